What follows belongs to an exercise in optimizing a design on an open flow for small area; a production flow would make more cautious choices. Function was checked by simulation only, so behaviour that the tests miss may differ from the original. Runs are listed by start time; runs that overlapped did not see each other's results, and the first one shown may already differ from the original design. Some runs may be left out. An edit can pass the tests and still lose a function that they never use. Power figures rest on the tool's default switching activity, not on a simulated workload.

==> design/flow/design.v <==
module ft_core #(
    parameter RX_CAP      = 64,    
    parameter TX_CAP      = 40,    
    parameter PID_CONTROL = 8'h00,
    parameter PID_DATA    = 8'h01
) (
    input  wire        clk,
    input  wire        rst,           
    input  wire [31:0] now_us,        
    input  wire        lrx_valid,
    input  wire [7:0]  lrx_data,
    output wire        lrx_ready,
    input  wire [7:0]  host_max,
    output wire        hrx_valid,
    output wire [7:0]  hrx_data,
    output wire        hrx_last,
    output wire        hrx_empty,
    output wire [31:0] hrx_ts,
    input  wire        hrx_ready,
    input  wire        hwr_valid,
    input  wire [7:0]  hwr_data,
    input  wire        hwr_last,
    input  wire        hwr_empty,
    output wire        hwr_ready,
    output wire        wr_done,
    output wire [1:0]  wr_status,
    output wire        ltx_valid,
    output wire [7:0]  ltx_data,
    input  wire        ltx_ready
);
    localparam [7:0] FLAG    = 8'h7E;
    localparam [7:0] ESC     = 8'h7D;
    localparam BSQ_MIN_INTERVAL_US = 10000;
    localparam NR = RX_CAP - 1;      
    localparam NT = TX_CAP - 3;      
    localparam [1:0] ST_SEND = 2'd0, ST_BSQ = 2'd1, ST_HOLD = 2'd2, ST_BADPARAM = 2'd3;
    reg [15:0] cap;
    reg        bsq_valid;
    reg [31:0] bsq_time;
    localparam [2:0] RX_OUTSIDE = 3'd0, RX_INSIDE = 3'd1, RX_ESCAPED = 3'd2,
                     RX_DELIVER = 3'd3, RX_BSN = 3'd4;
    reg [2:0]  rx_state;
    reg [6:0]  rx_len;       
    reg [31:0] rx_ts;
    reg        pid_ctl, pid_dat;
    reg [5:0]  rq;           
    reg [5:0]  rd_idx;       
    reg        hv;           
    reg [7:0]  hd;
    reg [8*NR-1:0] rring;
    wire [7:0] rtap  = rring[8*NR-1 -: 8];    
    wire [7:0] rtap2 = rring[8*NR-9 -: 8];    
    wire [5:0] rq_inc = (rq == NR) ? 6'd1 : rq + 6'd1;
    wire is_flag = (lrx_data == FLAG);
    wire is_esc  = (lrx_data == ESC);
    wire rx_in   = (rx_state == RX_INSIDE) || (rx_state == RX_ESCAPED);
    wire app     = (rx_state == RX_ESCAPED) || (rx_state == RX_INSIDE && !is_flag && !is_esc);
    wire slot_ok = (rx_len[6:1] == 6'd0) || rx_len[6] || (rq == rx_len[5:0]);
    assign lrx_ready = (rx_state == RX_OUTSIDE) || (rx_in && (!app || slot_ok));
    wire rx_take  = lrx_valid && lrx_ready;
    wire r_we     = rx_take && app;
    wire [7:0] app_byte = {lrx_data[7:6], lrx_data[5] ^ (rx_state == RX_ESCAPED), lrx_data[4:0]};
    wire frame_fits = (rx_len <= RX_CAP) && ({1'b0, rx_len} <= host_max);
    wire is_bsn     = frame_fits && pid_ctl && rx_len == 7'd3;
    wire is_data    = frame_fits && pid_dat;
    always @(posedge clk) begin
        rring <= {rring[8*NR-9:0], r_we ? app_byte : rtap};
        rq    <= (r_we && rx_len == 7'd1) ? 6'd2 : rq_inc;
    end
    wire rd_hit   = (rq_inc == rd_idx);
    assign hrx_last  = (rd_idx == rx_len[5:0]);
    assign hrx_empty = (rx_len == 7'd1);
    assign hrx_valid = hv;
    assign hrx_data  = hd;
    assign hrx_ts    = rx_ts;
    always @(posedge clk) begin
        if (rst) begin
            rx_state <= RX_OUTSIDE;
            hv       <= 1'b0;
        end else begin
            case (rx_state)
                RX_OUTSIDE: begin
                    if (rx_take && is_flag) begin
                        rx_len   <= 0;
                        rx_ts    <= now_us;
                        rx_state <= RX_INSIDE;
                    end
                end
                RX_INSIDE, RX_ESCAPED: begin
                    if (rx_take) begin
                        if (app) begin
                            rx_state <= RX_INSIDE;
                            if (rx_len == 7'd0) begin
                                pid_ctl <= (app_byte == PID_CONTROL);
                                pid_dat <= (app_byte == PID_DATA);
                            end
                            if (rx_len != RX_CAP + 1)
                                rx_len <= rx_len + 7'd1;
                        end else if (is_esc) begin
                            rx_state <= RX_ESCAPED;
                        end else if (rx_len == 7'd0) begin
                            rx_ts <= now_us;             
                        end else begin
                            rd_idx <= 6'd1;
                            hv     <= (rx_len == 7'd1) && is_data;
                            rx_state <= is_data ? RX_DELIVER :
                                        is_bsn  ? RX_BSN : RX_OUTSIDE;
                        end
                    end
                end
                RX_DELIVER: begin
                    if (hv && hrx_ready && hrx_last) begin
                        hv       <= 1'b0;
                        rx_state <= RX_OUTSIDE;
                    end else if ((!hv || hrx_ready) && !hrx_last && rd_hit) begin
                        hd     <= rtap2;
                        hv     <= 1'b1;
                        rd_idx <= rd_idx + 6'd1;
                    end else if (hrx_ready) begin
                        hv <= 1'b0;
                    end
                end
                default: begin       
                    if (rd_hit) begin
                        rd_idx <= rd_idx + 6'd1;
                        if (rd_idx[1])
                            rx_state <= RX_OUTSIDE;
                    end
                end
            endcase
        end
    end
    wire bsn_busy = (rx_state == RX_BSN);
    wire bsn_load = bsn_busy && rd_hit;
    localparam [1:0] TX_LOAD = 2'd0, TX_DECIDE = 2'd1, TX_SEND = 2'd2, TX_BSQ = 2'd3;
    reg [1:0] tx_state;
    reg [5:0] tx_n;        
    reg [5:0] enc_len;     
    reg [5:0] tq;          
    reg [1:0] snd_phase;   
    reg       snd_esc;     
    reg       lv;
    reg [7:0] ld;
    reg [8*NT-1:0] tring;
    wire [7:0] ttap  = tring[8*NT-1 -: 8];
    wire [7:0] ttap2 = tring[8*NT-9 -: 8];
    wire [5:0] tq_inc = (tq == NT - 1) ? 6'd0 : tq + 6'd1;
    wire wr_special = (hwr_data == FLAG) || (hwr_data == ESC);
    wire tx_full    = (enc_len >= TX_CAP);
    wire t_slot_ok  = hwr_empty || (tx_n == 6'd0) || tx_full || (tq == tx_n);
    assign hwr_ready = (tx_state == TX_LOAD) && !bsn_busy && t_slot_ok;
    wire wr_take = hwr_valid && hwr_ready;
    wire t_we    = wr_take && !hwr_empty;
    always @(posedge clk) begin
        tring <= {tring[8*NT-9:0], t_we ? hwr_data : ttap};
        tq    <= (t_we && tx_n == 6'd0) ? 6'd1 : tq_inc;
    end
    wire [31:0] elapsed  = now_us - bsq_time;
    wire        too_big  = enc_len > TX_CAP;
    wire        can_send = cap >= {10'd0, enc_len};
    wire        bsq_due  = !bsq_valid || elapsed >= BSQ_MIN_INTERVAL_US;
    assign wr_done   = (tx_state == TX_DECIDE) && !bsn_busy;
    assign wr_status = too_big  ? ST_BADPARAM :
                       can_send ? ST_SEND :
                       bsq_due  ? ST_BSQ : ST_HOLD;
    wire lfree     = !lv || ltx_ready;
    wire t_special = (ttap2 == FLAG) || (ttap2 == ESC);
    always @(posedge clk) begin
        if (rst) begin
            tx_state <= TX_LOAD;
            tx_n     <= 0;
            enc_len  <= 3;
            lv       <= 1'b0;
        end else begin
            if (ltx_ready)
                lv <= 1'b0;
            case (tx_state)
                TX_LOAD: begin
                    if (t_we) begin
                        tx_n    <= tx_n + 6'd1;
                        enc_len <= tx_full ? TX_CAP + 1 : enc_len + (wr_special ? 6'd2 : 6'd1);
                    end
                    if (wr_take && hwr_last)
                        tx_state <= TX_DECIDE;
                end
                TX_DECIDE: begin
                    tx_n      <= 0;
                    snd_phase <= 0;
                    snd_esc   <= 1'b0;
                    if (wr_done) begin
                        case (wr_status)
                            ST_SEND: tx_state <= TX_SEND;
                            ST_BSQ:  begin tx_state <= TX_BSQ; enc_len <= 3; end
                            default: begin tx_state <= TX_LOAD; enc_len <= 3; end
                        endcase
                    end
                end
                default: begin       
                    if (lfree) begin
                        case (snd_phase)
                            2'd0: begin
                                ld <= FLAG; lv <= 1'b1;
                                snd_phase <= 2'd1;
                            end
                            2'd1: begin
                                ld <= (tx_state == TX_SEND) ? PID_DATA : PID_CONTROL; lv <= 1'b1;
                                snd_phase <= (tx_state == TX_SEND && enc_len != 6'd3) ? 2'd2 : 2'd3;
                            end
                            2'd2: begin
                                if (tq_inc == tx_n) begin
                                    lv <= 1'b1;
                                    enc_len <= enc_len - 6'd1;
                                    if (enc_len == 6'd4)
                                        snd_phase <= 2'd3;
                                    if (!snd_esc && t_special) begin
                                        ld      <= ESC;
                                        snd_esc <= 1'b1;
                                    end else begin
                                        ld      <= {ttap2[7:6], ttap2[5] ^ snd_esc, ttap2[4:0]};
                                        snd_esc <= 1'b0;
                                        tx_n    <= tx_n + 6'd1;
                                    end
                                end
                            end
                            default: begin
                                ld <= FLAG; lv <= 1'b1;
                                tx_n     <= 0;
                                tx_state <= TX_LOAD;
                            end
                        endcase
                    end
                end
            endcase
        end
    end
    assign ltx_valid = lv;
    assign ltx_data  = ld;
    always @(posedge clk) begin
        if (rst) begin
            cap       <= 16'd0;
            bsq_valid <= 1'b0;
        end else begin
            if (bsn_load)
                cap <= {rtap2, cap[15:8]};
            else if (wr_done && wr_status == ST_SEND)
                cap <= 16'd0;
            if (wr_done && wr_status == ST_BSQ) begin
                bsq_valid <= 1'b1;
                bsq_time  <= now_us;
            end
        end
    end
endmodule
==> design/flow/run.sh <==
#!/bin/bash
# synth_recipe.tcl (not shown) runs the flow's synth.tcl, then flattens the netlist and writes it again
# the make line also repeats each setting of config.mk as NAME=value (left out here)
make -C /OpenROAD-flow-scripts/flow DESIGN_CONFIG=/design/flow/config.mk WORK_HOME=/design/flow/orfs CLKGATE_MAP_FILE= SYNTH_SCRIPT=/design/flow/synth_recipe.tcl finish
==> design/flow/config.mk <==
export PLATFORM = sky130hd
export DESIGN_NAME = ft_core
export DESIGN_NICKNAME = ft_core
export VERILOG_FILES = /design/flow/design.v
export SDC_FILE = /design/flow/constraint.sdc
export NUM_CORES = 4
export LEC_CHECK = 0
export CAP_MARGIN = 20
export CORE_MARGIN = 2
export CORE_UTILIZATION = 40
export SLEW_MARGIN = 20
==> design/flow/constraint.sdc <==
create_clock -name core_clock -period 10.0 [get_ports {clk}]
set_input_delay 2.0000 -clock core_clock [delete_from_list [all_inputs] [get_ports {clk}]]
set_output_delay 2.0000 -clock core_clock [all_outputs]
set_load 0.01 [all_outputs]
==> results of run 1 <==
-- cells in the mapped netlist (5+ instances only) --
cell type	number	area, um^2
a21o_1	14	105.1
a21oi_1	66	330.3
a22oi_1	19	142.6
a31oi_1	9	56.30
a32o_1	5	50.05
and2_1	9	56.30
and3_1	15	93.84
clkbuf_1	42	157.7
dfxtp_1	848	16980
edfxtp_1	98	2943
ha_1	62	775.7
inv_1	75	281.5
mux2_2	17	191.4
nand2_1	80	300.3
nand2b_1	12	75.07
nand3_1	34	170.2
nand4_1	20	125.1
nor2_1	90	337.8
nor2b_1	12	75.07
nor3_1	18	90.09
nor3b_1	11	82.58
nor4_1	15	93.84
o211ai_1	11	82.58
o21a_1	9	67.56
o21ai_0	41	205.2
o41ai_1	5	43.79
or3_1	6	37.54
xnor2_1	31	271.5
xor2_1	35	306.5
-- power groups by stage --
stage               registers (mW)  clock network [mW]  logic [mW]
global placement              4.29                   0       0.824
global route                  4.24                3.61       0.935
CTS                           4.21                3.47       0.839
finish                        4.21                3.35       0.837
detailed placement            4.29                   0       0.834
floorplan                     4.24                   0       0.611
-- registers in the layout (all words and copies together) (netlist names), 7 cells and up --
name,cells
rx_len,7
bsq_time,32
rx_ts,32
rring,504
ld,8
cap,16
tring,296
hd,8
-- worst paths after layout --
kind	startpoint	to	slack [ps]	cells after the start
worst max register to register	bsq_time[0]$_DFFE_PP_	bsq_time[4]$_DFFE_PP_	5780	14
worst min register to register	rring[15]$_DFF_P_	rring[23]$_DFF_P_	310	0
worst max-delay path	now_us[0]	wr_status[0]	1640	16
worst min-delay path	rring[15]$_DFF_P_	rring[23]$_DFF_P_	310	0
-- cells in the final DEF, fill, tap and decap left out, types with 6 or more instances in the layout --
| master | count |
|---|---|
| dfxtp_1 | 848 |
| a21o_1 | 14 |
| a31oi_1 | 9 |
| and2_1 | 9 |
| clkbuf_8 | 11 |
| or3_1 | 6 |
| nor2b_1 | 12 |
| mux2_2 | 17 |
| clkbuf_1 | 14 |
| a22oi_1 | 19 |
| clkinv_2 | 13 |
| inv_1 | 75 |
| a21oi_1 | 65 |
| xor2_1 | 35 |
| nand3_1 | 34 |
| nand2b_1 | 12 |
| nor3b_1 | 10 |
| nor3_1 | 18 |
| nand4_1 | 20 |
| nor2_1 | 90 |
| nand2_1 | 80 |
| xnor2_1 | 31 |
| o21ai_0 | 41 |
| and3_1 | 15 |
| edfxtp_1 | 98 |
| o211ai_1 | 11 |
| clkbuf_16 | 96 |
| clkdlybuf4s50_1 | 120 |
| nor4_1 | 12 |
| buf_4 | 6 |
| o21a_1 | 9 |
| ha_1 | 62 |
-- cell families after synthesis --
kind of cell	Yosys count
adders and majority gates	64
buffers and inverters	120
and+or+nand+nor	337
AOI/OAI and AO/OA	236
xor gates and xnor gates	66
DFF	946
muxes	19
-- stage by stage --
| stage | instance area, um^2 | power (mW) | cells | setup WS (ps) | hold WS (ps) |
|---|---|---|---|---|---|
| 6_report | 30390 | 8.403 | 2873 | 1643 | 312.2 |
| 5_1_grt | 30390 | 8.784 | 2872 | 1395 | 317.2 |
| 4_1_cts | 30380 | 8.520 | 2872 | 1660 | 309.4 |
| 3_5_place_dp | 27390 | 5.124 | 2716 | 1669 | 312.1 |
| 3_3_place_gp | 27380 | 5.111 | 2716 | 1742 | 309.7 |
| 2_1_floorplan | 25240 | 4.848 | 1788 | 2824 | 309.6 |
-- final cells by class --
| type | count | share of cell area [%] |
|---|---|---|
| Timing Repair Buffer | 126 | 4.101 |
| Multi-Input combinational cell | 722 | 16.07 |
| Clock buffer | 121 | 8.576 |
| Clock inverter | 35 | 1.276 |
| Inverter | 76 | 0.9387 |
| Sequential cell | 946 | 65.55 |
| Antenna cell | 1 | 0.008235 |
| Tap cell | 846 | 3.483 |
-- metal layers --
| metal | part of all wire [%] | track usage (%) | up-vias |
|---|---|---|---|
| met3 | 5.2 | 3.203 | 82 |
| li1 | - | - | 6432 |
| met5 | 0 | 0 | - |
| met4 | 2.5 | 5.480 | 0 |
| met2 | 44 | 20.27 | 268 |
| met1 | 48 | 18.02 | 6175 |
==> results.sh, run 1 <==
export IMPL_cts_resized=0
export IMPL_synth_compound_gate_area_share_pct=6.206
export IMPL_max_clock_freq_ghz=0.1197
export IMPL_die_h_um=255.2
export IMPL_routed_via_density=4.510
export IMPL_final_util_pct=48.44
export IMPL_netlist_area_mm2=0.02524
export IMPL_finClkSkew_ps=21.10
export IMPL_grt_antenna_before_repair=1
export IMPL_cts_root_buffer="clkbuf_16"
export IMPL_p_int_mw=6.399
export IMPL_yosysSeqAreaShare_pct=78.92
export IMPL_synth_xor_area_share_pct=2.290
export IMPL_clkTransAtPathRegs_ps=60
export IMPL_slowest_stage="clkdlybuf4s50_1"
export IMPL_worst_pin_slew_ps=962.6
export IMPL_grt_start_max_net_pins=35
export IMPL_post_drt_wl_per_cell_um=14.72
export IMPL_cts_max_level=3
export IMPL_die_area_mm2=0.06513
export IMPL_multi_input_area_mm2=0.004883
export IMPL_hold_class="reg2reg"
export IMPL_cts_buffers=88
export IMPL_cts_hold_buf=0
export IMPL_num_rows=92
export IMPL_num_vias=12960
export IMPL_synth_simple_area_share_pct=6.672
export IMPL_syn_num_nets=1916
export IMPL_period_needed_ps=8357
export IMPL_ys_flop_type="dfxtp_1"
export IMPL_synthCells=1788
export IMPL_relSlewSlack_pct=35.34
export IMPL_timing_final_max_slew_violations=0
export IMPL_fp_dieW_um=255.2
export IMPL_power_share_clock_pct=39.9
export IMPL_cts_tree="done"
export IMPL_cp_start_kind="input port"
export IMPL_nFillCells=5365
export IMPL_setup_viol=0
export IMPL_grt_ovfl_total=0
export IMPL_dp_hpwl_um=26970
export IMPL_synth_edf_count=98
export IMPL_ys_ff_latch=946
export IMPL_status="finished clean"
export IMPL_p_leak_nw=11.96
export IMPL_cts_sinks=946
export IMPL_power_switching_mw=2.003
export IMPL_required_ps=8000
export IMPL_postRouteAntennaNets=0
export IMPL_rsz0062_at_grt="no"
export IMPL_pwr_share_seq_pct=50.1
export IMPL_insertion_delay_ps=630
export IMPL_syn_avg_cell_area_um2=14.12
export IMPL_gp_congestion=0.7963
export IMPL_power_frac_comb_pct=10.0
export IMPL_synth_comb_area_leader="simple AND/OR/NAND/NOR gates"
export IMPL_yosys_mux_area_fraction_pct=0.8378
export IMPL_coreArea_mm2=0.06274
export IMPL_ir_drop_v=0.0001170
export IMPL_nNetsFinal=2088
export IMPL_period_share_pct=83.57
export IMPL_port_buffers=120
export IMPL_p_per_area_mw_per_mm2=276.5
export IMPL_path_cells="clkdlybuf4s50_1 > inv_1 > ha_1 > inv_1 > fa_1 > a21o_1 > a221o_1 > a32o_1 > or3_1 > a221oi_1 > nand3_1 > a2111oi_2 > o2111a_2 > nand4_2 > a21bo_1 > clkdlybuf4s50_1"
export IMPL_grt_pass1_wl_um=68360
export IMPL_p_sw_share_pct=23.84
export IMPL_crit_path_max_fanout=8
export IMPL_postCtsSetupBuffers=0
export IMPL_path_class="in2out"
export IMPL_grt_pass1_vias=12930
export IMPL_drtPass1Iterations=5
export IMPL_synth_cell_types=73
export IMPL_cp_top_family="compound AO/OA/AOI/OAI gates"
export IMPL_drt_initial_drc_count=702
export IMPL_seq_area_mm2=0.01992
export IMPL_totalWireLength_um=42290
export IMPL_cp_slowest_stage_delay_ps=530
export IMPL_synthAdderAreaFrac_pct=3.232
export IMPL_cap_violations=0
export IMPL_ys_warnings_count=1
export IMPL_setup_tns_ps=0
export IMPL_path_buf_inv=4
export IMPL_start_util_pct=40.23
export IMPL_crit_arrival_ps=6360
export IMPL_postSynth_asyncResetShare_pct=0
export IMPL_endpoint_kind="output port"
export IMPL_drive_gt1_share_pct=8.983
export IMPL_track_usage_pct=13.25
export IMPL_drc=0
export IMPL_ios=121
export IMPL_finalHoldViolations=0
export IMPL_area_growth_pct=20.40
export IMPL_clock_tree_buffer_depth=3
==> run 2, diff against run 1 <==
--- a/design/flow/design.v
+++ b/design/flow/design.v
@@ -30,13 +30,22 @@
 );
     localparam [7:0] FLAG    = 8'h7E;
     localparam [7:0] ESC     = 8'h7D;
-    localparam BSQ_MIN_INTERVAL_US = 10000;
+    localparam [31:0] BSQ_MIN_INTERVAL_US = 10000;
     localparam NR = RX_CAP - 1;      
     localparam NT = TX_CAP - 3;      
+    function ge_u8(input [7:0] a, input [7:0] b);
+        integer i;
+        reg g;
+        begin
+            g = 1'b1;
+            for (i = 0; i < 8; i = i + 1)
+                g = (a[i] & ~b[i]) | (~(a[i] ^ b[i]) & g);
+            ge_u8 = g;
+        end
+    endfunction
     localparam [1:0] ST_SEND = 2'd0, ST_BSQ = 2'd1, ST_HOLD = 2'd2, ST_BADPARAM = 2'd3;
     reg [15:0] cap;
     reg        bsq_valid;
-    reg [31:0] bsq_time;
     localparam [2:0] RX_OUTSIDE = 3'd0, RX_INSIDE = 3'd1, RX_ESCAPED = 3'd2,
                      RX_DELIVER = 3'd3, RX_BSN = 3'd4;
     reg [2:0]  rx_state;
@@ -46,6 +55,7 @@
     reg [5:0]  rq;           
     reg [5:0]  rd_idx;       
     reg        hv;           
+    wire       bsn_load;     
     reg [7:0]  hd;
     reg [8*NR-1:0] rring;
     wire [7:0] rtap  = rring[8*NR-1 -: 8];    
@@ -60,7 +70,7 @@
     wire rx_take  = lrx_valid && lrx_ready;
     wire r_we     = rx_take && app;
     wire [7:0] app_byte = {lrx_data[7:6], lrx_data[5] ^ (rx_state == RX_ESCAPED), lrx_data[4:0]};
-    wire frame_fits = (rx_len <= RX_CAP) && ({1'b0, rx_len} <= host_max);
+    wire frame_fits = (rx_len != RX_CAP + 1) && ge_u8(host_max, {1'b0, rx_len});
     wire is_bsn     = frame_fits && pid_ctl && rx_len == 7'd3;
     wire is_data    = frame_fits && pid_dat;
     always @(posedge clk) begin
@@ -121,7 +131,7 @@
                     end
                 end
                 default: begin       
-                    if (rd_hit) begin
+                    if (bsn_load) begin
                         rd_idx <= rd_idx + 6'd1;
                         if (rd_idx[1])
                             rx_state <= RX_OUTSIDE;
@@ -131,7 +141,6 @@
         end
     end
     wire bsn_busy = (rx_state == RX_BSN);
-    wire bsn_load = bsn_busy && rd_hit;
     localparam [1:0] TX_LOAD = 2'd0, TX_DECIDE = 2'd1, TX_SEND = 2'd2, TX_BSQ = 2'd3;
     reg [1:0] tx_state;
     reg [5:0] tx_n;        
@@ -146,7 +155,7 @@
     wire [7:0] ttap2 = tring[8*NT-9 -: 8];
     wire [5:0] tq_inc = (tq == NT - 1) ? 6'd0 : tq + 6'd1;
     wire wr_special = (hwr_data == FLAG) || (hwr_data == ESC);
-    wire tx_full    = (enc_len >= TX_CAP);
+    wire tx_full    = (enc_len[5:1] == TX_CAP / 2);
     wire t_slot_ok  = hwr_empty || (tx_n == 6'd0) || tx_full || (tq == tx_n);
     assign hwr_ready = (tx_state == TX_LOAD) && !bsn_busy && t_slot_ok;
     wire wr_take = hwr_valid && hwr_ready;
@@ -155,11 +164,37 @@
         tring <= {tring[8*NT-9:0], t_we ? hwr_data : ttap};
         tq    <= (t_we && tx_n == 6'd0) ? 6'd1 : tq_inc;
     end
-    wire [31:0] elapsed  = now_us - bsq_time;
-    wire        too_big  = enc_len > TX_CAP;
-    wire        can_send = cap >= {10'd0, enc_len};
-    wire        bsq_due  = !bsq_valid || elapsed >= BSQ_MIN_INTERVAL_US;
-    assign wr_done   = (tx_state == TX_DECIDE) && !bsn_busy;
+    reg [31:0] bq;
+    reg [1:0]  bph;
+    reg [1:0]  dpass;      
+    reg        el_b;       
+    reg        el_ge;      
+    wire [7:0] bq_tap = bq[31:24];
+    wire [7:0] now_b  = now_us[8*bph +: 8];
+    wire [8:0] el_d   = {1'b0, now_b} - {1'b0, bq_tap} - {8'd0, el_b & (bph != 2'd0)};
+    wire       ge_in  = el_ge | (bph == 2'd0);
+    wire       ge_out = (bph == 2'd0) ? (el_d[7:4] != 4'd0) :
+                        (bph == 2'd1) ? (el_d[7:0] == 8'h27 ? ge_in : ge_u8(el_d[7:0], 8'h28)) :
+                                        (el_d[7:0] != 8'd0) || ge_in;
+    wire        too_big  = (enc_len == TX_CAP + 1);
+    wire        can_send = (cap[15:6] != 10'd0) || ge_u8({2'b0, cap[5:0]}, {2'b0, enc_len});
+    wire        bsq_due  = !bsq_valid || el_ge;
+    wire        decide   = (tx_state == TX_DECIDE);
+    wire        bq_we    = decide && dpass == 2'd2 && wr_status == ST_BSQ;
+    always @(posedge clk) begin
+        bph <= rst ? 2'd0 : bph + 2'd1;
+        bq  <= {bq[23:0], bq_we ? now_b : bq_tap};
+        if (decide && dpass == 2'd1) begin
+            el_b  <= el_d[8];
+            el_ge <= ge_out;
+        end
+        if (rst || !decide)
+            dpass <= 2'd0;
+        else if (bph == 2'd3)
+            dpass <= (dpass == 2'd2) ? 2'd0 : dpass + 2'd1;
+    end
+    assign wr_done   = decide && dpass == 2'd2 && bph == 2'd3;
+    assign bsn_load  = bsn_busy && rd_hit && !decide;
     assign wr_status = too_big  ? ST_BADPARAM :
                        can_send ? ST_SEND :
                        bsq_due  ? ST_BSQ : ST_HOLD;
@@ -244,10 +279,8 @@
                 cap <= {rtap2, cap[15:8]};
             else if (wr_done && wr_status == ST_SEND)
                 cap <= 16'd0;
-            if (wr_done && wr_status == ST_BSQ) begin
+            if (wr_done && wr_status == ST_BSQ)
                 bsq_valid <= 1'b1;
-                bsq_time  <= now_us;
-            end
         end
     end
 endmodule
--- a/design/flow/config.mk
+++ b/design/flow/config.mk
@@ -7,5 +7,7 @@
 export LEC_CHECK = 0
 export CAP_MARGIN = 20
 export CORE_MARGIN = 2
-export CORE_UTILIZATION = 40
+export CORE_UTILIZATION = 60
+export CTS_BUF_LIST = sky130_fd_sc_hd__clkbuf_2 sky130_fd_sc_hd__clkbuf_4
+export CTS_CLUSTER_SIZE = 20
 export SLEW_MARGIN = 20
==> run 2 against run 1 <==
Power decreased by 14%; sequential share of layout area increased by 3.8 points; highest routed layer unchanged; still clean; final cell count decreased by 10%; die area decreased by 36%; largest power group unchanged; combinational power decreased by 59%; critical path type unchanged; critical endpoint is now lrx_ready.
==> results.sh, run 2 <==
export IMPL_status="finished clean"
export IMPL_timing_final_max_slew_violations=0
export IMPL_largest_reg_flops=504
export IMPL_yosysSeqAreaShare_pct=81.96
export IMPL_ys_warnings_count=1
export IMPL_die_h_um=204.3
export IMPL_cts_max_level=4
export IMPL_die_area_mm2=0.04176
export IMPL_rsz0062_at_grt="no"
export IMPL_postPlaceCellArea_mm2=0.02584
export IMPL_cts_buffers=207
export IMPL_synth_area_top_cells="dfxtp_1 (73%), edfxtp_1 (8.5%), ha_1 (2.3%)"
export IMPL_drc=0
export IMPL_num_vias=12170
export IMPL_mostFrequentLayoutCells="dfxtp_1 (884), clkbuf_4 (309), clkdlybuf4s50_1 (119)"
export IMPL_crit_path_max_fanout=6
export IMPL_routed_via_density=4.707
export IMPL_postCtsSetupBuffers=0
export IMPL_p_sw_share_pct=22.12
export IMPL_placed_cells=2226
export IMPL_syn_avg_cell_area_um2=14.95
export IMPL_ios=121
export IMPL_ir_drop_v=0.0001767
export IMPL_p_leak_nw=11.53
export IMPL_start_util_pct=60.75
export IMPL_synth_edf_count=68
export IMPL_place_ws_ps=3682
export IMPL_path_buf_inv=2
export IMPL_synth_top_area_cell="dfxtp_1"
export IMPL_pwr_share_seq_pct=56.5
export IMPL_grt_pass1_wl_um=58810
export IMPL_cts_tree="done"
export IMPL_cts_resized=0
export IMPL_fp_dieW_um=204.3
export IMPL_crit_arrival_ps=4370
export IMPL_power_share_clock_pct=38.7
export IMPL_cts_sinks=952
export IMPL_synthCells=1611
export IMPL_path_class="in2out"
export IMPL_postSynth_asyncResetShare_pct=0
export IMPL_final_common_cell="dfxtp_1"
export IMPL_area_growth_pct=18.12
export IMPL_period_needed_ps=6369
export IMPL_cpMostUsedCell="clkdlybuf4s50_1"
export IMPL_top_register="rring"
export IMPL_stdcell_area_mm2=0.02845
export IMPL_grt_start_max_net_pins=43
export IMPL_gp_congestion=0.8094
export IMPL_setup_viol=0
export IMPL_grt_antenna_before_repair=1
export IMPL_dp_hpwl_um=21430
export IMPL_grt_ovfl_total=0
export IMPL_endpoint_kind="output port"
export IMPL_ys_flop_type="dfxtp_1"
export IMPL_drtPass1Iterations=5
export IMPL_clkTransAtPathRegs_ps=70
export IMPL_reg_top3="rring x504, tring x296"
export IMPL_syn_num_nets=1723
export IMPL_postRouteAntennaNets=0
export IMPL_track_usage_pct=17.79
export IMPL_synth_cell_types=70
export IMPL_netlist_area_mm2=0.02408
export IMPL_clock_tree_buffer_depth=3
export IMPL_p_int_mw=5.620
export IMPL_synth_top_cells_by_count="dfxtp_1 (884), edfxtp_1 (68), inv_1 (57)"
export IMPL_required_ps=8000
export IMPL_cp_start_kind="input port"
export IMPL_worst_pin_slew_ps=1163
export IMPL_fin_ws_ps=3631
export IMPL_num_rows=73
export IMPL_max_clock_freq_ghz=0.1570
export IMPL_cp_slowest_stage_delay_ps=590
export IMPL_nNetsFinal=2022
export IMPL_relSlewSlack_pct=21.39
export IMPL_cp_top_family="buffers and inverters"
export IMPL_cts_root_buffer="clkbuf_4"
export IMPL_path_cells="clkdlybuf4s50_1 > nand4_1 > nor3_1 > nand2_1 > o211ai_1 > clkdlybuf4s50_1"
export IMPL_yosys_cell_count_top_type="dfxtp_1"
export IMPL_drive_gt1_share_pct=18.37
export IMPL_drt_initial_drc_count=544
export IMPL_coreArea_mm2=0.03964
export IMPL_port_buffers=120
export IMPL_power_frac_comb_pct=4.8
export IMPL_period_share_pct=63.69
export IMPL_p_per_area_mw_per_mm2=253.7
export IMPL_setup_tns_ps=0
export IMPL_finalHoldViolations=0
export IMPL_total_power_mw=7.217
export IMPL_grt_pass1_vias=12250
export IMPL_ys_ff_latch=952
export IMPL_post_drt_wl_per_cell_um=13.80
export IMPL_insertion_delay_ps=880
export IMPL_cap_violations=0
export IMPL_finClkSkew_ps=74.52
export IMPL_totalWireLength_um=35670
export IMPL_cts_hold_buf=0
export IMPL_netlist_area_leader_share_pct=73.48
export IMPL_power_switching_mw=1.596
export IMPL_slowest_stage="clkdlybuf4s50_1"
export IMPL_layoutNonFillerInstCount=2585
export IMPL_hold_class="reg2reg"
-- run 2: changes by cell type after synthesis, sizes merged, moves of 12 or more --
cell	previous run	this run
a21oi	66	50
a22oi	19	1
clkbuf	42	27
dfxtp	848	884
edfxtp	98	68
ha	62	45
inv	75	57
nand2	80	56
nand3	35	49
nand4	21	4
nor2	90	55
nor3	18	30
o21ai	44	22
-- run 2: layout make-up --
cell class	instances	area, um^2
Tap cell	525	656.9
Antenna cell	2	5.005
Inverter	58	217.7
Clock buffer	309	2320
Timing Repair Buffer	127	1249
Clock inverter	48	280.3
Fill cell	2690	11190
Sequential cell	952	19740
Multi-Input combinational cell	564	3980
-- run 2: per-stage QoR --
step,utilization (%),hold WS [ps]
3_3_place_gp,65.18,309.8
6_report,71.76,285.8
5_1_grt,71.76,291.8
3_5_place_dp,65.18,312.1
2_1_floorplan,-,309.6
4_1_cts,71.74,275.6
-- run 2: routing by layer --
| metal | global-route usage [%] | vias up | share of wire [%] |
|---|---|---|---|
| met5 | 0 | - | 0 |
| met4 | 7.816 | 0 | 1.3 |
| met3 | 6.170 | 40 | 5.1 |
| met2 | 25.52 | 285 | 44 |
| met1 | 24.53 | 5737 | 50 |
| li1 | - | 6105 | - |
-- run 2: logic make-up after synthesis --
family          synth area share, %
flops                         81.96
simple gates                  6.214
compound gates                3.730
buf+inv                       1.579
xor+xnor                      2.068
fa+ha+maj                     2.587
mux                           1.860
-- run 2: path summary, 6_finish.rpt --
check | from | end | slack (ps) | cells after the start
setup reg to reg | rq[0]$_SDFF_PP0_ | rd_idx[3]$_SDFFCE_PN0P_ | 6440 | 7
hold reg to reg | rring[415]$_DFF_P_ | rring[423]$_DFF_P_ | 290 | 0
setup / recovery | lrx_data[4] | lrx_ready | 3630 | 6
hold / removal | rring[415]$_DFF_P_ | rring[423]$_DFF_P_ | 290 | 0
-- run 2: power groups by stage --
stage	combinational (mW)	sequential, mW	clock [mW]
finish	0.346	4.08	2.79
global route	0.385	4.10	3.11
CTS	0.346	4.08	2.91
detailed placement	0.343	4.17	0
global placement	0.336	4.16	0
floorplan	0.271	4.12	0
==> run 3, diff against run 2 <==
==> design/flow/config.mk (replaced) <==
export PLATFORM = sky130hd
export DESIGN_NAME = ft_core
export DESIGN_NICKNAME = ft_core
export VERILOG_FILES = /design/flow/design.v
export SDC_FILE = /design/flow/constraint.sdc
export NUM_CORES = 4
export LEC_CHECK = 0
export CAP_MARGIN = 20
export CORE_MARGIN = 2
export CORE_UTILIZATION = 40
export CTS_BUF_LIST = sky130_fd_sc_hd__clkbuf_4 sky130_fd_sc_hd__clkbuf_8
export SLEW_MARGIN = 20
==> run 3 against run 2 <==
Routed wire length grew 5.0%; combinational power rose by 1%; first-iteration DRC count fell by 0.74%; critical path type unchanged; sequential share of layout area fell by 2.2 points; sequential power hardly changed; die area rose by 49%; non-clock buffer count is 1 higher.
==> results.sh, run 3 <==
export IMPL_die_area_mm2=0.06219
export IMPL_worst_pin_slew_ps=972.3
export IMPL_p_per_area_mw_per_mm2=266.0
export IMPL_period_needed_ps=6016
export IMPL_cap_violations=0
export IMPL_period_share_pct=60.16
export IMPL_synth_cell_types=70
export IMPL_drt_initial_drc_count=540
export IMPL_timing_final_max_slew_violations=0
export IMPL_ios=121
export IMPL_slowest_stage="clkdlybuf4s50_1"
export IMPL_drive_gt1_share_pct=15.97
export IMPL_setup_tns_ps=0
export IMPL_synth_simple_area_share_pct=6.214
export IMPL_insertion_delay_ps=770
export IMPL_yosys_mux_area_fraction_pct=1.860
export IMPL_reg_top3="rring x504, tring x296"
export IMPL_synthCells=1611
export IMPL_postCtsSetupBuffers=0
export IMPL_drtPass1Iterations=4
export IMPL_crit_path_max_fanout=6
export IMPL_synth_top_area_cell="dfxtp_1"
export IMPL_num_rows=89
export IMPL_synth_comb_area_leader="simple AND/OR/NAND/NOR gates"
export IMPL_routed_via_density=4.356
export IMPL_crit_arrival_ps=4020
export IMPL_syn_avg_cell_area_um2=14.95
export IMPL_placed_cells=2475
export IMPL_hold_class="reg2reg"
export IMPL_area_growth_pct=22.06
export IMPL_finClkSkew_ps=28.93
export IMPL_cts_sinks=952
export IMPL_drc=0
export IMPL_start_util_pct=40.65
export IMPL_port_buffers=120
export IMPL_layoutNonFillerInstCount=2740
export IMPL_cts_hold_buf=0
export IMPL_finalHoldViolations=0
export IMPL_rsz0062_at_grt="no"
export IMPL_netlist_area_leader_share_pct=73.48
export IMPL_cts_tree="done"
export IMPL_ir_drop_v=0.0001297
export IMPL_mostFrequentLayoutCells="dfxtp_1 (884), clkbuf_8 (174), clkdlybuf4s50_1 (119)"
export IMPL_top_register="rring"
export IMPL_synth_top_cells_by_count="dfxtp_1 (884), edfxtp_1 (68), inv_1 (57)"
export IMPL_synth_compound_gate_area_share_pct=3.730
export IMPL_synth_area_top_cells="dfxtp_1 (73%), edfxtp_1 (8.5%), ha_1 (2.3%)"
export IMPL_clkTransAtPathRegs_ps=60
export IMPL_final_common_cell="dfxtp_1"
export IMPL_status="finished clean"
export IMPL_cpMostUsedCell="clkdlybuf4s50_1"
export IMPL_relSlewSlack_pct=34.68
export IMPL_grt_start_max_net_pins=43
export IMPL_p_leak_nw=11.69
export IMPL_yosys_cell_count_top_type="dfxtp_1"
export IMPL_grt_pass1_vias=12420
export IMPL_grt_pass1_wl_um=62710
export IMPL_track_usage_pct=12.53
export IMPL_totalWireLength_um=37440
export IMPL_ys_ff_latch=952
export IMPL_largest_reg_flops=504
export IMPL_gp_congestion=0.8044
export IMPL_cts_buffers=143
export IMPL_cts_root_buffer="clkbuf_8"
export IMPL_grt_antenna_before_repair=1
export IMPL_postRouteAntennaNets=0
export IMPL_postPlaceCellArea_mm2=0.02616
export IMPL_setup_viol=0
export IMPL_cts_max_level=4
export IMPL_endpoint_kind="output port"
export IMPL_cp_start_kind="input port"
export IMPL_dp_hpwl_um=22750
export IMPL_stdcell_area_mm2=0.02940
export IMPL_path_class="in2out"
export IMPL_synth_xor_area_share_pct=2.068
export IMPL_max_clock_freq_ghz=0.1662
export IMPL_cp_slowest_stage_delay_ps=570
export IMPL_synth_edf_count=68
export IMPL_nNetsFinal=1959
export IMPL_num_vias=11940
export IMPL_clock_tree_buffer_depth=3
export IMPL_synthAdderAreaFrac_pct=2.587
export IMPL_ys_flop_type="dfxtp_1"
export IMPL_netlist_area_mm2=0.02408
export IMPL_yosysSeqAreaShare_pct=81.96
export IMPL_required_ps=8000
export IMPL_syn_num_nets=1723
export IMPL_post_drt_wl_per_cell_um=13.66
export IMPL_coreArea_mm2=0.05924
export IMPL_postSynth_asyncResetShare_pct=0
export IMPL_ys_warnings_count=1
export IMPL_path_cells="clkdlybuf4s50_1 > nand4_1 > nor3_1 > nand2_1 > o211ai_1 > clkdlybuf4s50_1"
export IMPL_fp_dieW_um=249.4
export IMPL_nFillCells=5019
export IMPL_grt_ovfl_total=0
export IMPL_die_h_um=249.4
export IMPL_cts_resized=0
## run 3: cell counts after synthesis
No cell type changed its count.
## run 3: worst paths after layout
| check | cells after the start | startpoint | end | slack [ps] |
|---|---|---|---|---|
| worst min-delay path | 0 | tring[203]$_DFF_P_ | tring[211]$_DFF_P_ | 310 |
| worst max-delay path | 6 | lrx_data[4] | lrx_ready | 3980 |
| worst max register to register | 7 | rq[0]$_SDFF_PP0_ | rd_idx[4]$_SDFFCE_PN0P_ | 6420 |
| worst min register to register | 0 | tring[203]$_DFF_P_ | tring[211]$_DFF_P_ | 310 |
## run 3: worst max-delay path: cells and delay by family
kind | cells | cell delay (ps)
AND/OR/NAND/NOR | 3 | 770
AO/OA/AOI/OAI | 1 | 160
buffers and inverters | 2 | 1090
## run 3: routing by layer
metal  vias to the layer above  part of all wire [%]  track usage (%)  routed length [um]
li1                       5888                     -                -                   -
met3                        93                   5.2            4.224                1959
met4                         0                   3.1            6.558                1158
met5                         -                     0                0                   0
met1                      5703                    48            16.16               17970
met2                       251                    44            18.68               16350
## run 3: cells by family after synthesis
group,after synthesis
and+or+nand+nor,290
AOI/OAI and AO/OA,138
xor gates and xnor gates,56
DFF,952
adders and majority gates,48
muxes,32
buffers and inverters,95
## run 3: cell type report
class | instances | area, um^2 | share of cell area [%]
Sequential cell | 952 | 19740 | 67.15
Multi-Input combinational cell | 564 | 3975 | 13.52
Clock buffer | 222 | 2755 | 9.372
Timing Repair Buffer | 128 | 1256 | 4.273
Tap cell | 773 | 967.2 | 3.290
Clock inverter | 42 | 484.2 | 1.647
Inverter | 58 | 217.7 | 0.7406
Antenna cell | 1 | 2.502 | 0.008512
## run 3: per-stage QoR
step | hold slack (ps) | setup WS, ps | total power, mW | utilization, %
after detailed placement | 312.1 | 3994 | 4.509 | 44.15
after global placement | 310.3 | 4044 | 4.502 | 44.15
after floorplan | 309.6 | 4335 | 4.394 | -
final | 307.9 | 3984 | 7.819 | 49.62
after global routing | 297.7 | 3873 | 8.178 | 49.62
after CTS | 297.8 | 3997 | 7.939 | 49.62
## run 3: report_power, final
part | leakage (nW) | total (mW) | switching (mW) | internal, mW
registers | 7.82 | 4.08 | 0.0844 | 4.00
logic | 2.16 | 0.350 | 0.186 | 0.163
clock network | 1.71 | 3.39 | 1.44 | 1.94
==> run 4, diff against run 3 <==
==> design/flow/flow/run.sh (new file) <==
#!/bin/bash
# Own layout flow: the standard ORFS flow (standard.sh, unchanged synthesis),
# with clock tree synthesis told not to add dummy balancing loads and to build
# the tree from clkbuf_16 leaf clusters of up to 25 sinks, and with the port
# buffers made from the smallest buffer cell. Each tool's full output is in
# the ORFS logs under orfs/logs/; make's own output goes to standard.log here.
set -euo pipefail
export CTS_ARGS="-sink_clustering_enable -repair_clock_nets -dont_use_dummy_load -buf_list {sky130_fd_sc_hd__clkbuf_16} -sink_clustering_size 25 -sink_clustering_max_diameter 200"
export BUFFER_PORTS_ARGS="-buffer_cell sky130_fd_sc_hd__buf_1"
bash standard.sh finish > standard.log 2>&1
==> design/flow/standard.sh (new file) <==
#!/bin/bash
# synth_recipe.tcl (not shown) runs the flow's synth.tcl, then flattens the netlist and writes it again
# the make line also repeats each setting of config.mk as NAME=value (left out here)
make -C /OpenROAD-flow-scripts/flow DESIGN_CONFIG=/design/flow/config.mk WORK_HOME=/design/flow/orfs CLKGATE_MAP_FILE= SYNTH_SCRIPT=/design/flow/synth_recipe.tcl "${@:-finish}"
--- a/design/flow/config.mk
+++ b/design/flow/config.mk
@@ -8,5 +8,4 @@
 export CAP_MARGIN = 20
 export CORE_MARGIN = 2
 export CORE_UTILIZATION = 40
-export CTS_BUF_LIST = sky130_fd_sc_hd__clkbuf_4 sky130_fd_sc_hd__clkbuf_8
 export SLEW_MARGIN = 20
removed: design/flow/run.sh
==> run 4 against run 3 <==
Synthesized cell count stayed put; hold slack worse by 50 ps; die area stayed put; combinational power is 6.0% lower; largest power group unchanged; critical path depth stayed put; cell area is 9.9% lower; worst setup slack better by 700 ps; via count is 7.0% lower.
==> results.sh, run 4 <==
export IMPL_setup_tns_ps=0
export IMPL_synth_cell_types=70
export IMPL_synth_compound_gate_area_share_pct=3.730
export IMPL_cap_violations=0
export IMPL_cp_slowest_stage_delay_ps=420
export IMPL_track_usage_pct=11.47
export IMPL_synth_top_area_cell="dfxtp_1"
export IMPL_cts_buffers=44
export IMPL_hold_end="rring[244]$_DFF_P_"
export IMPL_timing_final_max_slew_violations=0
export IMPL_setup_viol=0
export IMPL_reg2reg_depth=7
export IMPL_cts_max_level=2
export IMPL_multi_input_area_mm2=0.003975
export IMPL_netlist_area_leader_share_pct=73.48
export IMPL_total_power_mw=6.242
export IMPL_hold_class="reg2reg"
export IMPL_synthCells=1611
export IMPL_seq_area_mm2=0.01974
export IMPL_synthAdderAreaFrac_pct=2.587
export IMPL_drt_initial_drc_count=527
export IMPL_cp_depth=6
export IMPL_grt_ovfl_total=0
export IMPL_yosys_cell_count_top_type="dfxtp_1"
export IMPL_post_drt_wl_per_cell_um=13.93
export IMPL_synth_xor_area_share_pct=2.068
export IMPL_timing_rr_start="rq[0]$_SDFF_PP0_"
export IMPL_slowest_stage="nor3_1"
export IMPL_period_needed_ps=5313
export IMPL_cp_start_kind="input port"
export IMPL_grt_pass1_wl_um=58230
export IMPL_ir_drop_v=0.0001274
export IMPL_die_h_um=249.4
export IMPL_clock_tree_buffer_depth=3
export IMPL_ios=121
export IMPL_cts_hold_buf=0
export IMPL_cts_root_buffer="clkbuf_16"
export IMPL_n_antenna_cell=0
export IMPL_routed_via_density=4.410
export IMPL_max_clock_freq_ghz=0.1882
export IMPL_period_share_pct=53.13
export IMPL_port_buffers=120
export IMPL_insertion_delay_ps=610
export IMPL_reg_top3="rring x504, tring x296"
export IMPL_hold_depth=0
export IMPL_top_register="rring"
export IMPL_required_ps=8000
export IMPL_cpMostUsedCell="buf_1"
export IMPL_drive_gt1_share_pct=5.447
export IMPL_p_leak_nw=10.20
export IMPL_status="finished clean"
export IMPL_yosys_mux_area_fraction_pct=1.860
export IMPL_reg2reg_to="rd_idx[4]$_SDFFCE_PN0P_"
export IMPL_cts_sinks=952
export IMPL_cp_top_family="simple AND/OR/NAND/NOR gates"
export IMPL_path_class="in2out"
export IMPL_worst_pin_slew_ps=998.9
export IMPL_path_buf_inv=2
export IMPL_finClkSkew_ps=72.49
export IMPL_largest_reg_flops=504
export IMPL_grt_antenna_before_repair=0
export IMPL_crit_start="lrx_data[5]"
export IMPL_drtPass1Iterations=5
export IMPL_p_per_area_mw_per_mm2=235.6
export IMPL_synth_edf_count=68
export IMPL_start_util_pct=40.65
export IMPL_relSlewSlack_pct=33.41
export IMPL_synth_top_cells_by_count="dfxtp_1 (884), edfxtp_1 (68), inv_1 (57)"
export IMPL_totalWireLength_um=35070
export IMPL_ys_ff_latch=952
export IMPL_nFillCells=5205
export IMPL_fp_dieW_um=249.4
export IMPL_ys_flop_type="dfxtp_1"
export IMPL_die_area_mm2=0.06219
export IMPL_final_common_cell="dfxtp_1"
export IMPL_postCtsSetupBuffers=0
export IMPL_endpoint_kind="output port"
export IMPL_finalHoldViolations=0
export IMPL_postRouteAntennaNets=0
export IMPL_clkTransAtPathRegs_ps=90
export IMPL_hp_start="rring[236]$_DFF_P_"
export IMPL_area_growth_pct=10.02
export IMPL_cts_tree="done"
export IMPL_reg2reg_setup_slack_ps=6350
export IMPL_grt_pass1_vias=11200
export IMPL_syn_avg_cell_area_um2=14.95
export IMPL_nNetsFinal=1858
export IMPL_rsz0062_at_grt="no"
export IMPL_whs_ps=258.2
export IMPL_crit_path_max_fanout=6
export IMPL_synth_simple_area_share_pct=6.214
export IMPL_num_rows=89
export IMPL_yosysSeqAreaShare_pct=81.96
export IMPL_mostFrequentLayoutCells="dfxtp_1 (884), buf_1 (119), edfxtp_1 (68)"
export IMPL_drc=0
export IMPL_crit_arrival_ps=3310
export IMPL_netlist_area_mm2=0.02408
export IMPL_num_vias=11100
export IMPL_dp_hpwl_um=22480
export IMPL_coreArea_mm2=0.05924
export IMPL_synth_area_top_cells="dfxtp_1 (73%), edfxtp_1 (8.5%), ha_1 (2.3%)"
export IMPL_postSynth_asyncResetShare_pct=0
export IMPL_syn_num_nets=1723
export IMPL_grt_start_max_net_pins=43
export IMPL_path_cells="buf_1 > nand4_1 > nor3_1 > nand2_1 > o211ai_1 > buf_1"
export IMPL_cts_resized=0
export IMPL_gp_congestion=0.8068
export IMPL_ys_warnings_count=1
export IMPL_synth_comb_area_leader="simple AND/OR/NAND/NOR gates"
==> run 4: cell counts after synthesis <==
No cell type changed its count.
==> run 4: report_power, final <==
group | leakage, nW | internal (mW) | switching (mW)
Sequential | 7.82 | 3.99 | 0.0865
Clock | 0.542 | 0.788 | 1.05
Combinational | 1.83 | 0.145 | 0.184
==> run 4: worst reg2reg max path, cell delays in order, from the launching register on <==
cell	delay (ps)
dfxtp_1	460
ha_1	290
nand3_1	140
o21ai_0	330
xor2_1	220
nand2_1	100
or4_1	800
a221oi_1	940
==> run 4: how the worst max path moves through the flow <==
stage	slack, ps	endpoint
finish	4690	lrx_ready
global route	4500	lrx_ready
CTS	4690	lrx_ready
detailed placement	4700	lrx_ready
global placement	4800	lrx_ready
floorplan	4340	rx_ts[0]$_DFFE_PP_
==> run 4: metal layers <==
metal  global-route usage (%)  routed length (um)  up-vias
met2                    17.43               14880      178
met5                        0                   0        -
met1                    16.04               17590     5279
met3                    2.336                1468       70
li1                         -                   -     5572
met4                    4.630                1125        0
==> run 4: through the flow <==
stage | worst slack, ps | instance area [um^2] | std cells | utilization, %
global route | 4504 | 26500 | 2517 | 44.73
CTS | 4687 | 26500 | 2517 | 44.73
global placement | 4795 | 25400 | 2473 | 42.87
detailed placement | 4697 | 25400 | 2473 | 42.87
finish | 4687 | 26500 | 2517 | 44.73
floorplan | 4335 | 24080 | 1611 | -
==> run 4: logic make-up (layout without fill, tap and decap cells) <==
logic type      count (synthesis)  after routing
compound gates                138            138
buf+inv                        95            228
flops                         952            952
xor+xnor                       56             56
simple gates                  290            290
fa+ha+maj                      48             48
mux                            32             32
==> run 4: cell type report <==
cell class | instances | share of cell area, %
Clock buffer | 44 | 4.155
Inverter | 58 | 0.8216
Multi-Input combinational cell | 564 | 15.00
Sequential cell | 952 | 74.50
Tap cell | 773 | 3.650
Timing Repair Buffer | 126 | 1.875
==> run 5, diff against run 4 <==
--- a/design/flow/design.v
+++ b/design/flow/design.v
@@ -44,7 +44,7 @@
         end
     endfunction
     localparam [1:0] ST_SEND = 2'd0, ST_BSQ = 2'd1, ST_HOLD = 2'd2, ST_BADPARAM = 2'd3;
-    reg [15:0] cap;
+    reg [5:0]  cap;
     reg        bsq_valid;
     localparam [2:0] RX_OUTSIDE = 3'd0, RX_INSIDE = 3'd1, RX_ESCAPED = 3'd2,
                      RX_DELIVER = 3'd3, RX_BSN = 3'd4;
@@ -152,11 +152,11 @@
     reg [7:0] ld;
     reg [8*NT-1:0] tring;
     wire [7:0] ttap  = tring[8*NT-1 -: 8];
-    wire [7:0] ttap2 = tring[8*NT-9 -: 8];
     wire [5:0] tq_inc = (tq == NT - 1) ? 6'd0 : tq + 6'd1;
     wire wr_special = (hwr_data == FLAG) || (hwr_data == ESC);
     wire tx_full    = (enc_len[5:1] == TX_CAP / 2);
-    wire t_slot_ok  = hwr_empty || (tx_n == 6'd0) || tx_full || (tq == tx_n);
+    wire t_hit      = (tq == tx_n);
+    wire t_slot_ok  = hwr_empty || (tx_n == 6'd0) || tx_full || t_hit;
     assign hwr_ready = (tx_state == TX_LOAD) && !bsn_busy && t_slot_ok;
     wire wr_take = hwr_valid && hwr_ready;
     wire t_we    = wr_take && !hwr_empty;
@@ -177,7 +177,7 @@
                         (bph == 2'd1) ? (el_d[7:0] == 8'h27 ? ge_in : ge_u8(el_d[7:0], 8'h28)) :
                                         (el_d[7:0] != 8'd0) || ge_in;
     wire        too_big  = (enc_len == TX_CAP + 1);
-    wire        can_send = (cap[15:6] != 10'd0) || ge_u8({2'b0, cap[5:0]}, {2'b0, enc_len});
+    wire        can_send = ge_u8({2'b0, cap}, {2'b0, enc_len});
     wire        bsq_due  = !bsq_valid || el_ge;
     wire        decide   = (tx_state == TX_DECIDE);
     wire        bq_we    = decide && dpass == 2'd2 && wr_status == ST_BSQ;
@@ -199,7 +199,7 @@
                        can_send ? ST_SEND :
                        bsq_due  ? ST_BSQ : ST_HOLD;
     wire lfree     = !lv || ltx_ready;
-    wire t_special = (ttap2 == FLAG) || (ttap2 == ESC);
+    wire t_special = (ttap == FLAG) || (ttap == ESC);
     always @(posedge clk) begin
         if (rst) begin
             tx_state <= TX_LOAD;
@@ -242,7 +242,7 @@
                                 snd_phase <= (tx_state == TX_SEND && enc_len != 6'd3) ? 2'd2 : 2'd3;
                             end
                             2'd2: begin
-                                if (tq_inc == tx_n) begin
+                                if (t_hit) begin
                                     lv <= 1'b1;
                                     enc_len <= enc_len - 6'd1;
                                     if (enc_len == 6'd4)
@@ -251,7 +251,7 @@
                                         ld      <= ESC;
                                         snd_esc <= 1'b1;
                                     end else begin
-                                        ld      <= {ttap2[7:6], ttap2[5] ^ snd_esc, ttap2[4:0]};
+                                        ld      <= {ttap[7:6], ttap[5] ^ snd_esc, ttap[4:0]};
                                         snd_esc <= 1'b0;
                                         tx_n    <= tx_n + 6'd1;
                                     end
@@ -272,13 +272,14 @@
     assign ltx_data  = ld;
     always @(posedge clk) begin
         if (rst) begin
-            cap       <= 16'd0;
+            cap       <= 6'd0;
             bsq_valid <= 1'b0;
         end else begin
             if (bsn_load)
-                cap <= {rtap2, cap[15:8]};
+                cap <= (rtap2[7:6] != 2'd0 || (rd_idx[1] && rtap2 != 8'd0)) ? 6'h3F :
+                       rd_idx[1] ? cap : rtap2[5:0];
             else if (wr_done && wr_status == ST_SEND)
-                cap <= 16'd0;
+                cap <= 6'd0;
             if (wr_done && wr_status == ST_BSQ)
                 bsq_valid <= 1'b1;
         end
==> design/flow/flow/run.sh (replaced) <==
#!/bin/bash
# Own layout flow: the standard ORFS flow (standard.sh, unchanged synthesis),
# with clock tree synthesis told not to add dummy balancing loads and to build
# the tree from clkbuf_8 leaf clusters of up to 16 sinks, and with the port
# buffers made from the smallest buffer cell. Each tool's full output is in
# the ORFS logs under orfs/logs/; make's own output goes to standard.log here.
set -euo pipefail
export CTS_ARGS="-sink_clustering_enable -repair_clock_nets -dont_use_dummy_load -buf_list {sky130_fd_sc_hd__clkbuf_8} -sink_clustering_size 16 -sink_clustering_max_diameter 200"
export BUFFER_PORTS_ARGS="-buffer_cell sky130_fd_sc_hd__buf_1"
bash standard.sh finish > standard.log 2>&1
--- a/design/flow/config.mk
+++ b/design/flow/config.mk
@@ -7,5 +7,6 @@
 export LEC_CHECK = 0
 export CAP_MARGIN = 20
 export CORE_MARGIN = 2
-export CORE_UTILIZATION = 40
+export CORE_UTILIZATION = 75
+export PLACE_DENSITY = 0.85
 export SLEW_MARGIN = 20
==> run 5 against run 4 <==
Die area decreased by 47%; fmax shrank 4.4%; hold slack better by 13 ps; routed wire length is 3.9% higher; critical endpoint unchanged; largest cell class unchanged; clock skew grew 2.4 ps.
==> results.sh, run 5 <==
export IMPL_status="finished clean"
export IMPL_period_needed_ps=5559
export IMPL_syn_avg_cell_area_um2=15.21
export IMPL_track_usage_pct=22.65
export IMPL_yosys_cell_count_top_type="dfxtp_1"
export IMPL_postCtsSetupBuffers=0
export IMPL_hold_class="reg2reg"
export IMPL_insertion_delay_ps=610
export IMPL_synth_compound_gate_area_share_pct=4.196
export IMPL_grt_start_max_net_pins=33
export IMPL_cap_violations=0
export IMPL_ys_warnings_count=1
export IMPL_required_ps=8000
export IMPL_timing_final_max_slew_violations=0
export IMPL_synth_cell_types=73
export IMPL_largest_reg_flops=504
export IMPL_synth_simple_area_share_pct=5.442
export IMPL_finClkSkew_ps=74.92
export IMPL_cts_max_level=3
export IMPL_cts_tree="done"
export IMPL_hold_depth=0
export IMPL_ys_ff_latch=942
export IMPL_fin_ws_ps=4441
export IMPL_start_util_pct=75.71
export IMPL_period_share_pct=55.59
export IMPL_post_drt_wl_per_cell_um=17.16
export IMPL_path_class="in2out"
export IMPL_synth_comb_area_leader="simple AND/OR/NAND/NOR gates"
export IMPL_postRouteAntennaNets=0
export IMPL_cts_hold_buf=0
export IMPL_mostFrequentLayoutCells="dfxtp_1 (874), buf_1 (119), nor2_1 (68), clkbuf_8 (68), edfxtp_1 (68)"
export IMPL_cts_root_buffer="clkbuf_8"
export IMPL_cts_buffers=68
export IMPL_cts_resized=0
export IMPL_final_util_pct=81.42
export IMPL_synth_area_top_cells="dfxtp_1 (74%), edfxtp_1 (8.6%), ha_1 (2.4%)"
export IMPL_grt_ovfl_total=0
export IMPL_grt_pass1_vias=11530
export IMPL_netlist_area_mm2=0.02371
export IMPL_num_vias=11170
export IMPL_reg_top3="rring x504, tring x296"
export IMPL_die_h_um=181.8
export IMPL_yosysSeqAreaShare_pct=82.42
export IMPL_cts_sinks=942
export IMPL_ir_drop_v=0.0001806
export IMPL_clock_tree_buffer_depth=3
export IMPL_final_common_cell="dfxtp_1"
export IMPL_die_area_mm2=0.03305
export IMPL_p_per_area_mw_per_mm2=246.6
export IMPL_p_leak_nw=10.17
export IMPL_postSynth_asyncResetShare_pct=0
export IMPL_synthCells=1559
export IMPL_setup_viol=0
export IMPL_nFillCells=1596
export IMPL_max_clock_freq_ghz=0.1799
export IMPL_netlist_area_leader_share_pct=73.81
export IMPL_totalWireLength_um=36460
export IMPL_synth_top_area_cell="dfxtp_1"
export IMPL_endpoint_kind="output port"
export IMPL_routed_via_density=5.256
export IMPL_area_growth_pct=7.548
export IMPL_top_register="rring"
export IMPL_worst_pin_slew_ps=825.0
export IMPL_clkTransAtPathRegs_ps=90
export IMPL_drive_gt1_share_pct=5.923
export IMPL_drt_initial_drc_count=829
export IMPL_dp_hpwl_um=23270
export IMPL_rsz0062_at_grt="no"
export IMPL_gp_congestion=0.8161
export IMPL_finalHoldViolations=0
export IMPL_port_buffers=120
export IMPL_crit_path_max_fanout=5
export IMPL_grt_pass1_wl_um=58510
export IMPL_ios=121
export IMPL_synth_edf_count=68
export IMPL_crit_arrival_ps=3560
export IMPL_nNetsFinal=1836
export IMPL_relSlewSlack_pct=45.00
export IMPL_ys_flop_type="dfxtp_1"
export IMPL_synth_top_cells_by_count="dfxtp_1 (874), edfxtp_1 (68), nor2_1 (68)"
export IMPL_grt_antenna_before_repair=1
export IMPL_drtPass1Iterations=5
export IMPL_coreArea_mm2=0.03131
export IMPL_cp_start_kind="input port"
export IMPL_syn_num_nets=1671
export IMPL_yosys_mux_area_fraction_pct=1.763
export IMPL_drc=0
export IMPL_place_ws_ps=4487
export IMPL_synth_xor_area_share_pct=2.011
export IMPL_reg2reg_depth=10
export IMPL_synthAdderAreaFrac_pct=2.629
export IMPL_fp_dieW_um=181.8
export IMPL_setup_tns_ps=0
export IMPL_num_rows=65
==> run 5: kinds of logic after synthesis <==
| kind of cell | Yosys count |
|---|---|
| muxes | 27 |
| adders and majority gates | 48 |
| xor gates and xnor gates | 51 |
| DFF | 942 |
| AOI/OAI and AO/OA | 148 |
| buffers and inverters | 91 |
| and+or+nand+nor | 252 |
==> run 5: routing by layer <==
layer,track usage [%],part of all wire [%]
met4,8.715,2.9
met5,0,0
met2,36.97,47
met3,3.650,4.9
met1,31.00,45
==> run 5: path summary, 6_finish.rpt <==
check | start | endpoint | slack [ps]
max reg2reg | bph[0]$_SDFF_PP0_ | el_ge$_DFFE_PP_ | 6530
min reg2reg | tring[84]$_DFF_P_ | tring[92]$_DFF_P_ | 270
max | lrx_data[2] | lrx_ready | 4440
min | tring[84]$_DFF_P_ | tring[92]$_DFF_P_ | 270
==> run 5: worst max-delay path, stage by stage <==
cell      delay, ps
buf_1           170
and4_1          320
nand3_1         260
a21oi_1         220
nor2_1           60
a211oi_1        330
buf_1           190
==> run 5: final cells by class <==
type / count / area [um^2] / share of cell area, %
antenna: 1 / 2.502 / 0.009815
clock buffer: 68 / 935.9 / 3.671
inverter: 64 / 240.2 / 0.9423
multi-input combinational: 526 / 3807 / 14.93
sequential: 942 / 19540 / 76.64
tap: 402 / 503.0 / 1.973
timing repair buffer: 122 / 466.7 / 1.831
==> run 5: stage by stage <==
stage / instances / instance area, um^2 / hold WS [ps] / total power, mW
final: 2125 / 25490 / 270.9 / 6.286
after global routing: 2125 / 25490 / 275.0 / 6.531
after CTS: 2124 / 25490 / 265.1 / 6.337
after detailed placement: 2056 / 24560 / 312.1 / 4.718
after global placement: 2056 / 24560 / 309.6 / 4.682
after floorplan: 1559 / 23710 / 309.6 / 4.578
==> run 5: power by group <==
part	switching, mW	internal, mW	leakage, nW
Sequential	0.141	4.11	7.76
Combinational	0.225	0.164	1.92
Clock	1.03	0.614	0.489
Total	1.40	4.89	10.2
==> run 6, diff against run 5 <==
--- a/design/flow/design.v
+++ b/design/flow/design.v
@@ -56,6 +56,7 @@
     reg [5:0]  rd_idx;       
     reg        hv;           
     wire       bsn_load;     
+    reg        bsn_hi;       
     reg [7:0]  hd;
     reg [8*NR-1:0] rring;
     wire [7:0] rtap  = rring[8*NR-1 -: 8];    
@@ -131,11 +132,8 @@
                     end
                 end
                 default: begin       
-                    if (bsn_load) begin
-                        rd_idx <= rd_idx + 6'd1;
-                        if (rd_idx[1])
-                            rx_state <= RX_OUTSIDE;
-                    end
+                    if (bsn_load)
+                        rx_state <= RX_OUTSIDE;
                 end
             endcase
         end
@@ -274,10 +272,13 @@
         if (rst) begin
             cap       <= 6'd0;
             bsq_valid <= 1'b0;
+            bsn_hi    <= 1'b0;
         end else begin
+            bsn_hi <= bsn_load;
             if (bsn_load)
-                cap <= (rtap2[7:6] != 2'd0 || (rd_idx[1] && rtap2 != 8'd0)) ? 6'h3F :
-                       rd_idx[1] ? cap : rtap2[5:0];
+                cap <= (rtap2[7:6] != 2'd0) ? 6'h3F : rtap2[5:0];
+            else if (bsn_hi && rtap2 != 8'd0)
+                cap <= 6'h3F;
             else if (wr_done && wr_status == ST_SEND)
                 cap <= 6'd0;
             if (wr_done && wr_status == ST_BSQ)
==> run 6 against run 5 <==
Still clean; die area rose by 0.12%; count of clock-buffer cells in the layout did not move; global-route usage rose by 0.29 points; combinational power fell by 21%; clock skew fell by 30 ps; power fell by 3.4%; register-to-register slack got worse by 410 ps; critical path depth did not move; largest cell class unchanged.
==> results.sh, run 6 <==
export IMPL_cts_tree="done"
export IMPL_die_area_mm2=0.03309
export IMPL_crit_path_max_fanout=5
export IMPL_synth_area_top_cells="dfxtp_1 (74%), edfxtp_1 (8.6%), ha_1 (2.4%)"
export IMPL_cts_max_level=3
export IMPL_period_share_pct=53.25
export IMPL_postRouteAntennaNets=0
export IMPL_cts_root_buffer="clkbuf_8"
export IMPL_cap_violations=0
export IMPL_clock_tree_buffer_depth=3
export IMPL_num_vias=11230
export IMPL_ys_ff_latch=943
export IMPL_start_util_pct=75.61
export IMPL_required_ps=8000
export IMPL_insertion_delay_ps=600
export IMPL_totalWireLength_um=37470
export IMPL_hp_start="tring[136]$_DFF_P_"
export IMPL_syn_avg_cell_area_um2=15.32
export IMPL_area_growth_pct=7.496
export IMPL_max_clock_freq_ghz=0.1878
export IMPL_reg_top3="rring x504, tring x296"
export IMPL_postCtsSetupBuffers=0
export IMPL_cts_hold_buf=0
export IMPL_crit_start="lrx_data[1]"
export IMPL_die_h_um=181.9
export IMPL_finClkSkew_ps=44.71
export IMPL_num_rows=65
export IMPL_grt_antenna_before_repair=0
export IMPL_syn_num_nets=1661
export IMPL_period_needed_ps=5325
export IMPL_ios=121
export IMPL_cp_start_kind="input port"
export IMPL_routed_via_density=5.310
export IMPL_p_per_area_mw_per_mm2=238.1
export IMPL_timing_final_max_slew_violations=0
export IMPL_fp_dieW_um=181.9
export IMPL_mostFrequentLayoutCells="dfxtp_1 (875), buf_1 (120), clkbuf_8 (68), edfxtp_1 (68), inv_1 (63)"
export IMPL_status="finished clean"
export IMPL_clkTransAtPathRegs_ps=90
export IMPL_drt_initial_drc_count=725
export IMPL_worst_pin_slew_ps=796.8
export IMPL_hold_class="reg2reg"
export IMPL_ys_warnings_count=1
export IMPL_ys_flop_type="dfxtp_1"
export IMPL_synth_edf_count=68
export IMPL_drc=0
export IMPL_path_class="in2out"
export IMPL_n_antenna_cell=0
export IMPL_fin_ws_ps=4675
export IMPL_drtPass1Iterations=5
export IMPL_relSlewSlack_pct=46.81
export IMPL_stdcell_area_mm2=0.02551
export IMPL_postSynth_asyncResetShare_pct=0
export IMPL_use_met2_pct=38.27
export IMPL_grt_start_max_net_pins=33
export IMPL_post_drt_wl_per_cell_um=17.73
export IMPL_synth_top_area_cell="dfxtp_1"
export IMPL_dp_hpwl_um=24210
export IMPL_grt_pass1_vias=11350
export IMPL_yosysSeqAreaShare_pct=82.40
export IMPL_top_usage_layer="met2"
export IMPL_grt_pass1_wl_um=58910
export IMPL_netlist_area_leader_share_pct=73.80
export IMPL_synth_cell_types=81
export IMPL_netlist_area_mm2=0.02374
export IMPL_p_leak_nw=10.12
export IMPL_postPlaceCellArea_mm2=0.02458
export IMPL_cts_buffers=68
export IMPL_place_ws_ps=4719
export IMPL_finalHoldViolations=0
export IMPL_gp_congestion=0.8417
export IMPL_cts_sinks=943
export IMPL_drive_gt1_share_pct=6.659
export IMPL_setup_tns_ps=0
export IMPL_use_met3_pct=3.971
export IMPL_synth_top_cells_by_count="dfxtp_1 (875), edfxtp_1 (68), inv_1 (63)"
export IMPL_total_power_mw=6.075
export IMPL_rsz0062_at_grt="no"
export IMPL_setup_viol=0
export IMPL_crit_arrival_ps=3330
export IMPL_top_register="rring"
export IMPL_endpoint_kind="output port"
export IMPL_cts_resized=0
export IMPL_yosys_cell_count_top_type="dfxtp_1"
export IMPL_nNetsFinal=1826
export IMPL_ir_drop_v=0.0002183
export IMPL_largest_reg_flops=504
export IMPL_coreArea_mm2=0.03139
export IMPL_port_buffers=120
export IMPL_gr_usage_met1_pct=30.95
export IMPL_synthCells=1549
export IMPL_grt_ovfl_total=0
export IMPL_track_usage_pct=22.94
export IMPL_final_common_cell="dfxtp_1"
export IMPL_timing_rr_start="bph[0]$_SDFF_PP0_"
==> run 6: changes by cell type after synthesis, moves of 6 or more <==
cell / previous run / this run
o21ai_1: 14 / 1
o2bb2ai_1: 0 / 6
a21oi_1: 43 / 28
nor2_1: 68 / 54
o21ai_0: 16 / 31
mux2_1: 6 / 0
xor2_1: 20 / 11
nor2b_1: 7 / 14
mux2_2: 4 / 15
==> run 6: layout make-up <==
class	instances	area, um^2
clock buffer	68	935.9
fill	1600	5878
inverter	63	236.5
multi-input combinational	514	3800
sequential	943	19560
tap	402	503.0
timing repair buffer	124	480.5
==> run 6: final timing paths <==
kind	endpoint	slack, ps	depth (start not counted)
setup / recovery	lrx_ready	4670	7
hold reg to reg	tring[144]$_DFF_P_	300	0
setup reg to reg	el_ge$_DFFE_PP_	6120	11
hold / removal	tring[144]$_DFF_P_	300	0
==> run 6: routing by layer <==
metal | vias up | share of wire [%]
met5 | - | 0
met4 | 0 | 2.1
met3 | 70 | 4.8
met2 | 311 | 48
met1 | 5396 | 45
li1 | 5448 | -
==> run 6: stage by stage <==
step	cells	util, %	hold WS [ps]
2_1_floorplan	1549	-	309.6
3_3_place_gp	2046	78.29	309.6
3_5_place_dp	2046	78.29	312.1
4_1_cts	2114	81.28	295.1
5_1_grt	2114	81.28	306.8
6_report	2114	81.28	298.7
==> run 6: critical path: stages <==
cell     delay [ps]
buf_1           140
xor2_1          190
nand4_1         180
nor2_1          120
nor4b_2         480
inv_1            70
buf_1           130
==> run 6: power breakdown <==
part	switching, mW	internal (mW)
clock	1.03	0.614
sequential	0.106	4.02
combinational	0.177	0.131
==> run 6: cells by family after synthesis <==
kind of cell	synth area share, %
mux	1.808
simple gates	5.730
compound gates	4.275
xor+xnor	1.550
fa+ha+maj	2.625
buf+inv	1.608
flops	82.40
==> run 7, diff against run 6 <==
==> design/flow/flow/run.sh (replaced) <==
#!/bin/bash
# Own layout flow: the standard ORFS flow (standard.sh, unchanged synthesis),
# with clock tree synthesis told not to add dummy balancing loads, to cluster
# the flip-flops into groups of up to 16 behind clkbuf_8 leaf buffers and to
# build the tree above them from clkbuf_2, and with the port buffers made from
# the smallest buffer cell. Each tool's full output is in the ORFS logs under
# orfs/logs/; make's own output goes to standard.log here.
set -euo pipefail
export CTS_ARGS="-sink_clustering_enable -repair_clock_nets -dont_use_dummy_load -buf_list {sky130_fd_sc_hd__clkbuf_2} -sink_clustering_buffer sky130_fd_sc_hd__clkbuf_8 -sink_clustering_size 16 -sink_clustering_max_diameter 200"
export BUFFER_PORTS_ARGS="-buffer_cell sky130_fd_sc_hd__buf_1"
bash standard.sh finish > standard.log 2>&1
==> run 7 against run 6 <==
Still clean on timing, DRC and antenna; synthesized cell count unchanged; count of clock-buffer cells in the layout unchanged; first-iteration DRC count decreased by 3.4%; sequential share of layout area increased by 0.23 points; routed wire length increased by 1.3%; fmax increased by 0.48%; highest routed layer unchanged.
==> results.sh, run 7 <==
export IMPL_nFillCells=1600
export IMPL_hold_depth=0
export IMPL_reg_top3="rring x504, tring x296"
export IMPL_path_buf_inv=3
export IMPL_dp_hpwl_um=24210
export IMPL_timing_rr_start="bph[0]$_SDFF_PP0_"
export IMPL_period_share_pct=53.00
export IMPL_area_growth_pct=7.174
export IMPL_reg2reg_to="el_ge$_DFFE_PP_"
export IMPL_gp_congestion=0.8417
export IMPL_top_usage_layer="met2"
export IMPL_cts_buffers=68
export IMPL_largest_reg_flops=504
export IMPL_start_util_pct=75.61
export IMPL_grt_start_max_net_pins=33
export IMPL_reg2reg_depth=11
export IMPL_synthCells=1549
export IMPL_die_h_um=181.9
export IMPL_setup_viol=0
export IMPL_crit_path_max_fanout=5
export IMPL_num_vias=11180
export IMPL_top_register="rring"
export IMPL_hold_class="reg2reg"
export IMPL_cp_slowest_stage_delay_ps=450
export IMPL_cts_root_buffer="clkbuf_2"
export IMPL_routed_via_density=5.287
export IMPL_syn_avg_cell_area_um2=15.32
export IMPL_cap_violations=0
export IMPL_status="finished clean"
export IMPL_crit_start="lrx_data[1]"
export IMPL_setup_tns_ps=0
export IMPL_postPlaceCellArea_mm2=0.02458
export IMPL_nNetsFinal=1826
export IMPL_synth_cell_types=81
export IMPL_finClkSkew_ps=152.3
export IMPL_fp_dieW_um=181.9
export IMPL_drive_gt1_share_pct=6.659
export IMPL_ir_drop_v=0.0001656
export IMPL_clock_tree_buffer_depth=3
export IMPL_port_buffers=120
export IMPL_drtPass1Iterations=5
export IMPL_synth_top_area_cell="dfxtp_1"
export IMPL_required_ps=8000
export IMPL_track_usage_pct=23.16
export IMPL_clkTransAtPathRegs_ps=100
export IMPL_p_per_area_mw_per_mm2=236.4
export IMPL_slowest_stage="nor4b_2"
export IMPL_final_util_pct=81.03
export IMPL_ys_warnings_count=1
export IMPL_num_rows=65
export IMPL_grt_pass1_wl_um=59420
export IMPL_grt_pass1_vias=11370
export IMPL_cp_top_family="simple AND/OR/NAND/NOR gates"
export IMPL_netlist_area_leader_share_pct=73.80
export IMPL_netlist_area_mm2=0.02374
export IMPL_worst_pin_slew_ps=817.1
export IMPL_yosysSeqAreaShare_pct=82.40
export IMPL_relSlewSlack_pct=45.33
export IMPL_postRouteAntennaNets=0
export IMPL_synth_edf_count=68
export IMPL_ios=121
export IMPL_use_met3_pct=4.272
export IMPL_stdcell_area_mm2=0.02544
export IMPL_crit_arrival_ps=3300
export IMPL_mostFrequentLayoutCells="dfxtp_1 (875), buf_1 (120), edfxtp_1 (68)"
export IMPL_cts_resized=0
export IMPL_gr_usage_met1_pct=30.91
export IMPL_cts_hold_buf=0
export IMPL_total_power_mw=6.014
export IMPL_insertion_delay_ps=970
export IMPL_timing_final_max_slew_violations=0
export IMPL_path_class="in2out"
export IMPL_cts_sinks=943
export IMPL_final_common_cell="dfxtp_1"
export IMPL_endpoint_kind="output port"
export IMPL_period_needed_ps=5300
export IMPL_max_clock_freq_ghz=0.1887
export IMPL_cts_max_level=3
export IMPL_grt_antenna_before_repair=1
export IMPL_ys_flop_type="dfxtp_1"
export IMPL_postSynth_asyncResetShare_pct=0
export IMPL_ys_ff_latch=943
export IMPL_cts_tree="done"
export IMPL_die_area_mm2=0.03309
export IMPL_cpMostUsedCell="buf_1"
export IMPL_reg2reg_setup_slack_ps=6070
export IMPL_synth_top_cells_by_count="dfxtp_1 (875), edfxtp_1 (68), inv_1 (63)"
export IMPL_hp_start="tring[142]$_DFF_P_"
export IMPL_grt_ovfl_total=0
export IMPL_finalHoldViolations=0
export IMPL_syn_num_nets=1661
export IMPL_cp_start_kind="input port"
export IMPL_yosys_cell_count_top_type="dfxtp_1"
export IMPL_path_cells="buf_1 > xor2_1 > nand4_1 > nor2_1 > nor4b_2 > inv_1 > buf_1"
export IMPL_postCtsSetupBuffers=0
export IMPL_totalWireLength_um=37960
export IMPL_drt_initial_drc_count=700
export IMPL_whs_ps=242.8
export IMPL_rsz0062_at_grt="no"
export IMPL_p_leak_nw=10.10
export IMPL_hold_end="tring[150]$_DFF_P_"
export IMPL_coreArea_mm2=0.03139
export IMPL_drc=0
export IMPL_synth_area_top_cells="dfxtp_1 (74%), edfxtp_1 (8.6%), ha_1 (2.4%)"
export IMPL_use_met2_pct=38.96
export IMPL_post_drt_wl_per_cell_um=17.95
run 7: layout make-up:
class	instances	area, um^2	share of cell area, %
Sequential cell	943	19560	76.89
Inverter	63	236.5	0.9296
Timing Repair Buffer	124	480.5	1.889
Antenna cell	1	2.502	0.009837
Tap cell	402	503.0	1.977
Clock buffer	68	857.1	3.369
Multi-Input combinational cell	514	3800	14.94
run 7: kinds of logic (layout without fill, tap and decap cells):
family | Yosys count | after routing | share of synthesized area (%)
other cells | 0 | 1 | 0
simple gates | 253 | 253 | 5.730
buf+inv | 92 | 255 | 1.608
mux | 30 | 30 | 1.808
compound gates | 141 | 141 | 4.275
fa+ha+maj | 48 | 48 | 2.625
xor+xnor | 42 | 42 | 1.550
flops | 943 | 943 | 82.40
run 7: worst max path at each step:
stage,endpoint,slack (ps),cells after the start
global route,lrx_ready,4600,7
floorplan,rx_ts[0]$_DFFE_PP_,2990,6
CTS,lrx_ready,4710,7
global placement,lrx_ready,4800,7
finish,lrx_ready,4700,7
detailed placement,lrx_ready,4720,7
run 7: layer usage:
metal / wire length (um) / vias to the layer above / share of wire (%)
met5: 0 / - / 0
met4: 820 / 0 / 2.2
met3: 1997 / 74 / 5.3
met2: 18400 / 322 / 48
met1: 16740 / 5346 / 44
li1: - / 5441 / -
run 7: power breakdown:
part | internal (mW) | total [mW] | switching, mW | leakage (nW)
Clock | 0.543 | 1.58 | 1.04 | 0.462
Sequential | 4.02 | 4.12 | 0.106 | 7.79
Combinational | 0.131 | 0.308 | 0.177 | 1.85
Total | 4.69 | 6.01 | 1.32 | 10.1
run 7: metrics by stage:
stage               cells  worst slack, ps
floorplan            1549             2991
global placement     2046             4801
detailed placement   2046             4719
CTS                  2114             4710
global route         2115             4602
finish               2115             4700
==> run 8, diff against run 7 <==
--- a/design/flow/design.v
+++ b/design/flow/design.v
@@ -163,35 +163,34 @@
         tq    <= (t_we && tx_n == 6'd0) ? 6'd1 : tq_inc;
     end
     reg [31:0] bq;
-    reg [1:0]  bph;
+    reg [3:0]  bph;
     reg [1:0]  dpass;      
     reg        el_b;       
     reg        el_ge;      
-    wire [7:0] bq_tap = bq[31:24];
-    wire [7:0] now_b  = now_us[8*bph +: 8];
-    wire [8:0] el_d   = {1'b0, now_b} - {1'b0, bq_tap} - {8'd0, el_b & (bph != 2'd0)};
-    wire       ge_in  = el_ge | (bph == 2'd0);
-    wire       ge_out = (bph == 2'd0) ? (el_d[7:4] != 4'd0) :
-                        (bph == 2'd1) ? (el_d[7:0] == 8'h27 ? ge_in : ge_u8(el_d[7:0], 8'h28)) :
-                                        (el_d[7:0] != 8'd0) || ge_in;
+    wire [1:0] bq_tap = bq[31:30];
+    wire [1:0] now_b  = now_us[2*bph +: 2];
+    wire [2:0] el_d   = {1'b0, now_b} - {1'b0, bq_tap} - {2'd0, el_b & (bph != 4'd0)};
+    wire [1:0] lim_n  = BSQ_MIN_INTERVAL_US[2*bph +: 2];
+    wire       ge_out = (bph == 4'd0) ? 1'b1 :
+                        (el_d[1:0] == lim_n) ? el_ge : ge_u8({6'd0, el_d[1:0]}, {6'd0, lim_n});
     wire        too_big  = (enc_len == TX_CAP + 1);
     wire        can_send = ge_u8({2'b0, cap}, {2'b0, enc_len});
     wire        bsq_due  = !bsq_valid || el_ge;
     wire        decide   = (tx_state == TX_DECIDE);
     wire        bq_we    = decide && dpass == 2'd2 && wr_status == ST_BSQ;
     always @(posedge clk) begin
-        bph <= rst ? 2'd0 : bph + 2'd1;
-        bq  <= {bq[23:0], bq_we ? now_b : bq_tap};
+        bph <= rst ? 4'd0 : bph + 4'd1;
+        bq  <= {bq[29:0], bq_we ? now_b : bq_tap};
         if (decide && dpass == 2'd1) begin
-            el_b  <= el_d[8];
+            el_b  <= el_d[2];
             el_ge <= ge_out;
         end
         if (rst || !decide)
             dpass <= 2'd0;
-        else if (bph == 2'd3)
+        else if (bph == 4'd15)
             dpass <= (dpass == 2'd2) ? 2'd0 : dpass + 2'd1;
     end
-    assign wr_done   = decide && dpass == 2'd2 && bph == 2'd3;
+    assign wr_done   = decide && dpass == 2'd2 && bph == 4'd15;
     assign bsn_load  = bsn_busy && rd_hit && !decide;
     assign wr_status = too_big  ? ST_BADPARAM :
                        can_send ? ST_SEND :
==> run 8 against run 7 <==
Clock skew shrank 10 ps; count of clock-buffer cells in the layout increased by 1; largest cell class unchanged; worst setup slack got worse by 230 ps; non-clock buffer count down 2; register-to-register slack improved by 340 ps; sequential share of layout area is 1.4 points higher; fmax fell by 4.2%.
==> results.sh, run 8 <==
export IMPL_postRouteAntennaNets=0
export IMPL_post_drt_wl_per_cell_um=20.02
export IMPL_ys_ff_latch=945
export IMPL_cts_sinks=945
export IMPL_required_ps=8000
export IMPL_cts_max_level=3
export IMPL_syn_num_nets=1610
export IMPL_worst_pin_slew_ps=899.1
export IMPL_largest_reg_flops=504
export IMPL_synth_edf_count=68
export IMPL_top_register="rring"
export IMPL_p_per_area_mw_per_mm2=234.5
export IMPL_setup_viol=0
export IMPL_timing_final_max_slew_violations=0
export IMPL_track_usage_pct=25.88
export IMPL_worstSetupEndpoint="lrx_ready"
export IMPL_whs_ps=196.9
export IMPL_crit_start="lrx_data[2]"
export IMPL_grt_start_max_net_pins=33
export IMPL_drtPass1Iterations=5
export IMPL_drive_gt1_share_pct=6.235
export IMPL_drc=0
export IMPL_max_clock_freq_ghz=0.1808
export IMPL_grt_ovfl_total=0
export IMPL_crit_path_max_fanout=3
export IMPL_stdcell_area_mm2=0.02505
export IMPL_start_util_pct=76.25
export IMPL_cp_start_kind="input port"
export IMPL_total_power_mw=5.874
export IMPL_cts_resized=0
export IMPL_reg2reg_setup_slack_ps=6410
export IMPL_ys_flop_type="dfxtp_1"
export IMPL_ir_drop_v=0.0001920
export IMPL_clkTransAtPathRegs_ps=100
export IMPL_postSynth_asyncResetShare_pct=0
export IMPL_insertion_delay_ps=980
export IMPL_crit_arrival_ps=3530
export IMPL_die_h_um=180.3
export IMPL_timing_rr_start="bph[0]$_SDFF_PP0_"
export IMPL_synth_top_cells_by_count="dfxtp_1 (877), edfxtp_1 (68), nand2_1 (52)"
export IMPL_cap_violations=0
export IMPL_port_buffers=120
export IMPL_ios=121
export IMPL_drt_initial_drc_count=852
export IMPL_postPlaceCellArea_mm2=0.02415
export IMPL_finClkSkew_ps=142.3
export IMPL_mostFrequentLayoutCells="dfxtp_1 (877), buf_1 (120), edfxtp_1 (68)"
export IMPL_fp_dieW_um=180.3
export IMPL_grt_antenna_before_repair=3
export IMPL_final_util_pct=81.88
export IMPL_finalHoldViolations=0
export IMPL_yosys_cell_count_top_type="dfxtp_1"
export IMPL_num_rows=64
export IMPL_synth_top_area_cell="dfxtp_1"
export IMPL_relSlewSlack_pct=39.21
export IMPL_period_share_pct=55.31
export IMPL_cts_root_buffer="clkbuf_2"
export IMPL_path_class="in2out"
export IMPL_rsz0062_at_grt="no"
export IMPL_layoutNonFillerInstCount=2066
export IMPL_num_vias=11150
export IMPL_totalWireLength_um=41370
export IMPL_cts_hold_buf=0
export IMPL_grt_pass1_vias=11770
export IMPL_setup_tns_ps=0
export IMPL_fin_ws_ps=4469
export IMPL_cts_tree="done"
export IMPL_clock_tree_buffer_depth=3
export IMPL_placed_cells=1995
export IMPL_dp_hpwl_um=24540
export IMPL_synthCells=1508
export IMPL_routed_via_density=5.399
export IMPL_grt_pass1_wl_um=65610
export IMPL_reg2reg_depth=8
export IMPL_status="finished clean"
export IMPL_die_area_mm2=0.03252
export IMPL_reg2reg_to="el_ge$_SDFFCE_PN1P_"
export IMPL_nNetsFinal=1772
export IMPL_yosysSeqAreaShare_pct=84.03
export IMPL_synth_area_top_cells="dfxtp_1 (75%), edfxtp_1 (8.8%), ha_1 (1.9%)"
export IMPL_endpoint_kind="output port"
export IMPL_syn_avg_cell_area_um2=15.47
export IMPL_place_ws_ps=4550
export IMPL_area_growth_pct=7.382
export IMPL_cts_buffers=69
export IMPL_postCtsSetupBuffers=0
export IMPL_synth_cell_types=72
export IMPL_period_needed_ps=5531
export IMPL_netlist_area_leader_share_pct=75.27
export IMPL_gp_congestion=0.8408
export IMPL_p_leak_nw=9.812
export IMPL_hold_class="reg2reg"
export IMPL_coreArea_mm2=0.03059
export IMPL_netlist_area_mm2=0.02332
export IMPL_ys_warnings_count=1
export IMPL_reg_top3="rring x504, tring x296"
export IMPL_final_common_cell="dfxtp_1"
run 8: where the power goes:
part	leakage, nW	switching [mW]	internal, mW
registers	7.78	0.0837	3.96
clock network	0.469	1.06	0.553
logic	1.56	0.123	0.0970
total	9.81	1.27	4.61
run 8: cell families after synthesis:
kind of cell               after synthesis  share of synthesized area, %
buffers and inverters                   80                         1.373
DFF                                    945                         84.03
muxes                                   25                         1.416
xor gates and xnor gates                49                         1.872
and+or+nand+nor                        228                         5.102
AOI/OAI and AO/OA                      143                         4.072
adders and majority gates               38                         2.135
run 8: worst min path at each step:
| stage | startpoint | endpoint | slack, ps | cells after the start |
|---|---|---|---|---|
| after CTS | rring[333]$_DFF_P_ | rring[341]$_DFF_P_ | 190 | 0 |
| after global routing | rring[299]$_DFF_P_ | rring[307]$_DFF_P_ | 210 | 0 |
| after global placement | tring[276]$_DFF_P_ | tring[284]$_DFF_P_ | 310 | 0 |
| final | rring[333]$_DFF_P_ | rring[341]$_DFF_P_ | 200 | 0 |
| after detailed placement | rring[207]$_DFF_P_ | rring[215]$_DFF_P_ | 310 | 0 |
| after floorplan | bq[8]$_DFF_P_ | bq[10]$_DFF_P_ | 310 | 0 |
run 8: area by class of cell:
| class | count | area (um^2) |
|---|---|---|
| Antenna cell | 2 | 5.005 |
| Clock buffer | 69 | 870.8 |
| Fill cell | 1363 | 5544 |
| Inverter | 49 | 183.9 |
| Multi-Input combinational cell | 483 | 3426 |
| Sequential cell | 945 | 19600 |
| Tap cell | 396 | 495.5 |
| Timing Repair Buffer | 122 | 465.4 |
run 8: critical path, cell delays in order:
cell,delay [ps]
buf_1,180
nand4_1,210
or3_1,440
a311oi_1,310
or2_1,210
buf_1,170
run 8: routing by layer:
layer,share of wire [%],global-route usage [%]
met3,5.8,4.345
met4,2.7,8.613
met5,0,0
met1,43,34.82
met2,49,43.37
==> run 9, diff against run 8 <==
--- a/design/flow/design.v
+++ b/design/flow/design.v
@@ -60,13 +60,13 @@
     reg [7:0]  hd;
     reg [8*NR-1:0] rring;
     wire [7:0] rtap  = rring[8*NR-1 -: 8];    
-    wire [7:0] rtap2 = rring[8*NR-9 -: 8];    
     wire [5:0] rq_inc = (rq == NR) ? 6'd1 : rq + 6'd1;
     wire is_flag = (lrx_data == FLAG);
     wire is_esc  = (lrx_data == ESC);
     wire rx_in   = (rx_state == RX_INSIDE) || (rx_state == RX_ESCAPED);
     wire app     = (rx_state == RX_ESCAPED) || (rx_state == RX_INSIDE && !is_flag && !is_esc);
-    wire slot_ok = (rx_len[6:1] == 6'd0) || rx_len[6] || (rq == rx_len[5:0]);
+    wire rd_hit  = (rq == rx_len[5:0]);      
+    wire slot_ok = (rx_len[6:1] == 6'd0) || rx_len[6] || rd_hit;
     assign lrx_ready = (rx_state == RX_OUTSIDE) || (rx_in && (!app || slot_ok));
     wire rx_take  = lrx_valid && lrx_ready;
     wire r_we     = rx_take && app;
@@ -78,9 +78,8 @@
         rring <= {rring[8*NR-9:0], r_we ? app_byte : rtap};
         rq    <= (r_we && rx_len == 7'd1) ? 6'd2 : rq_inc;
     end
-    wire rd_hit   = (rq_inc == rd_idx);
     assign hrx_last  = (rd_idx == rx_len[5:0]);
-    assign hrx_empty = (rx_len == 7'd1);
+    assign hrx_empty = (rd_idx == 6'd1);
     assign hrx_valid = hv;
     assign hrx_data  = hd;
     assign hrx_ts    = rx_ts;
@@ -112,7 +111,8 @@
                         end else if (rx_len == 7'd0) begin
                             rx_ts <= now_us;             
                         end else begin
-                            rd_idx <= 6'd1;
+                            rd_idx <= rx_len[5:0];
+                            rx_len <= 7'd1;
                             hv     <= (rx_len == 7'd1) && is_data;
                             rx_state <= is_data ? RX_DELIVER :
                                         is_bsn  ? RX_BSN : RX_OUTSIDE;
@@ -124,9 +124,9 @@
                         hv       <= 1'b0;
                         rx_state <= RX_OUTSIDE;
                     end else if ((!hv || hrx_ready) && !hrx_last && rd_hit) begin
-                        hd     <= rtap2;
+                        hd     <= rtap;
                         hv     <= 1'b1;
-                        rd_idx <= rd_idx + 6'd1;
+                        rx_len <= rx_len + 7'd1;
                     end else if (hrx_ready) begin
                         hv <= 1'b0;
                     end
@@ -153,6 +153,8 @@
     wire [5:0] tq_inc = (tq == NT - 1) ? 6'd0 : tq + 6'd1;
     wire wr_special = (hwr_data == FLAG) || (hwr_data == ESC);
     wire tx_full    = (enc_len[5:1] == TX_CAP / 2);
+    wire [5:0] enc_step = (tx_state == TX_LOAD) ? {4'd0, wr_special, !wr_special} : 6'h3F;
+    wire [5:0] enc_sum  = enc_len + enc_step;
     wire t_hit      = (tq == tx_n);
     wire t_slot_ok  = hwr_empty || (tx_n == 6'd0) || tx_full || t_hit;
     assign hwr_ready = (tx_state == TX_LOAD) && !bsn_busy && t_slot_ok;
@@ -210,7 +212,7 @@
                 TX_LOAD: begin
                     if (t_we) begin
                         tx_n    <= tx_n + 6'd1;
-                        enc_len <= tx_full ? TX_CAP + 1 : enc_len + (wr_special ? 6'd2 : 6'd1);
+                        enc_len <= tx_full ? TX_CAP + 1 : enc_sum;
                     end
                     if (wr_take && hwr_last)
                         tx_state <= TX_DECIDE;
@@ -241,7 +243,7 @@
                             2'd2: begin
                                 if (t_hit) begin
                                     lv <= 1'b1;
-                                    enc_len <= enc_len - 6'd1;
+                                    enc_len <= enc_sum;
                                     if (enc_len == 6'd4)
                                         snd_phase <= 2'd3;
                                     if (!snd_esc && t_special) begin
@@ -275,8 +277,8 @@
         end else begin
             bsn_hi <= bsn_load;
             if (bsn_load)
-                cap <= (rtap2[7:6] != 2'd0) ? 6'h3F : rtap2[5:0];
-            else if (bsn_hi && rtap2 != 8'd0)
+                cap <= (rtap[7:6] != 2'd0) ? 6'h3F : rtap[5:0];
+            else if (bsn_hi && rtap != 8'd0)
                 cap <= 6'h3F;
             else if (wr_done && wr_status == ST_SEND)
                 cap <= 6'd0;
==> run 9 against run 8 <==
Still clean on timing, DRC and antenna; worst setup slack got worse by 20 ps; core utilization is 0.22 points lower; routed wire length down 15%; synthesized area decreased by 0.91%; power is essentially flat; synthesized cell count decreased by 3.7%; sequential cell count unchanged; sequential power hardly changed; die area fell by 0.89%; clock power about the same; count of clock-buffer cells in the layout unchanged; combinational power rose by 4%; largest cell class unchanged; largest power group unchanged.
==> results.sh, run 9 <==
export IMPL_synth_top_area_cell="dfxtp_1"
export IMPL_finalHoldViolations=0
export IMPL_routed_via_density=5.221
export IMPL_drive_gt1_share_pct=6.848
export IMPL_cts_tree="done"
export IMPL_cts_max_level=3
export IMPL_timing_final_max_slew_violations=0
export IMPL_top_register="rring"
export IMPL_clock_tree_buffer_depth=3
export IMPL_cts_root_buffer="clkbuf_2"
export IMPL_gp_congestion=0.8659
export IMPL_postSynth_asyncResetShare_pct=0
export IMPL_netlist_area_mm2=0.02311
export IMPL_num_vias=10540
export IMPL_cts_hold_buf=0
export IMPL_p_sw_share_pct=20.98
export IMPL_ys_flop_type="dfxtp_1"
export IMPL_whs_ps=189.7
export IMPL_hold_class="reg2reg"
export IMPL_stdcell_area_mm2=0.02485
export IMPL_grt_ovfl_total=0
export IMPL_power_frac_comb_pct=3.9
export IMPL_ios=121
export IMPL_start_util_pct=75.95
export IMPL_rsz0062_at_grt="no"
export IMPL_power_share_clock_pct=26.9
export IMPL_coreArea_mm2=0.03043
export IMPL_pwr_share_seq_pct=69.3
export IMPL_relSlewSlack_pct=37.42
export IMPL_met3WireLength_um=1793
export IMPL_die_area_mm2=0.03224
export IMPL_crit_path_max_fanout=9
export IMPL_syn_avg_cell_area_um2=15.92
export IMPL_crit_arrival_ps=3550
export IMPL_drt_met1_wl_um=15300
export IMPL_totalWireLength_um=35300
export IMPL_synth_area_top_cells="dfxtp_1 (76%), edfxtp_1 (8.8%), ha_1 (1.8%)"
export IMPL_p_leak_nw=9.678
export IMPL_grt_start_max_net_pins=33
export IMPL_cp_start_kind="flop"
export IMPL_period_share_pct=55.52
export IMPL_final_util_pct=81.65
export IMPL_p_per_area_mw_per_mm2=236.4
export IMPL_postCtsSetupBuffers=0
export IMPL_wl_met2_um=17020
export IMPL_place_ws_ps=4611
export IMPL_setup_tns_ps=0
export IMPL_synth_edf_count=68
export IMPL_setup_viol=0
export IMPL_netlist_area_leader_share_pct=75.96
export IMPL_ys_warnings_count=1
export IMPL_cts_resized=0
export IMPL_grt_pass1_vias=10980
export IMPL_port_buffers=120
export IMPL_yosys_cell_count_top_type="dfxtp_1"
export IMPL_die_h_um=179.5
export IMPL_worst_pin_slew_ps=936.6
export IMPL_insertion_delay_ps=960
export IMPL_path_class="reg2out"
export IMPL_top_layer="met4"
export IMPL_grt_antenna_before_repair=2
export IMPL_finClkSkew_ps=183.2
export IMPL_status="finished clean"
export IMPL_dp_hpwl_um=22510
export IMPL_area_growth_pct=7.503
export IMPL_drt_initial_drc_count=795
export IMPL_postRouteAntennaNets=0
export IMPL_post_drt_wl_per_cell_um=17.49
export IMPL_drc=0
export IMPL_clkTransAtPathRegs_ps=110
export IMPL_period_needed_ps=5552
export IMPL_fin_ws_ps=4448
export IMPL_endpoint_kind="output port"
export IMPL_synth_top_cells_by_count="dfxtp_1 (877), edfxtp_1 (68), nor2_1 (55)"
export IMPL_track_usage_pct=22.02
export IMPL_final_common_cell="dfxtp_1"
export IMPL_yosysSeqAreaShare_pct=84.80
export IMPL_num_rows=64
export IMPL_max_clock_freq_ghz=0.1801
export IMPL_synth_cell_types=78
export IMPL_fp_dieW_um=179.5
export IMPL_nNetsFinal=1723
export IMPL_largest_reg_flops=504
export IMPL_p_int_mw=4.642
export IMPL_cts_buffers=69
export IMPL_postPlaceCellArea_mm2=0.02396
export IMPL_cts_sinks=945
export IMPL_ir_drop_v=0.0001791
export IMPL_required_ps=8000
export IMPL_mostFrequentLayoutCells="dfxtp_1 (877), buf_1 (120), edfxtp_1 (68)"
export IMPL_reg_top3="rring x504, tring x296"
export IMPL_synthCells=1452
export IMPL_drtPass1Iterations=5
export IMPL_power_switching_mw=1.233
export IMPL_cap_violations=0
export IMPL_syn_num_nets=1552
export IMPL_grt_pass1_wl_um=56210
export IMPL_ys_ff_latch=945
run 9: cell count changes in the layout (fill, tap and decap cells not counted), moves of 5 or more:
| cell | change |
|---|---|
| nand2_1 | -16 |
| a21oi_1 | -12 |
| o31ai_1 | -10 |
| a31oi_1 | -7 |
| o21ai_0 | -6 |
| mux4_2 | +5 |
| o2bb2ai_1 | +5 |
| o311ai_1 | -5 |
run 9: worst max-delay path, stage by stage (launching register included):
cell	delay, ps
dfxtp_1	520
inv_1	110
ha_1	230
a2111oi_0	530
o21bai_1	170
a2111oi_0	670
or2_2	240
buf_1	160
run 9: path summary, 6_finish.rpt:
check,depth (start not counted),from,slack [ps],end
setup reg to reg,8,bph[0]$_SDFF_PP0_,6550,el_ge$_SDFFCE_PN1P_
hold / removal,0,rring[351]$_DFF_P_,190,rring[359]$_DFF_P_
setup / recovery,7,enc_len[2]$_SDFFE_PP0P_,4450,wr_status[1]
hold reg to reg,0,rring[351]$_DFF_P_,190,rring[359]$_DFF_P_
run 9: logic make-up (layout without fill, tap and decap cells):
| family | Yosys count | after routing | synth area share [%] |
|---|---|---|---|
| flops | 945 | 945 | 84.80 |
| fa+ha+maj | 37 | 37 | 2.090 |
| simple gates | 222 | 222 | 5.127 |
| mux | 24 | 24 | 1.646 |
| buf+inv | 66 | 235 | 1.267 |
| other cells | 0 | 1 | 0 |
| compound gates | 114 | 114 | 3.405 |
| xor+xnor | 44 | 44 | 1.667 |
run 9: layer usage:
metal | global-route usage (%) | vias to the layer above
li1 | - | 5119
met1 | 29.54 | 5029
met2 | 36.00 | 299
met3 | 4.011 | 88
met4 | 9.008 | 0
met5 | 0 | -
run 9: per-stage QoR:
stage / total power [mW] / cells
floorplan: 4.293 / 1452
global placement: 4.353 / 1948
detailed placement: 4.380 / 1948
CTS: 5.922 / 2017
global route: 6.099 / 2018
finish: 5.875 / 2018
run 9: power groups by stage:
stage | clock (mW) | sequential (mW) | combinational [mW]
after floorplan | 0 | 4.12 | 0.174
after global placement | 0 | 4.15 | 0.208
after detailed placement | 0 | 4.16 | 0.225
after CTS | 1.62 | 4.07 | 0.228
after global routing | 1.75 | 4.09 | 0.255
final | 1.58 | 4.07 | 0.228
run 9: layout make-up:
class | count | area, um^2
Multi-Input combinational cell | 441 | 3248
Clock buffer | 69 | 870.8
Antenna cell | 1 | 2.502
Inverter | 44 | 165.2
Sequential cell | 945 | 19600
Tap cell | 396 | 495.5
Timing Repair Buffer | 122 | 465.4
Fill cell | 1561 | 5583
==> run 10, diff against run 9 <==
--- a/design/flow/design.v
+++ b/design/flow/design.v
@@ -152,7 +152,7 @@
     wire [7:0] ttap  = tring[8*NT-1 -: 8];
     wire [5:0] tq_inc = (tq == NT - 1) ? 6'd0 : tq + 6'd1;
     wire wr_special = (hwr_data == FLAG) || (hwr_data == ESC);
-    wire tx_full    = (enc_len[5:1] == TX_CAP / 2);
+    wire tx_full    = (enc_len[5:1] == TX_CAP / 2) || (enc_len == TX_CAP + 2);
     wire [5:0] enc_step = (tx_state == TX_LOAD) ? {4'd0, wr_special, !wr_special} : 6'h3F;
     wire [5:0] enc_sum  = enc_len + enc_step;
     wire t_hit      = (tq == tx_n);
@@ -175,7 +175,7 @@
     wire [1:0] lim_n  = BSQ_MIN_INTERVAL_US[2*bph +: 2];
     wire       ge_out = (bph == 4'd0) ? 1'b1 :
                         (el_d[1:0] == lim_n) ? el_ge : ge_u8({6'd0, el_d[1:0]}, {6'd0, lim_n});
-    wire        too_big  = (enc_len == TX_CAP + 1);
+    wire        too_big  = (enc_len == TX_CAP + 1) || (enc_len == TX_CAP + 2);
     wire        can_send = ge_u8({2'b0, cap}, {2'b0, enc_len});
     wire        bsq_due  = !bsq_valid || el_ge;
     wire        decide   = (tx_state == TX_DECIDE);
@@ -212,7 +212,8 @@
                 TX_LOAD: begin
                     if (t_we) begin
                         tx_n    <= tx_n + 6'd1;
-                        enc_len <= tx_full ? TX_CAP + 1 : enc_sum;
+                        if (!too_big)
+                            enc_len <= enc_sum;
                     end
                     if (wr_take && hwr_last)
                         tx_state <= TX_DECIDE;
==> run 10 against run 9 <==
Hold slack worse by 32 ps; count of clock-buffer cells in the layout unchanged; fmax up 8.4%; worst setup slack better by 430 ps; sequential power about the same; combinational power about the same; largest power group unchanged; highest routed layer unchanged.
==> results.sh, run 10 <==
export IMPL_reg2reg_setup_slack_ps=6410
export IMPL_fp_dieW_um=179.3
export IMPL_p_int_mw=4.612
export IMPL_drtPass1Iterations=6
export IMPL_synth_simple_area_share_pct=4.871
export IMPL_nFillCells=1468
export IMPL_synth_top_cells_by_count="dfxtp_1 (877), edfxtp_1 (68), nor2_1 (46)"
export IMPL_synth_area_top_cells="dfxtp_1 (76%), edfxtp_1 (8.9%), ha_1 (1.8%)"
export IMPL_num_rows=64
export IMPL_power_switching_mw=1.238
export IMPL_cts_resized=0
export IMPL_crit_path_max_fanout=4
export IMPL_multi_input_area_mm2=0.003209
export IMPL_synthAdderAreaFrac_pct=2.053
export IMPL_timing_rr_start="bph[0]$_SDFF_PP0_"
export IMPL_cts_tree="done"
export IMPL_ys_warnings_count=1
export IMPL_cts_root_buffer="clkbuf_2"
export IMPL_hold_depth=0
export IMPL_post_drt_wl_per_cell_um=19.01
export IMPL_ir_drop_v=0.0001949
export IMPL_power_share_clock_pct=27.0
export IMPL_whs_ps=157.8
export IMPL_hp_start="rring[133]$_DFF_P_"
export IMPL_synth_compound_gate_area_share_pct=3.546
export IMPL_totalWireLength_um=38280
export IMPL_grt_antenna_before_repair=1
export IMPL_timing_final_max_slew_violations=0
export IMPL_period_needed_ps=5121
export IMPL_drt_initial_drc_count=653
export IMPL_ys_ff_latch=945
export IMPL_port_buffers=120
export IMPL_cap_violations=0
export IMPL_track_usage_pct=24.73
export IMPL_relSlewSlack_pct=35.75
export IMPL_reg2reg_to="el_ge$_SDFFCE_PN1P_"
export IMPL_pwr_share_seq_pct=69.1
export IMPL_synth_xor_area_share_pct=1.596
export IMPL_gp_congestion=0.8505
export IMPL_cts_sinks=945
export IMPL_synth_edf_count=68
export IMPL_final_common_cell="dfxtp_1"
export IMPL_mostFrequentLayoutCells="dfxtp_1 (877), buf_1 (119), edfxtp_1 (68)"
export IMPL_yosys_cell_count_top_type="dfxtp_1"
export IMPL_clock_tree_buffer_depth=3
export IMPL_place_ws_ps=4905
export IMPL_ios=121
export IMPL_p_sw_share_pct=21.16
export IMPL_fin_ws_ps=4879
export IMPL_period_share_pct=51.21
export IMPL_grt_ovfl_total=0
export IMPL_start_util_pct=75.72
export IMPL_coreArea_mm2=0.03043
export IMPL_syn_num_nets=1545
export IMPL_die_h_um=179.3
export IMPL_path_class="in2out"
export IMPL_drive_gt1_share_pct=6.436
export IMPL_status="finished clean"
export IMPL_grt_start_max_net_pins=41
export IMPL_clkTransAtPathRegs_ps=90
export IMPL_required_ps=8000
export IMPL_worst_pin_slew_ps=956.3
export IMPL_reg_top3="rring x504, tring x296"
export IMPL_crit_arrival_ps=3120
export IMPL_cts_max_level=3
export IMPL_hold_end="rring[141]$_DFF_P_"
export IMPL_area_growth_pct=7.613
export IMPL_nNetsFinal=1718
export IMPL_synth_top_area_cell="dfxtp_1"
export IMPL_reg2reg_depth=8
export IMPL_ys_flop_type="dfxtp_1"
export IMPL_stdcell_area_mm2=0.02480
export IMPL_drc=0
export IMPL_synthCells=1445
export IMPL_syn_avg_cell_area_um2=15.95
export IMPL_hold_class="reg2reg"
export IMPL_postRouteAntennaNets=0
export IMPL_top_register="rring"
export IMPL_rsz0062_at_grt="no"
export IMPL_postCtsSetupBuffers=0
export IMPL_cts_hold_buf=0
export IMPL_netlist_area_mm2=0.02304
export IMPL_postSynth_asyncResetShare_pct=0
export IMPL_total_power_mw=5.850
export IMPL_insertion_delay_ps=950
export IMPL_finalHoldViolations=0
export IMPL_finClkSkew_ps=190.9
export IMPL_grt_pass1_vias=11030
export IMPL_largest_reg_flops=504
export IMPL_cts_buffers=69
export IMPL_yosysSeqAreaShare_pct=85.06
export IMPL_grt_pass1_wl_um=59470
export IMPL_synth_cell_types=73
export IMPL_p_per_area_mw_per_mm2=235.9
export IMPL_num_vias=10540
export IMPL_die_area_mm2=0.03214
export IMPL_postPlaceCellArea_mm2=0.02392
export IMPL_routed_via_density=5.233
export IMPL_synth_comb_area_leader="simple AND/OR/NAND/NOR gates"
export IMPL_max_clock_freq_ghz=0.1953
export IMPL_p_leak_nw=9.724
export IMPL_setup_viol=0
export IMPL_dp_hpwl_um=24620
export IMPL_power_frac_comb_pct=3.9
export IMPL_yosys_mux_area_fraction_pct=1.841
export IMPL_cp_start_kind="input port"
export IMPL_setup_tns_ps=0
export IMPL_seq_area_mm2=0.01960
export IMPL_endpoint_kind="output port"
export IMPL_netlist_area_leader_share_pct=76.19
run 10: cell count changes after synthesis, moves of 4 or more:
cell       change
o31ai_1       +10
nor2_1         -9
a21oi_1        +8
a31oi_1        +7
inv_1          -7
and3_1         -6
mux2_2         -6
nand2b_1       +6
o2bb2ai_1      -6
a21o_1         +5
buf_2          +5
mux2_1         +5
mux2i_1        +4
o21ai_0        +4
run 10: worst max-delay path by stage:
stage / startpoint / slack (ps) / cells past startpoint / to
2_1_floorplan: lrx_data[4] / 5210 / 5 / lrx_ready
3_3_place_gp: lrx_data[6] / 4960 / 7 / lrx_ready
3_5_place_dp: lrx_data[6] / 4900 / 7 / lrx_ready
4_1_cts: lrx_data[6] / 4910 / 7 / lrx_ready
5_1_grt: lrx_data[6] / 4670 / 7 / lrx_ready
6_report: lrx_data[6] / 4880 / 7 / lrx_ready
run 10: cells by family (layout without fill, tap and decap cells):
| family | Yosys count | after routing |
|---|---|---|
| AO/OA/AOI/OAI | 127 | 127 |
| XOR/XNOR | 42 | 42 |
| adder cells (fa/ha/maj) | 36 | 36 |
| buffers and inverters | 59 | 230 |
| flip-flops | 945 | 945 |
| multiplexers | 28 | 28 |
| other | 0 | 2 |
| AND/OR/NAND/NOR | 208 | 208 |
run 10: through the flow:
stage	utilization [%]	std cells
2_1_floorplan	-	1445
3_3_place_gp	78.59	1943
3_5_place_dp	78.59	1943
4_1_cts	81.46	2012
5_1_grt	81.48	2013
6_report	81.49	2014
run 10: worst max-delay path, stage by stage:
cell	delay, ps
buf_1	110
nor2b_1	270
nand3_1	180
a21oi_1	210
inv_1	60
a21oi_1	130
buf_1	160
run 10: area by class of cell:
cell class / count / share of cell area [%]
clock buffer: 69 / 3.512
multi-input combinational: 441 / 12.94
antenna: 2 / 0.02018
inverter: 38 / 0.5752
timing repair buffer: 123 / 1.912
sequential: 945 / 79.04
tap: 396 / 1.998
run 10: power groups by stage:
stage	clock [mW]	combinational, mW	sequential [mW]
floorplan	0	0.160	4.09
global placement	0	0.195	4.12
detailed placement	0	0.214	4.13
CTS	1.62	0.223	4.04
global route	1.75	0.249	4.06
finish	1.58	0.226	4.04
run 10: layer usage:
layer / track usage, % / up-vias / routed length (um)
met1: 30.53 / 4974 / 15660
met3: 5.237 / 116 / 2028
met4: 11.36 / 0 / 1606
li1: - / 5102 / -
met5: 0 / - / 0
met2: 41.94 / 347 / 18990
==> run 11, diff against run 10 <==
--- a/design/flow/design.v
+++ b/design/flow/design.v
@@ -166,12 +166,10 @@
     end
     reg [31:0] bq;
     reg [3:0]  bph;
-    reg [1:0]  dpass;      
-    reg        el_b;       
     reg        el_ge;      
     wire [1:0] bq_tap = bq[31:30];
     wire [1:0] now_b  = now_us[2*bph +: 2];
-    wire [2:0] el_d   = {1'b0, now_b} - {1'b0, bq_tap} - {2'd0, el_b & (bph != 4'd0)};
+    wire [2:0] el_d   = {1'b0, now_b} - {1'b0, bq_tap} - {2'd0, snd_esc & (bph != 4'd0)};
     wire [1:0] lim_n  = BSQ_MIN_INTERVAL_US[2*bph +: 2];
     wire       ge_out = (bph == 4'd0) ? 1'b1 :
                         (el_d[1:0] == lim_n) ? el_ge : ge_u8({6'd0, el_d[1:0]}, {6'd0, lim_n});
@@ -179,20 +177,15 @@
     wire        can_send = ge_u8({2'b0, cap}, {2'b0, enc_len});
     wire        bsq_due  = !bsq_valid || el_ge;
     wire        decide   = (tx_state == TX_DECIDE);
-    wire        bq_we    = decide && dpass == 2'd2 && wr_status == ST_BSQ;
+    wire        bq_we    = decide && snd_phase == 2'd2 && wr_status == ST_BSQ;
     always @(posedge clk) begin
         bph <= rst ? 4'd0 : bph + 4'd1;
         bq  <= {bq[29:0], bq_we ? now_b : bq_tap};
-        if (decide && dpass == 2'd1) begin
-            el_b  <= el_d[2];
+        if (decide && snd_phase == 2'd1) begin
             el_ge <= ge_out;
         end
-        if (rst || !decide)
-            dpass <= 2'd0;
-        else if (bph == 4'd15)
-            dpass <= (dpass == 2'd2) ? 2'd0 : dpass + 2'd1;
-    end
-    assign wr_done   = decide && dpass == 2'd2 && bph == 4'd15;
+    end
+    assign wr_done   = decide && snd_phase == 2'd2 && bph == 4'd15;
     assign bsn_load  = bsn_busy && rd_hit && !decide;
     assign wr_status = too_big  ? ST_BADPARAM :
                        can_send ? ST_SEND :
@@ -210,6 +203,7 @@
                 lv <= 1'b0;
             case (tx_state)
                 TX_LOAD: begin
+                    snd_phase <= 2'd0;
                     if (t_we) begin
                         tx_n    <= tx_n + 6'd1;
                         if (!too_big)
@@ -220,8 +214,9 @@
                 end
                 TX_DECIDE: begin
                     tx_n      <= 0;
-                    snd_phase <= 0;
-                    snd_esc   <= 1'b0;
+                    snd_esc   <= (snd_phase == 2'd1) && el_d[2];
+                    if (bph == 4'd15)
+                        snd_phase <= snd_phase[1] ? 2'd0 : snd_phase + 2'd1;
                     if (wr_done) begin
                         case (wr_status)
                             ST_SEND: tx_state <= TX_SEND;
==> run 11 against run 10 <==
Synthesized cell count is 0.69% higher; via count is 1.3% higher; worst setup slack worse by 300 ps; die area is 0.58% lower; count of clock-buffer cells in the layout is 1 lower; first-iteration DRC count is 9.8% higher; critical endpoint unchanged; largest cell class unchanged; highest routed layer unchanged.
==> results.sh, run 11 <==
export IMPL_ys_warnings_count=1
export IMPL_num_vias=10670
export IMPL_p_per_area_mw_per_mm2=234.7
export IMPL_cts_tree="done"
export IMPL_worst_pin_slew_ps=1011
export IMPL_yosys_cell_count_top_type="dfxtp_1"
export IMPL_netlist_area_leader_share_pct=76.48
export IMPL_cts_hold_buf=0
export IMPL_mostFrequentLayoutCells="dfxtp_1 (875), buf_1 (120), edfxtp_1 (67)"
export IMPL_relSlewSlack_pct=31.70
export IMPL_drt_initial_drc_count=717
export IMPL_postCtsSetupBuffers=0
export IMPL_reg2reg_setup_slack_ps=6350
export IMPL_drive_gt1_share_pct=6.663
export IMPL_top_register="rring"
export IMPL_slowest_stage="or3_1"
export IMPL_syn_num_nets=1556
export IMPL_insertion_delay_ps=950
export IMPL_start_util_pct=76.67
export IMPL_drc=0
export IMPL_num_rows=63
export IMPL_track_usage_pct=23.17
export IMPL_netlist_area_mm2=0.02290
export IMPL_routed_via_density=5.305
export IMPL_synth_top_cells_by_count="dfxtp_1 (875), edfxtp_1 (67), nand2_1 (61)"
export IMPL_area_growth_pct=7.577
export IMPL_status="finished clean"
export IMPL_required_ps=8000
export IMPL_final_util_pct=82.48
export IMPL_syn_avg_cell_area_um2=15.74
export IMPL_fp_dieW_um=178.8
export IMPL_ys_flop_type="dfxtp_1"
export IMPL_synth_cell_types=69
export IMPL_synth_top_area_cell="dfxtp_1"
export IMPL_postRouteAntennaNets=0
export IMPL_nNetsFinal=1724
export IMPL_coreArea_mm2=0.02987
export IMPL_path_cells="buf_1 > nand4_1 > or3_1 > a21oi_1 > nor2_1 > nor2_1 > buf_1"
export IMPL_clock_tree_buffer_depth=3
export IMPL_cts_buffers=68
export IMPL_finClkSkew_ps=120.7
export IMPL_period_share_pct=54.22
export IMPL_max_clock_freq_ghz=0.1844
export IMPL_cts_root_buffer="clkbuf_2"
export IMPL_grt_pass1_wl_um=56320
export IMPL_synth_edf_count=67
export IMPL_crit_arrival_ps=3420
export IMPL_cp_slowest_stage_delay_ps=460
export IMPL_cts_sinks=942
export IMPL_totalWireLength_um=36790
export IMPL_hold_class="reg2reg"
export IMPL_ir_drop_v=0.0001871
export IMPL_reg_top3="rring x504, tring x296"
export IMPL_dp_hpwl_um=23030
export IMPL_path_class="in2out"
export IMPL_synth_area_top_cells="dfxtp_1 (76%), edfxtp_1 (8.8%), ha_1 (1.9%)"
export IMPL_cap_violations=0
export IMPL_drtPass1Iterations=5
export IMPL_ys_ff_latch=942
export IMPL_yosysSeqAreaShare_pct=85.26
export IMPL_grt_ovfl_total=0
export IMPL_cp_start_kind="input port"
export IMPL_port_buffers=120
export IMPL_grt_start_max_net_pins=33
export IMPL_post_drt_wl_per_cell_um=18.29
export IMPL_grt_pass1_vias=10950
export IMPL_die_h_um=178.8
export IMPL_die_area_mm2=0.03195
export IMPL_clkTransAtPathRegs_ps=100
export IMPL_cts_max_level=3
export IMPL_synthCells=1455
export IMPL_setup_viol=0
export IMPL_cts_resized=0
export IMPL_postSynth_asyncResetShare_pct=0
export IMPL_finalHoldViolations=0
export IMPL_period_needed_ps=5422
export IMPL_rsz0062_at_grt="no"
export IMPL_grt_antenna_before_repair=1
export IMPL_final_common_cell="dfxtp_1"
export IMPL_ios=121
export IMPL_total_power_mw=5.783
export IMPL_setup_tns_ps=0
export IMPL_largest_reg_flops=504
export IMPL_p_leak_nw=9.669
export IMPL_gp_congestion=0.8738
export IMPL_timing_final_max_slew_violations=0
export IMPL_crit_path_max_fanout=5
export IMPL_endpoint_kind="output port"
-- run 11: where the power goes --
| group | internal [mW] | leakage [nW] | switching, mW |
|---|---|---|---|
| clock network | 0.543 | 0.462 | 1.03 |
| registers | 3.93 | 7.73 | 0.0761 |
| logic | 0.0913 | 1.48 | 0.110 |
| total | 4.57 | 9.67 | 1.21 |
-- run 11: through the flow --
step / instance area (um^2) / worst slack (ps) / std cells / hold slack, ps
2_1_floorplan: 22900 / 3398 / 1455 / 309.6
3_3_place_gp: 23770 / 4820 / 1943 / 309.6
3_5_place_dp: 23770 / 4634 / 1943 / 312.1
4_1_cts: 24630 / 4601 / 2011 / 235.5
5_1_grt: 24640 / 4471 / 2012 / 237.4
6_report: 24640 / 4578 / 2012 / 254.9
-- run 11: cells by family after synthesis --
| logic type | count (synthesis) | share of synthesized area [%] |
|---|---|---|
| AO/OA/AOI/OAI | 113 | 3.207 |
| XOR/XNOR | 44 | 1.683 |
| adder cells (fa/ha/maj) | 37 | 2.120 |
| buffers and inverters | 70 | 1.196 |
| flip-flops | 942 | 85.26 |
| multiplexers | 24 | 1.639 |
| AND/OR/NAND/NOR | 225 | 4.895 |
-- run 11: path summary, 6_finish.rpt --
kind,startpoint,end,depth (start not counted)
min,tring[6]$_DFF_P_,tring[14]$_DFF_P_,0
max,lrx_data[2],lrx_ready,7
min reg2reg,tring[6]$_DFF_P_,tring[14]$_DFF_P_,0
max reg2reg,bph[0]$_SDFF_PP0_,el_ge$_SDFFCE_PP1P_,8
-- run 11: layout make-up --
cell class                      count  area [um^2]
Timing Repair Buffer              124        480.5
Fill cell                        1415         5235
Clock buffer                       68        857.1
Inverter                           44        165.2
Multi-Input combinational cell    443         3118
Antenna cell                        1        2.502
Tap cell                          390        488.0
Sequential cell                   942        19530
-- run 11: routing by layer --
metal / part of all wire [%] / GRT usage [%]
met1: 43 / 30.08
met2: 47 / 37.73
met3: 5.7 / 5.174
met4: 4.2 / 10.40
met5: 0 / 0
-- run 11: critical path: cells and delay by family --
family                 cells  cell delay [ps]
and+or+nand+nor            4              880
buffers and inverters      2              330
AOI/OAI and AO/OA          1              210
==> run 12, diff against run 11 <==
==> design/flow/flow/run.sh (replaced) <==
#!/bin/bash
# Own layout flow: the standard ORFS flow (standard.sh, unchanged synthesis),
# with clock tree synthesis told not to add dummy balancing loads, to cluster
# the flip-flops into groups of up to 17 behind clkbuf_8 leaf buffers and to
# build the tree above them from clkbuf_2, and with the port buffers made from
# the smallest buffer cell. Each tool's full output is in the ORFS logs under
# orfs/logs/; make's own output goes to standard.log here.
set -euo pipefail
export CTS_ARGS="-sink_clustering_enable -repair_clock_nets -dont_use_dummy_load -buf_list {sky130_fd_sc_hd__clkbuf_2} -sink_clustering_buffer sky130_fd_sc_hd__clkbuf_8 -sink_clustering_size 17 -sink_clustering_max_diameter 200"
export BUFFER_PORTS_ARGS="-buffer_cell sky130_fd_sc_hd__buf_1"
bash standard.sh finish > standard.log 2>&1
==> run 12 against run 11 <==
Synthesized cell count did not move; register-to-register slack barely moved; non-clock buffer count did not move; sequential share of layout area rose by 0.20 points; core utilization fell by 0.21 points; critical endpoint unchanged; highest routed layer unchanged.
==> results.sh, run 12 <==
export IMPL_ys_warnings_count=1
export IMPL_path_class="in2out"
export IMPL_num_rows=63
export IMPL_synth_area_top_cells="dfxtp_1 (76%), edfxtp_1 (8.8%), ha_1 (1.9%)"
export IMPL_synth_xor_area_share_pct=1.683
export IMPL_postCtsSetupBuffers=0
export IMPL_max_clock_freq_ghz=0.1841
export IMPL_finClkSkew_ps=109.7
export IMPL_cts_tree="done"
export IMPL_postPlaceCellArea_mm2=0.02377
export IMPL_cts_sinks=942
export IMPL_stdcell_area_mm2=0.02458
export IMPL_cp_start_kind="input port"
export IMPL_drive_gt1_share_pct=6.258
export IMPL_required_ps=8000
export IMPL_rsz0062_at_grt="no"
export IMPL_grt_pass1_vias=11020
export IMPL_die_h_um=178.8
export IMPL_clkTransAtPathRegs_ps=100
export IMPL_post_drt_wl_per_cell_um=18.51
export IMPL_drtPass1Iterations=6
export IMPL_num_vias=10690
export IMPL_die_area_mm2=0.03195
export IMPL_port_buffers=120
export IMPL_period_share_pct=54.32
export IMPL_netlist_area_mm2=0.02290
export IMPL_status="finished clean"
export IMPL_grt_pass1_wl_um=58150
export IMPL_area_growth_pct=7.309
export IMPL_top_register="rring"
export IMPL_synth_top_area_cell="dfxtp_1"
export IMPL_routed_via_density=5.334
export IMPL_setup_tns_ps=0
export IMPL_syn_num_nets=1556
export IMPL_reg_top3="rring x504, tring x296"
export IMPL_setup_viol=0
export IMPL_synth_top_cells_by_count="dfxtp_1 (875), edfxtp_1 (67), nand2_1 (61)"
export IMPL_p_leak_nw=9.631
export IMPL_netlist_area_leader_share_pct=76.48
export IMPL_crit_arrival_ps=3430
export IMPL_grt_ovfl_total=0
export IMPL_worst_pin_slew_ps=1011
export IMPL_yosysSeqAreaShare_pct=85.26
export IMPL_cts_max_level=2
export IMPL_ir_drop_v=0.0001586
export IMPL_synth_compound_gate_area_share_pct=3.207
export IMPL_mostFrequentLayoutCells="dfxtp_1 (875), buf_1 (120), edfxtp_1 (67)"
export IMPL_start_util_pct=76.67
export IMPL_cts_root_buffer="clkbuf_2"
export IMPL_crit_path_max_fanout=5
export IMPL_ys_flop_type="dfxtp_1"
export IMPL_period_needed_ps=5432
export IMPL_syn_avg_cell_area_um2=15.74
export IMPL_place_ws_ps=4634
export IMPL_gp_congestion=0.8738
export IMPL_cts_hold_buf=0
export IMPL_drc=0
export IMPL_p_per_area_mw_per_mm2=233.5
export IMPL_synth_cell_types=69
export IMPL_cts_resized=0
export IMPL_ys_ff_latch=942
export IMPL_grt_start_max_net_pins=33
export IMPL_hold_class="reg2reg"
export IMPL_clock_tree_buffer_depth=3
export IMPL_synth_edf_count=67
export IMPL_totalWireLength_um=37100
export IMPL_relSlewSlack_pct=31.75
export IMPL_synth_simple_area_share_pct=4.895
export IMPL_timing_final_max_slew_violations=0
export IMPL_finalHoldViolations=0
export IMPL_ios=121
export IMPL_synth_comb_area_leader="simple AND/OR/NAND/NOR gates"
export IMPL_fp_dieW_um=178.8
export IMPL_synthAdderAreaFrac_pct=2.120
export IMPL_postRouteAntennaNets=0
export IMPL_track_usage_pct=23.92
export IMPL_insertion_delay_ps=1050
export IMPL_yosys_mux_area_fraction_pct=1.639
export IMPL_postSynth_asyncResetShare_pct=0
export IMPL_coreArea_mm2=0.02987
export IMPL_nNetsFinal=1717
export IMPL_yosys_cell_count_top_type="dfxtp_1"
export IMPL_largest_reg_flops=504
export IMPL_cap_violations=0
export IMPL_dp_hpwl_um=23030
export IMPL_fin_ws_ps=4568
export IMPL_synthCells=1455
export IMPL_endpoint_kind="output port"
export IMPL_cts_buffers=61
export IMPL_grt_antenna_before_repair=3
export IMPL_drt_initial_drc_count=849
export IMPL_final_common_cell="dfxtp_1"
run 12: cell counts after synthesis:
No cell type changed its count.
run 12: metrics by stage:
stage          hold slack, ps  std cells  power [mW]  util [%]
3_5_place_dp            312.1       1943       4.293     79.57
2_1_floorplan           309.6       1455       4.215         -
3_3_place_gp            309.6       1943       4.274     79.57
5_1_grt                 211.2       2005       5.933     82.27
6_report                257.4       2005       5.740     82.27
4_1_cts                 196.1       2004       5.781     82.23
run 12: per-layer routing:
| layer | up-vias | part of all wire, % | GRT usage [%] | wire length (um) |
|---|---|---|---|---|
| met3 | 151 | 5.8 | 4.156 | 2135 |
| met4 | 0 | 4.1 | 9.451 | 1511 |
| met1 | 5069 | 42 | 31.10 | 15610 |
| li1 | 5054 | - | - | - |
| met2 | 420 | 48 | 40.41 | 17850 |
| met5 | - | 0 | 0 | 0 |
run 12: where the power goes:
part           leakage (nW)  internal [mW]  total [mW]  switching, mW
logic                  1.48         0.0914       0.201          0.110
clock network         0.423          0.507        1.53           1.02
registers              7.73           3.93        4.01         0.0752
run 12: cell families (layout without fill, tap and decap cells):
kind of cell    count (synthesis)  count (layout)
fa+ha+maj                      37              37
other cells                     0               1
xor+xnor                       44              44
buf+inv                        70             229
mux                            24              24
flops                         942             942
compound gates                113             113
simple gates                  225             225
run 12: layout make-up:
cell class,count,area (um^2)
inverter,44,165.2
timing repair buffer,124,480.5
fill,1411,5296
clock buffer,61,795.8
tap,390,488.0
multi-input combinational,443,3118
sequential,942,19530
antenna,1,2.502
run 12: final timing paths:
path / startpoint / endpoint / slack (ps) / cells past startpoint
max reg2reg: bph[0]$_SDFF_PP0_ / el_ge$_SDFFCE_PP1P_ / 6340 / 8
min reg2reg: rring[141]$_DFF_P_ / rring[149]$_DFF_P_ / 260 / 0
min: rring[141]$_DFF_P_ / rring[149]$_DFF_P_ / 260 / 0
max: lrx_data[2] / lrx_ready / 4570 / 7
run 12: critical path: stages:
cell and delay [ps]:
buf_1 160, nand4_1 230, or3_1 440, a21oi_1 210, nor2_1 90, nor2_1 120, buf_1 180
==> run 13, diff against run 12 <==
==> design/flow/flow/run.sh (replaced) <==
#!/bin/bash
# Own layout flow: the standard ORFS flow (standard.sh, unchanged synthesis),
# with clock tree synthesis told not to add dummy balancing loads, to cluster
# the flip-flops into groups of up to 18 behind clkbuf_8 leaf buffers and to
# build the tree above them from clkbuf_2, and with the port buffers made from
# the smallest buffer cell. Each tool's full output is in the ORFS logs under
# orfs/logs/; make's own output goes to standard.log here.
set -euo pipefail
export CTS_ARGS="-sink_clustering_enable -repair_clock_nets -dont_use_dummy_load -buf_list {sky130_fd_sc_hd__clkbuf_2} -sink_clustering_buffer sky130_fd_sc_hd__clkbuf_8 -sink_clustering_size 18 -sink_clustering_max_diameter 200"
export BUFFER_PORTS_ARGS="-buffer_cell sky130_fd_sc_hd__buf_1"
bash standard.sh finish > standard.log 2>&1
==> run 13 against run 12 <==
Synthesized area stayed put; cell area is 0.17% lower; fmax increased by 0.75%; sequential power about the same; via count fell by 0.79%; count of clock-buffer cells in the layout shrank 3; final cell count is 0.15% lower; synthesized cell count unchanged; critical path type unchanged; critical endpoint unchanged; highest routed layer unchanged.
==> results.sh, run 13 <==
export IMPL_die_area_mm2=0.03195
export IMPL_crit_path_max_fanout=5
export IMPL_gp_congestion=0.8738
export IMPL_syn_num_nets=1556
export IMPL_syn_avg_cell_area_um2=15.74
export IMPL_port_buffers=120
export IMPL_path_cells="buf_1 > nand4_1 > or3_1 > a21oi_1 > nor2_1 > nor2_1 > buf_1"
export IMPL_hold_class="reg2reg"
export IMPL_postPlaceCellArea_mm2=0.02377
export IMPL_required_ps=8000
export IMPL_ios=121
export IMPL_timing_final_max_slew_violations=0
export IMPL_setup_tns_ps=0
export IMPL_multi_input_area_mm2=0.003118
export IMPL_postRouteAntennaNets=0
export IMPL_cts_sinks=942
export IMPL_slowest_stage="or3_1"
export IMPL_ys_warnings_count=1
export IMPL_ir_drop_v=0.0001786
export IMPL_cts_hold_buf=0
export IMPL_endpoint_kind="output port"
export IMPL_place_ws_ps=4634
export IMPL_whs_ps=207.2
export IMPL_yosysSeqAreaShare_pct=85.26
export IMPL_postSynth_asyncResetShare_pct=0
export IMPL_cts_resized=0
export IMPL_start_util_pct=76.67
export IMPL_stdcell_area_mm2=0.02454
export IMPL_synth_edf_count=67
export IMPL_netlist_area_leader_share_pct=76.48
export IMPL_period_share_pct=53.92
export IMPL_max_clock_freq_ghz=0.1855
export IMPL_drt_initial_drc_count=735
export IMPL_totalWireLength_um=37020
export IMPL_mostFrequentLayoutCells="dfxtp_1 (875), buf_1 (120), edfxtp_1 (67)"
export IMPL_num_rows=63
export IMPL_final_util_pct=82.13
export IMPL_postCtsSetupBuffers=0
export IMPL_track_usage_pct=23.69
export IMPL_cap_violations=0
export IMPL_grt_ovfl_total=0
export IMPL_synth_cell_types=69
export IMPL_ys_ff_latch=942
export IMPL_clkTransAtPathRegs_ps=110
export IMPL_worst_pin_slew_ps=1006
export IMPL_relSlewSlack_pct=32.06
export IMPL_area_growth_pct=7.129
export IMPL_rsz0062_at_grt="no"
export IMPL_cts_tree="done"
export IMPL_num_vias=10610
export IMPL_final_common_cell="dfxtp_1"
export IMPL_synth_top_cells_by_count="dfxtp_1 (875), edfxtp_1 (67), nand2_1 (61)"
export IMPL_nFillCells=1431
export IMPL_crit_arrival_ps=3390
export IMPL_dp_hpwl_um=23030
export IMPL_synthCells=1455
export IMPL_cts_buffers=58
export IMPL_reg_top3="rring x504, tring x296"
export IMPL_top_register="rring"
export IMPL_clock_tree_buffer_depth=3
export IMPL_cts_root_buffer="clkbuf_2"
export IMPL_drive_gt1_share_pct=6.083
export IMPL_path_class="in2out"
export IMPL_seq_area_mm2=0.01953
export IMPL_insertion_delay_ps=1050
export IMPL_status="finished clean"
export IMPL_largest_reg_flops=504
export IMPL_ys_flop_type="dfxtp_1"
export IMPL_p_leak_nw=9.610
export IMPL_cp_slowest_stage_delay_ps=440
export IMPL_post_drt_wl_per_cell_um=18.49
export IMPL_finalHoldViolations=0
export IMPL_yosys_cell_count_top_type="dfxtp_1"
export IMPL_die_h_um=178.8
export IMPL_synth_top_area_cell="dfxtp_1"
export IMPL_cts_max_level=2
export IMPL_finClkSkew_ps=168.6
export IMPL_drtPass1Iterations=5
export IMPL_grt_antenna_before_repair=2
export IMPL_grt_pass1_vias=10970
export IMPL_routed_via_density=5.299
export IMPL_setup_viol=0
export IMPL_netlist_area_mm2=0.02290
export IMPL_cp_start_kind="input port"
export IMPL_grt_start_max_net_pins=33
export IMPL_nNetsFinal=1714
export IMPL_drc=0
export IMPL_p_per_area_mw_per_mm2=232.6
export IMPL_grt_pass1_wl_um=57760
export IMPL_coreArea_mm2=0.02987
export IMPL_fin_ws_ps=4608
export IMPL_period_needed_ps=5392
export IMPL_synth_area_top_cells="dfxtp_1 (76%), edfxtp_1 (8.8%), ha_1 (1.9%)"
export IMPL_fp_dieW_um=178.8
run 13: worst paths after layout:
| check | from | end | slack [ps] | cells past startpoint |
|---|---|---|---|---|
| worst max-delay path | lrx_data[2] | lrx_ready | 4610 | 7 |
| worst min-delay path | rring[487]$_DFF_P_ | rring[495]$_DFF_P_ | 210 | 0 |
| worst max register to register | bph[0]$_SDFF_PP0_ | el_ge$_SDFFCE_PP1P_ | 6320 | 8 |
| worst min register to register | rring[487]$_DFF_P_ | rring[495]$_DFF_P_ | 210 | 0 |
run 13: critical path, delay by kind of cell:
family	cells	cell delay (ps)
simple gates	4	850
buf+inv	2	320
compound gates	1	220
run 13: final cells by class:
type	instances	area share, %
diodes	1	0.01020
well taps	390	1.989
clock buffers	58	3.075
repair buffers	124	1.958
multi-input cells	443	12.71
inverters	44	0.6731
flip-flops and latches	942	79.59
run 13: layer usage:
metal	up-vias	part of all wire (%)	track usage, %
li1	5054	-	-
met1	5094	43	31.61
met2	352	48	39.61
met3	109	5.1	3.923
met4	0	3.5	8.706
met5	-	0	0
run 13: cell families (layout without fill, tap and decap cells):
| kind of cell | Yosys count | count (layout) | synth area share, % |
|---|---|---|---|
| simple gates | 225 | 225 | 4.895 |
| other cells | 0 | 1 | 0 |
| compound gates | 113 | 113 | 3.207 |
| buf+inv | 70 | 226 | 1.196 |
| mux | 24 | 24 | 1.639 |
| fa+ha+maj | 37 | 37 | 2.120 |
| flops | 942 | 942 | 85.26 |
| xor+xnor | 44 | 44 | 1.683 |
run 13: stage by stage:
step           instances  total power [mW]
6_report            2002             5.709
5_1_grt             2002             5.898
4_1_cts             2001             5.744
3_5_place_dp        1943             4.293
3_3_place_gp        1943             4.274
2_1_floorplan       1455             4.215
run 13: report_power, final:
group / switching (mW) / internal [mW] / leakage (nW)
clock network: 1.02 / 0.481 / 0.402
logic: 0.109 / 0.0914 / 1.48
registers: 0.0751 / 3.94 / 7.73

## static timing again, ports no longer ideal
The flow's constraints put no driver on any port. The routed layouts listed below were extracted and timed again, unchanged, in two steps.
Step 1: set_driving_cell puts a clkbuf_16 on clk and a buf_2 on each other input, an assumption about the parent block.
Step 2 also shifts input and output timing later by t, the mid clock arrival at the registers, as if the neighbouring blocks saw the same clock.
a / b / c = ideal / step 1 / step 2; a / b = the first two.
run | shift t [ns] | setup slack, ns | hold WS [ns] | latest minus earliest clock arrival (ns) | slew at the worst register clock pin (ns)
run 1 | 0.672 | 1.643 / 1.620 / 1.620 | 0.312 / 0.312 / 0.312 | 0.022 / 0.022 | 0.07 / 0.07
run 2 | 0.892 | 3.631 / 3.607 / 3.607 | 0.286 / 0.286 / 0.286 | 0.076 / 0.076 | 0.08 / 0.08
run 3 | 0.795 | 3.984 / 3.961 / 3.961 | 0.308 / 0.308 / 0.308 | 0.042 / 0.041 | 0.07 / 0.07
run 4 | 0.630 | 4.687 / 4.661 / 4.661 | 0.258 / 0.258 / 0.258 | 0.076 / 0.076 | 0.11 / 0.11
run 5 | 0.625 | 4.441 / 4.410 / 4.410 | 0.271 / 0.271 / 0.271 | 0.075 / 0.075 | 0.11 / 0.11
run 6 | 0.632 | 4.675 / 4.654 / 4.654 | 0.299 / 0.299 / 0.299 | 0.046 / 0.046 | 0.11 / 0.11
run 7 | 0.946 | 4.700 / 4.679 / 4.679 | 0.243 / 0.243 / 0.243 | 0.155 / 0.155 | 0.12 / 0.12
run 8 | 0.941 | 4.469 / 4.442 / 4.442 | 0.197 / 0.197 / 0.197 | 0.195 / 0.195 | 0.12 / 0.12
run 9 | 0.914 | 4.448 / 4.400 / 4.588 | 0.190 / 0.190 / 0.190 | 0.185 / 0.185 | 0.12 / 0.12
run 10 | 0.899 | 4.879 / 4.853 / 4.853 | 0.158 / 0.158 / 0.158 | 0.193 / 0.194 | 0.11 / 0.11
run 11 | 0.933 | 4.578 / 4.542 / 4.542 | 0.255 / 0.255 / 0.255 | 0.133 / 0.133 | 0.11 / 0.11
run 12 | 1.040 | 4.568 / 4.533 / 4.533 | 0.257 / 0.257 / 0.257 | 0.118 / 0.118 | 0.12 / 0.12
run 13 | 1.020 | 4.608 / 4.574 / 4.574 | 0.207 / 0.207 / 0.207 | 0.181 / 0.181 | 0.12 / 0.12
After both steps setup and hold are still met in every run listed. The setup slack of run 11, which loses most, moves by -0.036 ns with the drivers and by -0.036 ns with both steps.
